This design comes from an exercise in tuning for small area on the open sky130 flow, not from production work.
At most, simulation tests tie the RTL to the original design; equivalence was not proved.
Runs are listed by start time; runs that overlapped did not see each other's results, and the first one shown may already differ from the original design.
Some runs may be left out. An edit can pass the tests and still lose a function that they never use.
Function not checked in run 1: the RTL went through the layout flow alone.
Power is estimated from default activity; no workload was simulated. The flow treats the clock pin as an ideal source, which a real chip does not have.

==> design.v <==
module amc_crc16 (
    input  wire [95:0] data,
    output reg  [15:0] crc
);
    integer i;
    reg fb;
    always @* begin
        crc = 16'hFFFF;
        for (i = 95; i >= 0; i = i - 1) begin
            fb  = crc[15] ^ data[i];
            crc = {crc[14:0], 1'b0} ^ (fb ? 16'h1021 : 16'h0000);
        end
    end
endmodule
module amc131m0x_spi (
    input  wire        clk,
    input  wire        rst_n,         
    input  wire        cs_n,
    input  wire        sclk,
    input  wire        mosi,
    output wire        miso,
    input  wire        rst_line_n,    
    output reg         timer_arm,     
    input  wire        timer_done,    
    input  wire [23:0] ch0_code,
    input  wire [23:0] ch1_code,
    input  wire [23:0] ch2_code
);
    localparam integer NCH   = 3;
    localparam integer FBITS = 120;           
    localparam [1:0] S_IDLE   = 2'd0;
    localparam [1:0] S_ACTIVE = 2'd1;
    localparam [1:0] S_HOLD   = 2'd2;
    localparam [2:0] OPC_READ  = 3'b101;
    localparam [2:0] OPC_WRITE = 3'b011;
    reg  [1:0]        ctl;
    reg               sclk_q, cs_q, rstl_q;
    reg  [6:0]        bit_cnt;
    reg  [FBITS-1:0]  rx_sr;
    reg  [FBITS-1:0]  tx_buf;
    reg               frame_done;
    reg  [15:0]       resp;
    reg               resp_set;
    reg               timer_pending;
    reg  [15:0]       regs [0:63];
    wire sclk_rise = sclk & ~sclk_q;
    wire cs_fall   = ~cs_n & cs_q;
    wire cs_rise   = cs_n & ~cs_q;
    wire bank_rst  = ~rst_line_n & rstl_q;
    wire [15:0] rx_cmd     = rx_sr[119:104];
    wire [15:0] rx_wval    = rx_sr[95:80];
    wire [15:0] rx_trailer = rx_sr[23:8];
    wire [15:0] rx_crc;
    amc_crc16 u_rx_crc (.data(rx_sr[119:24]), .crc(rx_crc));
    wire       crc_ok   = (rx_crc == rx_trailer);
    wire [2:0] op       = rx_cmd[15:13];
    wire [6:0] addr     = rx_cmd[12:6];
    wire       is_null  = (rx_cmd == 16'h0000);
    wire       is_read  = !is_null && (op == OPC_READ);
    wire       is_write = !is_null && (op == OPC_WRITE);
    wire [15:0] rd_data = (addr < 7'd64) ? regs[addr[5:0]] : 16'h0000;
    reg [15:0] cmd_resp;
    always @* begin
        if (is_null)
            cmd_resp = regs[1];
        else if (is_read)
            cmd_resp = rd_data;
        else if (is_write)
            cmd_resp = 16'h2000 | {3'b000, rx_cmd[12:0]};
        else
            cmd_resp = 16'h0000;
    end
    wire accept   = frame_done && crc_ok;
    wire wr_ok    = accept && is_write && (addr >= 7'd2) && (addr < 7'd64);
    wire arm_now  = wr_ok && (addr == 7'h31) && !regs[49][0] && rx_wval[0]
                    && !timer_pending;
    wire [15:0] hdr = frame_done ? cmd_resp : (resp_set ? resp : regs[1]);
    wire [95:0] tx_body = {hdr, 8'h00, ch0_code, ch1_code, ch2_code};
    wire [15:0] tx_crc;
    amc_crc16 u_tx_crc (.data(tx_body), .crc(tx_crc));
    wire [FBITS-1:0] tx_frame = {tx_body, tx_crc, 8'h00};
    assign miso = (ctl == S_ACTIVE) ? tx_buf[7'd119 - bit_cnt] : 1'b0;
    always @(posedge clk) begin
        if (!rst_n) begin
            ctl           <= S_IDLE;
            sclk_q        <= 1'b0;
            cs_q          <= 1'b1;
            rstl_q        <= 1'b1;
            bit_cnt       <= 7'd0;
            rx_sr         <= {FBITS{1'b0}};
            tx_buf        <= {FBITS{1'b0}};
            frame_done    <= 1'b0;
            resp          <= 16'h0000;
            resp_set      <= 1'b0;
            timer_pending <= 1'b0;
            timer_arm     <= 1'b0;
        end else begin
            sclk_q     <= sclk;
            cs_q       <= cs_n;
            rstl_q     <= rst_line_n;
            frame_done <= 1'b0;
            timer_arm  <= 1'b0;
            if (frame_done) begin
                if (crc_ok) begin
                    resp     <= cmd_resp;
                    resp_set <= 1'b1;
                    tx_buf   <= tx_frame;
                end else begin
                    ctl <= S_HOLD;
                end
            end
            if (ctl == S_ACTIVE && !cs_n && sclk_rise) begin
                rx_sr <= {rx_sr[FBITS-2:0], mosi};
                if (bit_cnt == FBITS - 1) begin
                    bit_cnt    <= 7'd0;
                    frame_done <= 1'b1;
                end else begin
                    bit_cnt <= bit_cnt + 7'd1;
                end
            end
            if (cs_fall) begin
                tx_buf  <= tx_frame;
                bit_cnt <= 7'd0;
                ctl     <= S_ACTIVE;
            end else if (cs_rise) begin
                bit_cnt <= 7'd0;
                ctl     <= S_IDLE;
            end
            if (arm_now) begin
                timer_pending <= 1'b1;
                timer_arm     <= 1'b1;
            end else if (timer_done && timer_pending) begin
                timer_pending <= 1'b0;
            end
        end
    end
    integer k;
    always @(posedge clk) begin
        if (!rst_n || bank_rst) begin
            for (k = 0; k < 64; k = k + 1)
                regs[k] <= 16'h0000;
            regs[0] <= NCH;
            regs[1] <= 16'h0040;
        end else begin
            if (wr_ok)
                regs[addr[5:0]] <= rx_wval;
            if (timer_done && timer_pending)
                regs[1][6] <= 1'b0;
        end
    end
endmodule
==> run.sh <==
#!/bin/bash
# synth_recipe.tcl (not shown) runs the flow's synth.tcl, then flattens the netlist and writes it again
# the make line also repeats each setting of config.mk as NAME=value (left out here)
make -C /OpenROAD-flow-scripts/flow DESIGN_CONFIG=/design/flow/config.mk WORK_HOME=/design/flow/orfs CLKGATE_MAP_FILE= SYNTH_SCRIPT=/design/flow/synth_recipe.tcl finish
==> config.mk <==
export PLATFORM = sky130hd
export DESIGN_NAME = amc131m0x_spi
export DESIGN_NICKNAME = amc131m0x_spi
export VERILOG_FILES = /design/flow/design.v
export SDC_FILE = /design/flow/constraint.sdc
export NUM_CORES = 4
export LEC_CHECK = 0
export CAP_MARGIN = 20
export CORE_MARGIN = 2
export CORE_UTILIZATION = 40
export SLEW_MARGIN = 20
==> constraint.sdc <==
create_clock -name core_clock -period 12.0 [get_ports {clk}]
set_input_delay 2.4000 -clock core_clock [delete_from_list [all_inputs] [get_ports {clk}]]
set_output_delay 2.4000 -clock core_clock [all_outputs]
set_load 0.01 [all_outputs]
==> results of run 1 <==
## stage by stage
| step | std cells | util | instance area, sq um | worst slack [ns] |
|---|---|---|---|---|
| floorplan | 5227 | - | 66300 | 4.09 |
| global placement | 7190 | 0.418 | 68700 | 2.41 |
| detailed placement | 7190 | 0.418 | 68800 | 2.44 |
| CTS | 7450 | 0.446 | 73400 | 2.42 |
| global route | 7453 | 0.446 | 73400 | 2.09 |
| finish | 7457 | 0.446 | 73400 | 2.39 |
## registers in the layout, indices dropped and copies added (netlist names), named ones only
name           flops
bit_cnt            7
cs_q               1
ctl                2
frame_done         1
regs            1024
resp              16
resp_set           1
rstl_q             1
rx_sr            120
sclk_q             1
timer_arm          1
timer_pending      1
tx_buf           104
## routing by layer
layer / vias to the layer above / global-route usage / wire length, microns
met5: - / 0 / 7
met4: 2 / 0.0928 / 8300
met2: 1810 / 0.365 / 91600
li1: 18400 / - / -
met1: 21300 / 0.326 / 84000
met3: 381 / 0.0432 / 16300
## final timing paths
| check | start | end | slack (ns) |
|---|---|---|---|
| hold reg to reg | rx_sr[2] | rx_sr[3] | 0.45 |
| hold / removal | rx_sr[2] | rx_sr[3] | 0.45 |
| setup reg to reg | rx_sr[118] | regs[15][15] | 2.39 |
| setup / recovery | rx_sr[118] | regs[15][15] | 2.39 |
## kinds of logic (layout without fill, tap and decap cells)
logic type / count (synthesis) / in the layout
and+or+nand+nor: 1869 / 1869
buffers and inverters: 430 / 466
adders and majority gates: 7 / 7
xor gates and xnor gates: 564 / 564
other: 2 / 36
AOI/OAI and AO/OA: 476 / 476
DFF: 1286 / 1286
muxes: 564 / 564
## worst min-delay path: stages (launching register included)
cell	delay, ns
dfxtp_1	0.31
nand2_1	0.05
a21oi_1	0.05
## final cells by class
cell class | count | area, sq um | area share
clock inverter | 83 | 840 | 0.0114
timing repair buffer | 185 | 1660 | 0.0226
inverter | 21 | 86.3 | 0.00118
sequential | 1286 | 36000 | 0.491
antenna | 5 | 12.5 | 0.000170
clock buffer | 177 | 3770 | 0.0513
multi-input combinational | 3511 | 28300 | 0.385
tap | 2189 | 2740 | 0.0373
## placed cells by master, fill, tap and decap left out, types with 44 or more instances in the layout
cell type and instances:
mux2i_1 356, a22oi_1 91, edfxtp_1 1024, nor2_1 676, dfxtp_1 241, a21oi_1 179
nand2b_1 44, xnor2_1 237, and2_1 494, buf_4 98, clkbuf_16 144, mux4_2 167
xnor3_1 146, clkdlybuf4s50_1 80, nand2_1 471, xor2_1 109
==> impl_metrics.ini, run 1 <==
[run_status]
status = no timing/DRC/antenna violations

[floorplanning]
ioPinCount = 81
floorplan.initialDensity = 0.402
core.rowCount = 149
die_area_sq_mm = 0.169
die_h_microns = 411
core_area_sq_mm = 0.165
die_w_microns = 411

[setup_path]
timing.critical_path.arrival_ns = 10.04
worst-path-max-fanout = 102
timing.critical_path.max_delay_family = XOR/XNOR gates
critical_path.cell_chain = xnor3_1, xnor2_1, xor3_1, xnor3_2, xnor3_1, xnor3_1, xnor3_1, xor2_2, xnor2_4, xnor3_1, or3_1, a2111oi_2, o221ai_2, nor4_4, nand2_1, nor3_4, buf_4, nand3_4, buf_12, o21ai_2
cp_class = reg2reg
slowest_stage = o21ai_2
cp-end-kind = flop
reg2reg_depth = 20
crit_required_ns = 12.43
timing.critical_path.mode_cell = xnor3_1
crit_cells = 20
worstSetupStartpointType = flop
path_buf_inv = 2
max_stage_delay_ns = 0.88

[cts]
clkLatencyLatePin_ns = 0.83
h-tree-depth = 4
cts_tree = done
tritoncts_buffers = 144
post_cts_hold_buffer_count = 0
sink_count = 1286
cts_resized = 0
postCtsSetupBuffers = 0
cts.reportedPaths.clkPinSlew_ns = 0.06
clk_root_buffer_cell = clkbuf_16
cts.path.max_buffers = 3

[logic_synthesis]
yosys_warnings = 2
cell_accounting_for_the_most_synthesized_area = edfxtp_1
synth_top_area_frac = 0.465
xor_and_xnor_area_share_after_synthesis = 0.119
synth_cell_type_count = 112
synth_area_per_cell_sq_um = 12.7
postSynth.topFlopCell = edfxtp_1
synth.area.top_cells = edfxtp_1 (46%), dfxtp_1 (7.9%), mux4_2 (5.7%)
post-synth-top-count-cell = edfxtp_1
synthesized_area_fraction_occupied_by_ao_oa_aoi_and_oai_cells = 0.0477
synth_comb_area_leader = simple AND/OR/NAND/NOR gates
synth_edf_count = 1024
synth_seq_area_share = 0.544
synthesis.area_sq_mm = 0.0662
post_synth_fa_ha_maj_area_fraction = 0.00132
yosys_register_bits = 1286
synth_cells = 5198
synth_async_sr_flop_share = 0
mux_share_of_post_synthesis_cell_area = 0.119
netlist_top_cells_count = edfxtp_1 (1024), nor2_1 (677), and2_1 (495)
synth_simple_gate_area_frac = 0.135

[timing]
final.setup_skew_ns = 0.0541
final_hold_viol_count = 0
setup-violations-final = 0
timing.fmax_mhz = 104
timing.hold.ws_ns = 0.451
slew-limit-headroom = 0.236
layout_worst_path_cycle_share = 0.800
timing.setup.tns_ns = 0
period_minus_slack_ns = 9.61
unrepaired_setup_endpoints_after_global_routing = no
worstMarginPinSlew_ns = 1.13
max_slew_violation_total_from_the_final_report = 0

[layout]
area_delta_synth_final_pct = 11.0
fill_cells = 14800
layout-drive-gt1-share = 0.131
finalNetCount = 5235

[routing]
postRouteWirelength_mm = 200
detail_route.drc_violations = 0
drt_first_pass_iters = 6
route.detailed.vias_per_inst = 5.62
avgRoutedWirePerCell_microns = 26.9
dr.first_iter.drc_count = 5208
routed-via-count = 41900
drt.antenna.violating_nets = 0

[min_path]
hold_depth = 2
worst_hold_path_type = reg2reg

[flow_run]
max_cap_viol_count = 0

[global_routing]
initial_antenna_violation_count = 10
total_grt_usage = 0.235
globalRoute.totalOverflow = 0
grt_pass1_wl_mm = 291
grt_start_max_net_pins = 143
vias_in_the_first_global_route = 41100

[place]
global_placer_s_final_weighted_congestion = 0.910
dp_hpwl_mm = 133
place.port_buffers = 80
Power of run 1 is left out: the tool's default activity adds up to more than one toggle a clock period on the data nets, which glitch-free logic cannot reach.
==> run 2, diff against run 1 <==
==> design.v (replaced) <==
module amc_crc16 (
    input  wire [15:0] c,
    input  wire        d,
    output wire [15:0] n
);
    assign n = {c[14:0], 1'b0} ^ ((c[15] ^ d) ? 16'h1021 : 16'h0000);
endmodule
module amc131m0x_spi (
    input  wire        clk,
    input  wire        rst_n,         
    input  wire        cs_n,
    input  wire        sclk,
    input  wire        mosi,
    output wire        miso,
    input  wire        rst_line_n,    
    output reg         timer_arm,     
    input  wire        timer_done,    
    input  wire [23:0] ch0_code,
    input  wire [23:0] ch1_code,
    input  wire [23:0] ch2_code
);
    reg         sclk_q, rstl_q;
    reg         sel;             
    reg         act;             
    reg  [6:0]  k;               
    reg  [15:0] cmd;             
    reg  [15:0] x;               
    reg  [15:0] rxcrc, txcrc;
    reg  [71:0] chr;             
    reg  [15:0] resp;
    reg         resp_set;
    reg         st6;             
    reg         ctrl0;           
    reg         timer_pending;
    reg  [991:0] ring;           
    reg  [5:0]   pos;            
    reg          wr_pend;
    reg          clr_req, clearing;
    wire rise     = sclk & ~sclk_q;
    wire go       = rise & sel & act;
    wire last     = go & (k == 7'd119);
    wire bank_rst = ~rst_line_n & rstl_q;
    wire bank_clr = ~rst_n | bank_rst;
    wire [6:0]  addr     = cmd[12:6];
    wire        is_null  = (cmd == 16'h0000);
    wire        is_read  = (cmd[15:13] == 3'b101);
    wire        is_write = (cmd[15:13] == 3'b011);
    wire        crc_ok   = (rxcrc == 16'h0000);
    wire        accept   = last & crc_ok;
    wire        cs_fall  = ~sel & ~cs_n;
    wire        build    = cs_fall | accept;
    wire        wr_ok    = accept & is_write & (addr[5:1] != 5'd0) & ~addr[6];
    wire        wr_ctrl  = accept & is_write & (addr == 7'h31);
    wire        arm_now  = wr_ctrl & ~ctrl0 & x[0] & ~timer_pending;
    wire [15:0] reg1 = {9'b0, st6, 6'b0};
    reg  [15:0] rd_val, r;
    always @* begin
        if (addr[6])
            rd_val = 16'h0000;
        else if (addr[5:0] == 6'd0)
            rd_val = 16'h0003;
        else if (addr[5:0] == 6'd1)
            rd_val = reg1;
        else
            rd_val = x;
        if (is_null)
            r = reg1;
        else if (is_read)
            r = rd_val;
        else if (is_write)
            r = {3'b001, cmd[12:0]};
        else
            r = 16'h0000;
    end
    wire [15:0] hdr   = resp_set ? resp : reg1;
    wire [95:0] body  = {hdr, 8'h00, chr};
    wire        txbit = (k < 7'd96) ? body[7'd95 - k] : txcrc[15];
    assign miso = act & txbit;
    wire [15:0] rxcrc_n, txcrc_n;
    amc_crc16 u_rx_crc (.c(rxcrc), .d(mosi),  .n(rxcrc_n));
    amc_crc16 u_tx_crc (.c(txcrc), .d(txbit), .n(txcrc_n));
    wire [15:0] tap  = ring[991:976];
    wire        wnow = wr_pend & (pos == resp[11:6]);
    wire        pf   = cmd[15] & (k >= 7'd40) & (pos == cmd[11:6]);
    wire [15:0] tin  = clearing ? 16'h0000 : (wnow ? x : tap);
    always @(posedge clk) begin
        ring <= {ring[975:0], tin};
        pos  <= (pos == 6'd63) ? 6'd2 : pos + 6'd1;
        if (bank_clr)
            clr_req <= 1'b1;
        else if (pos == 6'd63)
            clr_req <= 1'b0;
        if (pos == 6'd63)
            clearing <= clr_req;
        if (bank_clr)
            wr_pend <= 1'b0;
        else if (wr_ok)
            wr_pend <= 1'b1;
        else if (wnow)
            wr_pend <= 1'b0;
    end
    always @(posedge clk) begin
        sclk_q    <= sclk;
        rstl_q    <= rst_line_n;
        sel       <= ~cs_n;
        timer_arm <= arm_now;
        act <= build | (act & ~last);
        if (build)
            k <= 7'd0;
        else if (go)
            k <= k + 7'd1;
        if (go && k < 7'd16)
            cmd <= {cmd[14:0], mosi};
        if (go && k >= 7'd24 && k < 7'd40)
            x <= {x[14:0], mosi};
        else if (pf)
            x <= tap;
        if (build)
            rxcrc <= 16'hFFFF;
        else if (go && k < 7'd112)
            rxcrc <= rxcrc_n;
        if (build)
            txcrc <= 16'hFFFF;
        else if (go)
            txcrc <= txcrc_n;
        if (build)
            chr <= {ch0_code, ch1_code, ch2_code};
        if (accept)
            resp <= r;
        if (!rst_n)
            resp_set <= 1'b0;
        else if (accept)
            resp_set <= 1'b1;
        if (bank_clr)
            st6 <= 1'b1;
        else if (timer_done && timer_pending)
            st6 <= 1'b0;
        if (bank_clr)
            ctrl0 <= 1'b0;
        else if (wr_ctrl)
            ctrl0 <= x[0];
        if (!rst_n)
            timer_pending <= 1'b0;
        else if (arm_now)
            timer_pending <= 1'b1;
        else if (timer_done)
            timer_pending <= 1'b0;
    end
endmodule
==> run 2 against run 1 <==
  * Die area down 58%
  * Highest routed layer is now met4
  * Critical endpoint is now miso
  * Still clean
  * Flip-flop and latch count is 117 lower
  * Wire length down 82%
==> impl_metrics.ini, run 2 <==
[run_status]
status = no timing/DRC/antenna violations

[floorplanning]
die_area_sq_mm = 0.0705
die_h_microns = 265
floorplan.initialDensity = 0.406
core.rowCount = 95
die_w_microns = 265
ioPinCount = 81
core_area_sq_mm = 0.0674

[timing]
setup-violations-final = 0
final.setup_skew_ns = 0.0279
slew-limit-headroom = 0.255
layout_worst_path_cycle_share = 0.498
unrepaired_setup_endpoints_after_global_routing = no
timing.fmax_mhz = 167
max_slew_violation_total_from_the_final_report = 0
final_hold_viol_count = 0
timing.hold.ws_ns = 0.305
timing.setup.tns_ns = 0
worstMarginPinSlew_ns = 1.11
period_minus_slack_ns = 5.98

[cts]
cts_resized = 0
cts_tree = done
clk_root_buffer_cell = clkbuf_16
h-tree-depth = 3
cts.reportedPaths.clkPinSlew_ns = 0.06
cts.path.max_buffers = 3
post_cts_hold_buffer_count = 0
clkLatencyLatePin_ns = 0.64
postCtsSetupBuffers = 0
sink_count = 1169
tritoncts_buffers = 102

[logic_synthesis]
synth_async_sr_flop_share = 0
cell_accounting_for_the_most_synthesized_area = dfxtp_1
netlist_top_cells_count = dfxtp_1 (1048), edfxtp_1 (121), nand2_1 (83)
synthesis.area_sq_mm = 0.0273
synth_area_per_cell_sq_um = 17.6
synth_top_area_frac = 0.767
synth.area.top_cells = dfxtp_1 (77%), edfxtp_1 (13%), mux4_2 (1.3%)
post-synth-top-count-cell = dfxtp_1
yosys_register_bits = 1169
yosys_warnings = 1
postSynth.topFlopCell = dfxtp_1
synth_seq_area_share = 0.900
synth_edf_count = 121
synth_cell_type_count = 50
synth_cells = 1556

[routing]
postRouteWirelength_mm = 35.7
route.detailed.vias_per_inst = 4.13
drt.antenna.violating_nets = 0
dr.first_iter.drc_count = 529
detail_route.drc_violations = 0
routed-via-count = 11000
drt_first_pass_iters = 4
avgRoutedWirePerCell_microns = 13.3

[layout]
layout-drive-gt1-share = 0.121
regMostFlops = ring
finalNetCount = 1805
layout_common_cells = dfxtp_1 (1048), edfxtp_1 (121), clkbuf_16 (108), nand2_1 (83), clkdlybuf4s50_1 (80)
largest_reg_flops = 992
area_delta_synth_final_pct = 19.1
antenna-diode-count = 0
final_common_cell = dfxtp_1
largest_registers = ring: 992 flops, chr: 72 flops

[setup_path]
timing.critical_path.mode_cell = nor2_1
critical_path.cell_chain = mux4_1, mux2_2, or4_1, o311ai_1, o31ai_2, nor2_1, nor2_1, clkdlybuf4s50_1
slowest_stage = dfxtp_1
timing.critical_path.max_delay_family = flip-flops
worst-path-max-fanout = 19
worstSetupStartpointType = flop
path_buf_inv = 1
timing.critical_path.arrival_ns = 3.58
crit_required_ns = 9.60
cp-end-kind = output pin
cp_class = reg2out
max_stage_delay_ns = 0.90

[power]
share_comb_of_total_power = 0.013
power.leakage_nw = 12.7
power_report.internal_total_w = 0.00583
swShare = 0.195
cellPowerDensity_mw_per_mm2 = 222
share_seq_of_total_power = 0.551
p_total_w = 0.00723
ir_worst_vdd_mv = 0.116
power_frac_clock = 0.436
power.net_switching_w = 0.00141

[flow_run]
max_cap_viol_count = 0

[place]
global_placer_s_final_weighted_congestion = 0.788
dp_hpwl_mm = 19.5
place.port_buffers = 80

[global_routing]
globalRoute.totalOverflow = 0
total_grt_usage = 0.104
vias_in_the_first_global_route = 11400
grt_start_max_net_pins = 88
grt_pass1_wl_mm = 59.8
initial_antenna_violation_count = 0

[min_path]
worst_hold_path_type = reg2reg
==> run 2: changes by cell type after synthesis, sizes merged, moves of 161 or more <==
cell and delta:
edfxtp -903, nand2 -392, dfxtp +786, xnor2 -249, and2 -496, nor2 -639
clkbuf -231, mux2i -332, a21oi -173, xnor3 -161
==> run 2: logic make-up (layout without fill, tap and decap cells) <==
group / count (synthesis) / count (layout) / share of synthesized area
DFF: 1169 / 1169 / 0.900
and+or+nand+nor: 203 / 203 / 0.0346
muxes: 65 / 65 / 0.0356
AOI/OAI and AO/OA: 48 / 48 / 0.0124
buffers and inverters: 41 / 288 / 0.00663
xor gates and xnor gates: 24 / 24 / 0.00796
adders and majority gates: 6 / 6 / 0.00275
==> run 2: per-stage QoR <==
| stage | instance area (sq um) | std cells | utilization | worst slack, ns |
|---|---|---|---|---|
| finish | 32600 | 2676 | 0.483 | 6.02 |
| CTS | 32600 | 2676 | 0.483 | 5.89 |
| floorplan | 27300 | 1556 | - | 5.12 |
| detailed placement | 29200 | 2489 | 0.433 | 6.13 |
| global placement | 29200 | 2489 | 0.433 | 6.26 |
| global route | 32600 | 2676 | 0.483 | 5.78 |
==> run 2: per-layer routing <==
metal | share of wire | GRT usage | vias to the layer above
met1 | 0.51 | 0.150 | 5242
met4 | 0.027 | 0.0402 | 0
met3 | 0.050 | 0.0305 | 92
li1 | - | - | 5499
met2 | 0.41 | 0.146 | 216
met5 | 0 | 0 | -
==> run 2: cell type report <==
cell class | count | area, sq um
flip-flops and latches | 1169 | 24600
repair buffers | 91 | 883
clock inverters | 37 | 310
clock buffers | 150 | 3060
well taps | 873 | 1090
fillers | 5505 | 34800
multi-input cells | 346 | 2570
inverters | 10 | 37.5
==> run 2: worst reg2reg max path, cell delays in order, from the launching register on <==
cell	delay (ns)
dfxtp_1	0.50
buf_4	0.39
ha_1	0.24
and3_1	0.21
nand4_1	0.17
nor2_1	0.14
buf_4	0.26
nor2_1	0.08
buf_4	0.24
inv_2	0.07
buf_4	0.77
or4_1	0.23
o31ai_1	0.07
nor2_1	0.12
==> run 2: final timing paths <==
path	startpoint	endpoint	slack (ns)	depth (start not counted)
worst max register to register	k[1]	txcrc[5]	8.45	13
worst max-delay path	k[2]	miso	6.02	8
worst min register to register	ring[954]	ring[970]	0.30	0
worst min-delay path	ring[954]	ring[970]	0.30	0
==> run 2: power groups by stage <==
stage	combinational (W)	sequential, W	clock, W
2_1_floorplan	0.0000551	0.00407	0
3_3_place_gp	0.0000919	0.00407	0
3_5_place_dp	0.0000950	0.00407	0
4_1_cts	0.0000954	0.00399	0.00326
5_1_grt	0.000103	0.00399	0.00342
6_report	0.0000932	0.00399	0.00316
==> run 3, diff against run 2 <==
==> flow/run.sh (new file) <==
#!/bin/bash
# Own layout flow: the standard flow (standard.sh, unchanged synthesis and steps)
# with two settings passed to ORFS through the environment:
#  - clock tree synthesis without dummy loads, with larger sink clusters;
#  - port buffers of the smallest buffer cell.
# make's output goes to make.log; ORFS writes each step's log under orfs/logs/.
set -euo pipefail
export CTS_ARGS="-sink_clustering_enable -repair_clock_nets -dont_use_dummy_load -sink_clustering_size 30 -sink_clustering_max_diameter 50"
export BUFFER_PORTS_ARGS="-buffer_cell sky130_fd_sc_hd__buf_1"
bash ./standard.sh > make.log 2>&1
==> standard.sh (new file) <==
#!/bin/bash
# synth_recipe.tcl (not shown) runs the flow's synth.tcl, then flattens the netlist and writes it again
# the make line also repeats each setting of config.mk as NAME=value (left out here)
make -C /OpenROAD-flow-scripts/flow DESIGN_CONFIG=/design/flow/config.mk WORK_HOME=/design/flow/orfs CLKGATE_MAP_FILE= SYNTH_SCRIPT=/design/flow/synth_recipe.tcl "${@:-finish}"
removed: run.sh
==> run 3 against run 2 <==
  * Still clean
  * Clock power fell by 37%
  * Synthesized cell count stayed put
  * Flip-flop and latch count is the same
  * Area after synthesis did not move
  * Sequential power is essentially flat
  * Global-route usage shrank 0.68 points
  * Wire length decreased by 5.1%
  * Critical path type unchanged
  * Largest power group unchanged
  * Highest routed layer unchanged
==> impl_metrics.ini, run 3 <==
[run_status]
status = no timing/DRC/antenna violations

[power]
cellPowerDensity_mw_per_mm2 = 200
share_comb_of_total_power = 0.013
ir_worst_vdd_mv = 0.103
share_seq_of_total_power = 0.660
power_report.internal_total_w = 0.00490
swShare = 0.188
p_total_w = 0.00604
power.net_switching_w = 0.00114
power_frac_clock = 0.328
power.leakage_nw = 11.5

[timing]
period_minus_slack_ns = 5.72
max_slew_violation_total_from_the_final_report = 0
timing.fmax_mhz = 175
unrepaired_setup_endpoints_after_global_routing = no
timing.setup.tns_ns = 0
final.setup_skew_ns = 0.0707
final_hold_viol_count = 0
timing.hold.ws_ns = 0.262
slew-limit-headroom = 0.304
setup-violations-final = 0
layout_worst_path_cycle_share = 0.477
worstMarginPinSlew_ns = 1.04

[routing]
routed-via-count = 10700
met2_wire_len_mm = 13.8
wirelength_met1_mm = 17.7
wl_met3_mm = 1.43
drt_first_pass_iters = 4
route.detailed.vias_per_inst = 4.19
detail_route.drc_violations = 0
avgRoutedWirePerCell_microns = 13.3
dr.first_iter.drc_count = 628
postRouteWirelength_mm = 33.9
maxUsedRoutingLayer = met4
drt.antenna.violating_nets = 0

[cts]
tritoncts_buffers = 61
post_cts_hold_buffer_count = 0
cts_tree = done
clkLatencyLatePin_ns = 0.65
cts_resized = 0
postCtsSetupBuffers = 0
h-tree-depth = 2
cts.path.max_buffers = 3
sink_count = 1169
cts.reportedPaths.clkPinSlew_ns = 0.10
clk_root_buffer_cell = clkbuf_16

[flow_run]
max_cap_viol_count = 0

[global_routing]
total_grt_usage = 0.0971
grt_start_max_net_pins = 88
initial_antenna_violation_count = 0
grt_pass1_wl_mm = 55.8
vias_in_the_first_global_route = 10700
globalRoute.totalOverflow = 0

[logic_synthesis]
yosys_register_bits = 1169
synth_async_sr_flop_share = 0
synth_cells = 1556
postSynth.topFlopCell = dfxtp_1
synth_cell_type_count = 50
yosys_warnings = 1
synth.area.top_cells = dfxtp_1 (77%), edfxtp_1 (13%), mux4_2 (1.3%)
synth_seq_area_share = 0.900
netlist_top_cells_count = dfxtp_1 (1048), edfxtp_1 (121), nand2_1 (83)
synth_edf_count = 121
synthesis.area_sq_mm = 0.0273
synth_top_area_frac = 0.767
post-synth-top-count-cell = dfxtp_1
synth_area_per_cell_sq_um = 17.6
cell_accounting_for_the_most_synthesized_area = dfxtp_1

[setup_path]
max_stage_delay_ns = 0.75
cp_class = reg2out
cp-end-kind = output pin
critical_path.startpoint = k[1]
crit_end = miso
timing.critical_path.arrival_ns = 3.32
reg2reg_from = k[2]
r2r-end = txcrc[12]
worstSetupStartpointType = flop
worst-path-max-fanout = 14
reg2reg_setup_slack_ns = 8.11
reg2reg_depth = 10
slowest_stage = dfxtp_1
crit_required_ns = 9.60
critical_path.cell_chain = mux4_1, mux2_2, or4_1, o311ai_1, o31ai_2, nor2_1, nor2_1, buf_1
timing.critical_path.mode_cell = nor2_1

[layout]
largest_registers = ring: 992 flops, chr: 72 flops
area_delta_synth_final_pct = 10.5
antenna-diode-count = 0
postLayoutCoreUtil = 0.448
layout-drive-gt1-share = 0.0675
layout_common_cells = dfxtp_1 (1048), edfxtp_1 (121), nand2_1 (83), buf_1 (80), clkbuf_16 (61)
fill_cells = 5745
largest_reg_flops = 992
final_common_cell = dfxtp_1
finalNetCount = 1762
regMostFlops = ring

[floorplanning]
floorplan.initialDensity = 0.406
die_h_microns = 265
ioPinCount = 81
core_area_sq_mm = 0.0674
core.rowCount = 95
die_area_sq_mm = 0.0705
die_w_microns = 265

[place]
global_placer_s_final_weighted_congestion = 0.760
place.port_buffers = 80
dp_hpwl_mm = 19.3

[min_path]
worst_hold_path_type = reg2reg
run 3: cell counts after synthesis:
Identical to the previous run, type by type.
run 3: layout make-up:
type                            instances  area (sq um)  share of cell area
Tap cell                              873          1090              0.0362
Inverter                               10          37.5             0.00124
Sequential cell                      1169         24600               0.815
Timing Repair Buffer                   89           368              0.0122
Multi-Input combinational cell        346          2570              0.0852
Clock buffer                           61          1530              0.0505
run 3: per-stage QoR:
step / area, sq um / setup slack, ns / cells
2_1_floorplan: 27300 / 5.12 / 1556
3_3_place_gp: 28700 / 5.89 / 2487
3_5_place_dp: 28700 / 6.11 / 2487
4_1_cts: 30200 / 6.16 / 2548
5_1_grt: 30200 / 6.07 / 2548
6_report: 30200 / 6.28 / 2548
run 3: power by group through the flow:
stage / combinational (W) / sequential [W] / clock, W
after floorplan: 0.0000551 / 0.00407 / 0
after global placement: 0.0000750 / 0.00407 / 0
after detailed placement: 0.0000773 / 0.00407 / 0
after CTS: 0.0000776 / 0.00398 / 0.00205
after global routing: 0.0000860 / 0.00399 / 0.00219
final: 0.0000759 / 0.00398 / 0.00198
run 3: logic make-up (layout without fill, tap and decap cells):
| family | Yosys count | after routing | share of synthesized area |
|---|---|---|---|
| buffers and inverters | 41 | 160 | 0.00663 |
| AO/OA/AOI/OAI | 48 | 48 | 0.0124 |
| flip-flops | 1169 | 1169 | 0.900 |
| multiplexers | 65 | 65 | 0.0356 |
| AND/OR/NAND/NOR | 203 | 203 | 0.0346 |
| XOR/XNOR | 24 | 24 | 0.00796 |
| adder cells (fa/ha/maj) | 6 | 6 | 0.00275 |
run 3: how the worst min path moves through the flow:
stage / cells past startpoint / start / to / slack [ns]
after global placement: 0 / ring[969] / ring[985] / 0.31
final: 0 / ring[663] / ring[679] / 0.26
after floorplan: 0 / ring[84] / ring[100] / 0.31
after global routing: 0 / ring[503] / ring[519] / 0.27
after detailed placement: 0 / ring[110] / ring[126] / 0.31
after CTS: 0 / ring[471] / ring[487] / 0.26
run 3: per-layer routing:
| layer | vias up | track usage |
|---|---|---|
| met5 | - | 0 |
| li1 | 5314 | - |
| met1 | 5136 | 0.141 |
| met4 | 0 | 0.0385 |
| met3 | 75 | 0.0214 |
| met2 | 149 | 0.141 |
run 3: worst max-delay path: cells and delay by family, from the launching register on:
family / cells / cell delay [ns]
mux: 2 / 0.92
flops: 1 / 0.75
simple gates: 3 / 0.61
compound gates: 2 / 0.29
buf+inv: 1 / 0.13
==> run 4, diff against run 3 <==
==> run.sh (new file) <==
#!/bin/bash
# synth_recipe.tcl (not shown) runs the flow's synth.tcl, then flattens the netlist and writes it again
# the make line also repeats each setting of config.mk as NAME=value (left out here)
make -C /OpenROAD-flow-scripts/flow DESIGN_CONFIG=/design/flow/config.mk WORK_HOME=/design/flow/orfs CLKGATE_MAP_FILE= SYNTH_SCRIPT=/design/flow/synth_recipe.tcl finish
--- a/config.mk
+++ b/config.mk
@@ -8,4 +8,6 @@
 export CAP_MARGIN = 20
 export CORE_MARGIN = 2
 export CORE_UTILIZATION = 40
+export CTS_CLUSTER_DIAMETER = 50
+export CTS_CLUSTER_SIZE = 30
 export SLEW_MARGIN = 20
removed: flow/run.sh
removed: standard.sh
==> run 4 against run 3 <==
  * Still clean
  * Critical path type unchanged
  * Cell count increased by 2.4%
  * Core utilization increased by 2.1 points
  * Synthesized cell count unchanged
  * First-iteration DRC count decreased by 32%
  * Largest cell class unchanged
==> impl_metrics.ini, run 4 <==
[cts]
cts_tree = done
clk_root_buffer_cell = clkbuf_16
cts_resized = 0
post_cts_hold_buffer_count = 0
cts.reportedPaths.clkPinSlew_ns = 0.10
cts.path.max_buffers = 3
clkLatencyLatePin_ns = 0.63
h-tree-depth = 3
postCtsSetupBuffers = 0
tritoncts_buffers = 67
sink_count = 1169

[setup_path]
reg2reg_depth = 13
crit_required_ns = 9.60
timing.critical_path.mode_cell = nor2_1
worstSetupStartpointType = flop
slowest_stage = dfxtp_1
worst-path-max-fanout = 19
critical_path.startpoint = k[2]
max_stage_delay_ns = 0.91
reg2reg_from = k[1]
cp_class = reg2out
reg2reg_setup_slack_ns = 8.45
critical_path.cell_chain = mux4_1, mux2_2, or4_1, o311ai_1, o31ai_2, nor2_1, nor2_1, clkdlybuf4s50_1
r2r-end = txcrc[5]
timing.critical_path.arrival_ns = 3.55
cp-end-kind = output pin

[global_routing]
total_grt_usage = 0.101
grt_start_max_net_pins = 88
use_met3 = 0.0275
met2_usage = 0.141
initial_antenna_violation_count = 0
grtUsageMet1 = 0.146
globalRoute.totalOverflow = 0
grt_pass1_wl_mm = 57.7
vias_in_the_first_global_route = 11000
global_route.peak_usage_layer = met1

[place]
dp_hpwl_mm = 19.5
global_placer_s_final_weighted_congestion = 0.788
placement.cell_area_sq_mm = 0.0292
post_place_setup_slack_ns = 6.13
place.port_buffers = 80

[floorplanning]
ioPinCount = 81
core_area_sq_mm = 0.0674
core.rowCount = 95
floorplan.initialDensity = 0.406
die_w_microns = 265
die_area_sq_mm = 0.0705
die_h_microns = 265

[logic_synthesis]
synth_edf_count = 121
post-synth-top-count-cell = dfxtp_1
synth_cell_type_count = 50
yosys_register_bits = 1169
synth_async_sr_flop_share = 0
synth_area_per_cell_sq_um = 17.6
synth_cells = 1556
synth_seq_area_share = 0.900
synthesis.area_sq_mm = 0.0273
synth.area.top_cells = dfxtp_1 (77%), edfxtp_1 (13%), mux4_2 (1.3%)
postSynth.topFlopCell = dfxtp_1
netlist_top_cells_count = dfxtp_1 (1048), edfxtp_1 (121), nand2_1 (83)
cell_accounting_for_the_most_synthesized_area = dfxtp_1
yosys_warnings = 1
synth_top_area_frac = 0.767

[routing]
route.detailed.vias_per_inst = 4.13
detail_route.drc_violations = 0
routed-via-count = 10800
drt_first_pass_iters = 4
drt.antenna.violating_nets = 0
dr.first_iter.drc_count = 427
postRouteWirelength_mm = 35.1
avgRoutedWirePerCell_microns = 13.4

[layout]
fill_cells = 5583
fin_area_sq_mm = 0.0316
postLayoutCoreUtil = 0.469
final_common_cell = dfxtp_1
layout-drive-gt1-share = 0.0968
antenna-diode-count = 0
regMostFlops = ring
layout_common_cells = dfxtp_1 (1048), edfxtp_1 (121), nand2_1 (83), clkdlybuf4s50_1 (80), clkbuf_16 (69)
largest_registers = ring: 992 flops, chr: 72 flops
finalNetCount = 1770
area_delta_synth_final_pct = 15.7
largest_reg_flops = 992

[min_path]
hold_path_startpoint = ring[451]
hold-path-endpoint = ring[467]
worst_hold_path_type = reg2reg
hold_depth = 0

[power]
p_total_w = 0.00667
cellPowerDensity_mw_per_mm2 = 211
power.leakage_nw = 12.2
ir_worst_vdd_mv = 0.125

[timing]
unrepaired_setup_endpoints_after_global_routing = no
post-route-worst-setup-slack_ns = 6.05
setup-violations-final = 0
worstMarginPinSlew_ns = 1.08
timing.fmax_mhz = 168
period_minus_slack_ns = 5.95
final_hold_viol_count = 0
layout_worst_path_cycle_share = 0.496
timing.setup.tns_ns = 0
max_slew_violation_total_from_the_final_report = 0
slew-limit-headroom = 0.278
final.setup_skew_ns = 0.0433

[flow_run]
max_cap_viol_count = 0

[run_status]
status = no timing/DRC/antenna violations
-- run 4: cell counts after synthesis --
Identical to the previous run, type by type.
-- run 4: layer usage --
metal  vias up  routed length (microns)  part of all wire
met5         -                        0                 0
met4         0                     1220             0.035
met3        91                     1440             0.041
met2       163                    14200              0.41
met1      5138                    18200              0.52
li1       5396                        -                 -
-- run 4: final cells by class --
type	instances	area, sq um	share of cell area
clock inverter	42	642	0.0203
inverter	10	37.5	0.00119
multi-input combinational	346	2570	0.0812
tap	873	1090	0.0345
timing repair buffer	91	883	0.0279
sequential	1169	24600	0.778
clock buffer	78	1800	0.0569
-- run 4: cells by family after synthesis --
kind of cell | Yosys count | share of synthesized area
DFF | 1169 | 0.900
and+or+nand+nor | 203 | 0.0346
muxes | 65 | 0.0356
AOI/OAI and AO/OA | 48 | 0.0124
buffers and inverters | 41 | 0.00663
xor gates and xnor gates | 24 | 0.00796
adders and majority gates | 6 | 0.00275
-- run 4: worst max-delay path by stage --
stage                            to
final                          miso
after global routing           miso
after CTS                      miso
after detailed placement   txcrc[5]
after global placement    txcrc[12]
after floorplan              chr[0]
-- run 4: critical path, delay by kind of cell (launching register included) --
| kind | cells | cell delay [ns] |
|---|---|---|
| DFF | 1 | 0.91 |
| muxes | 2 | 0.70 |
| and+or+nand+nor | 3 | 0.59 |
| buffers and inverters | 1 | 0.48 |
| AOI/OAI and AO/OA | 2 | 0.28 |
-- run 4: power breakdown --
part | switching [W] | internal [W] | leakage (nW)
Sequential | 0.0000154 | 0.00397 | 9.55
Combinational | 0.0000409 | 0.0000524 | 1.44
Clock | 0.00135 | 0.00124 | 1.18
-- run 4: metrics by stage --
step | hold slack [ns] | instances
2_1_floorplan | 0.310 | 1556
3_3_place_gp | 0.310 | 2489
3_5_place_dp | 0.312 | 2489
4_1_cts | 0.295 | 2609
5_1_grt | 0.309 | 2609
6_report | 0.302 | 2609
==> run 5, diff against run 4 <==
--- a/design.v
+++ b/design.v
@@ -21,7 +21,6 @@
 );
     reg         sclk_q, rstl_q;
     reg         sel;             
-    reg         act;             
     reg  [6:0]  k;               
     reg  [15:0] cmd;             
     reg  [15:0] x;               
@@ -36,6 +35,7 @@
     reg  [5:0]   pos;            
     reg          wr_pend;
     reg          clr_req, clearing;
+    wire act      = ~(k[6] & k[5] & k[4] & k[3]);    
     wire rise     = sclk & ~sclk_q;
     wire go       = rise & sel & act;
     wire last     = go & (k == 7'd119);
@@ -72,25 +72,29 @@
         else
             r = 16'h0000;
     end
-    wire [15:0] hdr   = resp_set ? resp : reg1;
-    wire [95:0] body  = {hdr, 8'h00, chr};
-    wire        txbit = (k < 7'd96) ? body[7'd95 - k] : txcrc[15];
-    assign miso = act & txbit;
+    wire [15:0]  hdr   = resp_set ? resp : reg1;
+    wire [127:0] fr    = {hdr, 8'h00, chr, {32{txcrc[15]}}};
+    wire [6:0]   kn    = ~k;
+    wire         txbit = fr[kn];
+    assign miso = txbit;
     wire [15:0] rxcrc_n, txcrc_n;
     amc_crc16 u_rx_crc (.c(rxcrc), .d(mosi),  .n(rxcrc_n));
     amc_crc16 u_tx_crc (.c(txcrc), .d(txbit), .n(txcrc_n));
-    wire [15:0] tap  = ring[991:976];
-    wire        wnow = wr_pend & (pos == resp[11:6]);
-    wire        pf   = cmd[15] & (k >= 7'd40) & (pos == cmd[11:6]);
-    wire [15:0] tin  = clearing ? 16'h0000 : (wnow ? x : tap);
+    wire [15:0] tap   = ring[991:976];
+    wire        wnow  = wr_pend & (pos == resp[11:6]);
+    wire        pf    = cmd[15] & (k >= 7'd40) & (pos == cmd[11:6]);
+    wire        s_x   = wnow & ~clearing;
+    wire        s_t   = ~wnow & ~clearing;
+    wire [15:0] tin   = ({16{s_x}} & x) | ({16{s_t}} & tap);
+    wire        pos_m = (pos[4:0] == 5'd0);
     always @(posedge clk) begin
         ring <= {ring[975:0], tin};
-        pos  <= (pos == 6'd63) ? 6'd2 : pos + 6'd1;
+        pos  <= pos_m ? 6'd2 : {pos[4:0], pos[5] ^ pos[4]};
         if (bank_clr)
             clr_req <= 1'b1;
-        else if (pos == 6'd63)
+        else if (pos_m)
             clr_req <= 1'b0;
-        if (pos == 6'd63)
+        if (pos_m)
             clearing <= clr_req;
         if (bank_clr)
             wr_pend <= 1'b0;
@@ -104,7 +108,6 @@
         rstl_q    <= rst_line_n;
         sel       <= ~cs_n;
         timer_arm <= arm_now;
-        act <= build | (act & ~last);
         if (build)
             k <= 7'd0;
         else if (go)
==> flow/run.sh (new file) <==
#!/bin/bash
# Own layout flow: the standard flow (standard.sh, unchanged synthesis and steps)
# with two settings passed to ORFS through the environment:
#  - clock tree synthesis without dummy loads, with larger sink clusters;
#  - port buffers of the smallest buffer cell.
# make's output goes to make.log; ORFS writes each step's log under orfs/logs/.
set -euo pipefail
export CTS_ARGS="-sink_clustering_enable -repair_clock_nets -dont_use_dummy_load -sink_clustering_size 30 -sink_clustering_max_diameter 50"
export BUFFER_PORTS_ARGS="-buffer_cell sky130_fd_sc_hd__buf_1"
bash ./standard.sh > make.log 2>&1
==> standard.sh (new file) <==
#!/bin/bash
# synth_recipe.tcl (not shown) runs the flow's synth.tcl, then flattens the netlist and writes it again
# the make line also repeats each setting of config.mk as NAME=value (left out here)
make -C /OpenROAD-flow-scripts/flow DESIGN_CONFIG=/design/flow/config.mk WORK_HOME=/design/flow/orfs CLKGATE_MAP_FILE= SYNTH_SCRIPT=/design/flow/synth_recipe.tcl "${@:-finish}"
--- a/config.mk
+++ b/config.mk
@@ -8,6 +8,4 @@
 export CAP_MARGIN = 20
 export CORE_MARGIN = 2
 export CORE_UTILIZATION = 40
-export CTS_CLUSTER_DIAMETER = 50
-export CTS_CLUSTER_SIZE = 30
 export SLEW_MARGIN = 20
removed: run.sh
==> run 5 against run 4 <==
  * Combinational power down 5.7%
  * Clock skew up 0.016 ns
  * Critical path type unchanged
  * Wire length down 1.7%
  * Largest cell class unchanged
  * Cell count down 2.4%
  * Worst setup slack better by 0.51 ns
  * Still clean
  * Core utilization down 1.9 points
==> impl_metrics.ini, run 5 <==
[setup_path]
worst-path-max-fanout = 25
cp-end-kind = output pin
cp_class = reg2out
crit_required_ns = 9.60
timing.critical_path.arrival_ns = 3.04
worstSetupStartpointType = flop

[routing]
dr.first_iter.drc_count = 611
postRouteWirelength_mm = 34.5
detail_route.drc_violations = 0
drt_first_pass_iters = 5
avgRoutedWirePerCell_microns = 13.5
drt.antenna.violating_nets = 0
routed-via-count = 10700
route.detailed.vias_per_inst = 4.21

[timing]
unrepaired_setup_endpoints_after_global_routing = no
period_minus_slack_ns = 5.44
setup-violations-final = 0
final.setup_skew_ns = 0.0593
worstMarginPinSlew_ns = 1.03
timing.hold.ws_ns = 0.273
layout_worst_path_cycle_share = 0.454
max_slew_violation_total_from_the_final_report = 0
timing.fmax_mhz = 184
timing.setup.tns_ns = 0
final_hold_viol_count = 0
slew-limit-headroom = 0.313

[min_path]
worst_hold_path_type = reg2reg

[cts]
post_cts_hold_buffer_count = 0
cts.reportedPaths.clkPinSlew_ns = 0.09
tritoncts_buffers = 71
cts_tree = done
clkLatencyLatePin_ns = 0.61
clk_root_buffer_cell = clkbuf_16
cts_resized = 0
h-tree-depth = 3
cts.path.max_buffers = 3
sink_count = 1168
postCtsSetupBuffers = 0

[global_routing]
total_grt_usage = 0.100
globalRoute.totalOverflow = 0
grt_pass1_wl_mm = 56.8
grt_start_max_net_pins = 81
initial_antenna_violation_count = 2
vias_in_the_first_global_route = 10700

[layout]
finalNetCount = 1755
regMostFlops = ring
fill_cells = 5729
layout-drive-gt1-share = 0.0730
layout_common_cells = dfxtp_1 (1047), edfxtp_1 (121), buf_1 (80), nand2_1 (72), clkbuf_16 (71)
largest_registers = ring: 992 flops, chr: 72 flops
largest_reg_flops = 992
area_delta_synth_final_pct = 11.4
layout.cells.non_filler = 2547
final_common_cell = dfxtp_1
postLayoutCoreUtil = 0.450

[place]
place.port_buffers = 80
dpl.cell_count = 2474
global_placer_s_final_weighted_congestion = 0.778
dp_hpwl_mm = 19.4

[floorplanning]
core_area_sq_mm = 0.0673
floorplan.initialDensity = 0.404
ioPinCount = 81
core.rowCount = 95
die_w_microns = 265
die_area_sq_mm = 0.0701
die_h_microns = 265

[logic_synthesis]
synth_cell_type_count = 49
yosys_register_bits = 1168
yosys_warnings = 1
synth_area_per_cell_sq_um = 17.6
netlist_top_cells_count = dfxtp_1 (1047), edfxtp_1 (121), nand2_1 (72)
synth_cells = 1547
synthesis.area_sq_mm = 0.0272
synth_async_sr_flop_share = 0
postSynth.topFlopCell = dfxtp_1
synth.area.top_cells = dfxtp_1 (77%), edfxtp_1 (13%), mux4_2 (1.4%)
synth_top_area_frac = 0.771
synth_edf_count = 121
synth_seq_area_share = 0.905
cell_accounting_for_the_most_synthesized_area = dfxtp_1
post-synth-top-count-cell = dfxtp_1

[run_status]
status = no timing/DRC/antenna violations

[power]
swShare = 0.187
p_total_w = 0.00623
share_seq_of_total_power = 0.640
ir_worst_vdd_mv = 0.118
power.leakage_nw = 11.5
share_comb_of_total_power = 0.014
cellPowerDensity_mw_per_mm2 = 206
power_frac_clock = 0.346
power_report.internal_total_w = 0.00506
power.net_switching_w = 0.00117

[flow_run]
max_cap_viol_count = 0
-- run 5: cell families (layout without fill, tap and decap cells) --
group,Yosys count,count (layout),share of synthesized area
xor gates and xnor gates,26,26,0.00838
buffers and inverters,41,166,0.00658
muxes,61,61,0.0323
DFF,1168,1168,0.905
AOI/OAI and AO/OA,55,55,0.0140
other,0,2,0
adders and majority gates,2,2,0.000921
and+or+nand+nor,194,194,0.0330
-- run 5: power groups by stage --
stage,Clock [W],Combinational [W],Sequential [W]
finish,0.00215,0.0000879,0.00398
floorplan,0,0.0000648,0.00407
global placement,0,0.0000861,0.00407
CTS,0.00224,0.0000895,0.00398
detailed placement,0,0.0000885,0.00407
global route,0.00237,0.0000978,0.00399
-- run 5: per-layer routing --
metal | vias up | global-route usage | wire [microns]
met4 | 4 | 0.0394 | 1050
met1 | 5093 | 0.147 | 17700
li1 | 5283 | - | -
met2 | 247 | 0.139 | 13600
met3 | 89 | 0.0294 | 2130
met5 | - | 0 | 26
-- run 5: cell type report --
class / instances / area [sq um] / share of cell area
antenna: 2 / 5.00 / 0.000165
sequential: 1168 / 24600 / 0.812
tap: 873 / 1090 / 0.0361
inverter: 8 / 30.0 / 0.000992
multi-input combinational: 338 / 2430 / 0.0802
clock buffer: 71 / 1780 / 0.0587
timing repair buffer: 87 / 353 / 0.0117
-- run 5: through the flow --
step / setup WS [ns] / cell area (sq um)
2_1_floorplan: 6.54 / 27200
3_3_place_gp: 6.61 / 28500
3_5_place_dp: 6.56 / 28500
4_1_cts: 6.49 / 30300
5_1_grt: 6.37 / 30300
6_report: 6.56 / 30300
-- run 5: critical path, stage by stage (launching register included) --
cell and delay, ns:
dfxtp_1 1.00, mux4_2 0.43, mux4_2 0.51, nor3_2 0.11, a31oi_1 0.07, o2bb2ai_2 0.19
buf_1 0.17
-- run 5: final timing paths --
check	from	slack (ns)	depth (start not counted)	to
worst max-delay path	k[3]	6.56	6	miso
worst min-delay path	ring[91]	0.27	0	ring[107]
worst max register to register	k[4]	8.52	12	txcrc[0]
worst min register to register	ring[91]	0.27	0	ring[107]
==> run 6, diff against run 5 <==
--- a/config.mk
+++ b/config.mk
@@ -7,5 +7,5 @@
 export LEC_CHECK = 0
 export CAP_MARGIN = 20
 export CORE_MARGIN = 2
-export CORE_UTILIZATION = 40
+export CORE_UTILIZATION = 60
 export SLEW_MARGIN = 20
==> run 6 against run 5 <==
  * Still clean
  * Area after synthesis unchanged
  * Clock skew up 0.0092 ns
  * Global-route usage is 4.9 points higher
  * Critical endpoint unchanged
  * Largest cell class unchanged
==> impl_metrics.ini, run 6 <==
[place]
post_place_setup_slack_ns = 6.65
dp_hpwl_mm = 19.2
dpl.cell_count = 2195
place.port_buffers = 80
global_placer_s_final_weighted_congestion = 0.777

[layout]
finalNetCount = 1744
layout.cells.non_filler = 2254
final_common_cell = dfxtp_1
postLayoutCoreUtil = 0.665
largest_registers = ring: 992 flops, chr: 72 flops
layout-drive-gt1-share = 0.0662
area_delta_synth_final_pct = 8.94
layout_common_cells = dfxtp_1 (1047), edfxtp_1 (121), buf_1 (80), nand2_1 (72), clkbuf_16 (58)
largest_reg_flops = 992
regMostFlops = ring

[cts]
cts_tree = done
h-tree-depth = 2
tritoncts_buffers = 58
cts.reportedPaths.clkPinSlew_ns = 0.10
postCtsSetupBuffers = 0
clk_root_buffer_cell = clkbuf_16
sink_count = 1168
clkLatencyLatePin_ns = 0.62
cts_resized = 0
cts.path.max_buffers = 3
post_cts_hold_buffer_count = 0

[logic_synthesis]
post-synth-top-count-cell = dfxtp_1
yosys_register_bits = 1168
synth.area.top_cells = dfxtp_1 (77%), edfxtp_1 (13%), mux4_2 (1.4%)
synth_top_area_frac = 0.771
netlist_top_cells_count = dfxtp_1 (1047), edfxtp_1 (121), nand2_1 (72)
yosys_warnings = 1
synthesis.area_sq_mm = 0.0272
synth_area_per_cell_sq_um = 17.6
synth_edf_count = 121
cell_accounting_for_the_most_synthesized_area = dfxtp_1
synth_seq_area_share = 0.905
synth_cells = 1547
synth_async_sr_flop_share = 0
synth_cell_type_count = 49
postSynth.topFlopCell = dfxtp_1

[setup_path]
slowest_stage = dfxtp_1
cp-end-kind = output pin
critical_path.cell_chain = buf_4, mux4_2, mux2i_1, a21oi_1, a31oi_1, o2bb2ai_2, buf_1
cp_class = reg2out
max_stage_delay_ns = 0.74
timing.critical_path.arrival_ns = 3.12
crit_required_ns = 9.60
worst-path-max-fanout = 12
worstSetupStartpointType = flop

[routing]
avgRoutedWirePerCell_microns = 15.1
detail_route.drc_violations = 0
route.detailed.vias_per_inst = 4.68
drt_first_pass_iters = 4
dr.first_iter.drc_count = 611
routed-via-count = 10500
postRouteWirelength_mm = 34.0
drt.antenna.violating_nets = 0

[timing]
worstMarginPinSlew_ns = 1.00
setup-violations-final = 0
final_hold_viol_count = 0
layout_worst_path_cycle_share = 0.460
timing.fmax_mhz = 181
unrepaired_setup_endpoints_after_global_routing = no
max_slew_violation_total_from_the_final_report = 0
timing.setup.tns_ns = 0
period_minus_slack_ns = 5.52
post-route-worst-setup-slack_ns = 6.48
final.setup_skew_ns = 0.0685
slew-limit-headroom = 0.334

[run_status]
status = no timing/DRC/antenna violations

[floorplanning]
floorplan.initialDensity = 0.611
core_area_sq_mm = 0.0445
die_h_microns = 217
die_w_microns = 217
ioPinCount = 81
die_area_sq_mm = 0.0470
core.rowCount = 77

[global_routing]
globalRoute.totalOverflow = 0
vias_in_the_first_global_route = 10500
grt_start_max_net_pins = 81
total_grt_usage = 0.149
grt_pass1_wl_mm = 55.8
initial_antenna_violation_count = 1

[power]
p_total_w = 0.00600
ir_worst_vdd_mv = 0.184
cellPowerDensity_mw_per_mm2 = 203
power.leakage_nw = 11.3

[flow_run]
max_cap_viol_count = 0

[min_path]
worst_hold_path_type = reg2reg
-- run 6: power breakdown --
group	total (W)	internal, W	switching [W]
sequential	0.00399	0.00397	0.0000183
clock	0.00193	0.000858	0.00107
combinational	0.0000866	0.0000421	0.0000445
total	0.00600	0.00487	0.00113
-- run 6: cell families after synthesis --
family / count (synthesis) / share of synthesized area
AND/OR/NAND/NOR: 194 / 0.0330
XOR/XNOR: 26 / 0.00838
AO/OA/AOI/OAI: 55 / 0.0140
adder cells (fa/ha/maj): 2 / 0.000921
buffers and inverters: 41 / 0.00658
multiplexers: 61 / 0.0323
flip-flops: 1168 / 0.905
-- run 6: cell type report --
class / count / area (sq um)
clock buffer: 58 / 1450
timing repair buffer: 89 / 368
inverter: 8 / 30.0
tap: 592 / 741
fill: 3103 / 14900
multi-input combinational: 338 / 2420
antenna: 1 / 2.50
sequential: 1168 / 24600
-- run 6: per-layer routing --
metal	GRT usage	vias up	wire, microns
li1	-	5249	-
met2	0.207	225	13400
met5	0	-	0
met1	0.232	5005	18000
met4	0.0537	0	792
met3	0.0292	60	1860
-- run 6: path summary, 6_finish.rpt --
path / from / to / slack [ns] / cells past startpoint
max: k[0] / miso / 6.48 / 7
min: ring[464] / ring[480] / 0.28 / 0
max reg2reg: k[4] / chr[10] / 8.59 / 11
min reg2reg: ring[464] / ring[480] / 0.28 / 0
-- run 6: per-stage QoR --
stage	cell area (sq um)	hold WS, ns
3_5_place_dp	28200	0.312
6_report	29600	0.282
2_1_floorplan	27200	0.310
3_3_place_gp	28200	0.310
5_1_grt	29600	0.285
4_1_cts	29600	0.287
-- run 6: worst max-delay path, delay by kind of cell, from the launching register on --
family | cells | cell delay (ns)
flops | 1 | 0.74
mux | 2 | 0.69
compound gates | 3 | 0.56
buf+inv | 2 | 0.53
==> run 7, diff against run 6 <==
--- a/flow/run.sh
+++ b/flow/run.sh
@@ -5,6 +5,6 @@
 #  - port buffers of the smallest buffer cell.
 # make's output goes to make.log; ORFS writes each step's log under orfs/logs/.
 set -euo pipefail
-export CTS_ARGS="-sink_clustering_enable -repair_clock_nets -dont_use_dummy_load -sink_clustering_size 30 -sink_clustering_max_diameter 50"
+export CTS_ARGS="-sink_clustering_enable -repair_clock_nets -dont_use_dummy_load -sink_clustering_size 30 -sink_clustering_max_diameter 150"
 export BUFFER_PORTS_ARGS="-buffer_cell sky130_fd_sc_hd__buf_1"
 bash ./standard.sh > make.log 2>&1
==> run 7 against run 6 <==
  * Still clean on timing, DRC and antenna
  * Flip-flop and latch count is the same
  * Core utilization is 0.78 points lower
  * Synthesized cell count unchanged
  * Clock power down 12%
  * Non-clock buffer count is the same
  * Largest cell class unchanged
  * Highest routed layer unchanged
==> impl_metrics.ini, run 7 <==
[timing]
slew-limit-headroom = 0.329
setup-violations-final = 0
post-route-worst-setup-slack_ns = 6.50
final_hold_viol_count = 0
unrepaired_setup_endpoints_after_global_routing = no
final.setup_skew_ns = 0.0288
timing.fmax_mhz = 182
layout_worst_path_cycle_share = 0.459
timing.setup.tns_ns = 0
max_slew_violation_total_from_the_final_report = 0
timing.hold.ws_ns = 0.322
period_minus_slack_ns = 5.50
worstMarginPinSlew_ns = 1.01

[layout]
layout.cells.non_filler = 2241
area_delta_synth_final_pct = 7.66
sequential_cell_area_sq_mm = 0.0246
final_common_cell = dfxtp_1
fill_cells = 3135
regMostFlops = ring
layout-drive-gt1-share = 0.0583
largest_registers = ring: 992 flops, chr: 72 flops
layout_common_cells = dfxtp_1 (1047), edfxtp_1 (121), buf_1 (80), nand2_1 (72), nor2_1 (45)
fin_area_sq_mm = 0.0293
multiInputGateArea_sq_mm = 0.00242
largest_reg_flops = 992
finalNetCount = 1730

[logic_synthesis]
yosys_register_bits = 1168
postSynth.topFlopCell = dfxtp_1
synth_async_sr_flop_share = 0
synth_top_area_frac = 0.771
cell_accounting_for_the_most_synthesized_area = dfxtp_1
synthesis.area_sq_mm = 0.0272
post-synth-top-count-cell = dfxtp_1
netlist_top_cells_count = dfxtp_1 (1047), edfxtp_1 (121), nand2_1 (72)
synth_edf_count = 121
synth.area.top_cells = dfxtp_1 (77%), edfxtp_1 (13%), mux4_2 (1.4%)
synth_cells = 1547
synth_seq_area_share = 0.905
synth_cell_type_count = 49
synth_area_per_cell_sq_um = 17.6
yosys_warnings = 1

[routing]
dr.first_iter.drc_count = 530
drt_first_pass_iters = 5
avgRoutedWirePerCell_microns = 15.0
routed-via-count = 10500
drt.antenna.violating_nets = 0
detail_route.drc_violations = 0
route.detailed.vias_per_inst = 4.67
postRouteWirelength_mm = 33.6

[setup_path]
path_buf_inv = 2
critical_path.cell_chain = buf_4, mux4_2, mux2i_1, a21oi_1, a31oi_1, o2bb2ai_2, buf_1
max_stage_delay_ns = 0.75
reg2reg_from = k[4]
worstSetupStartpointType = flop
r2r-end = chr[27]
reg2reg_setup_slack_ns = 8.60
worst-path-max-fanout = 12
crit_required_ns = 9.60
cp_class = reg2out
timing.critical_path.arrival_ns = 3.10
timing.critical_path.max_delay_family = flip-flops
cp-end-kind = output pin
slowest_stage = dfxtp_1
reg2reg_depth = 11

[min_path]
worst_hold_path_type = reg2reg
hold_depth = 0
hold_path_startpoint = ring[255]
hold-path-endpoint = ring[271]

[floorplanning]
core_area_sq_mm = 0.0445
core.rowCount = 77
die_w_microns = 217
floorplan.initialDensity = 0.611
die_area_sq_mm = 0.0470
die_h_microns = 217
ioPinCount = 81

[power]
power_frac_clock = 0.293
share_seq_of_total_power = 0.692
ir_worst_vdd_mv = 0.165
power.net_switching_w = 0.00109
power_report.internal_total_w = 0.00467
share_comb_of_total_power = 0.015
cellPowerDensity_mw_per_mm2 = 197
swShare = 0.189
power.leakage_nw = 11.2

[global_routing]
total_grt_usage = 0.147
grt_start_max_net_pins = 81
grt_pass1_wl_mm = 55.0
vias_in_the_first_global_route = 10300
initial_antenna_violation_count = 1
globalRoute.totalOverflow = 0

[cts]
cts_tree = done
clkLatencyLatePin_ns = 0.59
tritoncts_buffers = 44
postCtsSetupBuffers = 0
h-tree-depth = 2
sink_count = 1168
cts_resized = 0
cts.reportedPaths.clkPinSlew_ns = 0.11
clk_root_buffer_cell = clkbuf_16
cts.path.max_buffers = 3
post_cts_hold_buffer_count = 0

[place]
placement.cell_area_sq_mm = 0.0282
post_place_setup_slack_ns = 6.65
global_placer_s_final_weighted_congestion = 0.777
place.port_buffers = 80
dp_hpwl_mm = 19.2
dpl.cell_count = 2195

[run_status]
status = no timing/DRC/antenna violations

[flow_run]
max_cap_viol_count = 0
-- run 7: per-layer routing --
metal	track usage	vias to the layer above	wire, microns
met4	0.0438	0	780
met5	0	-	0
li1	-	5227	-
met3	0.0316	54	1690
met1	0.234	4989	18100
met2	0.203	200	13100
-- run 7: layout make-up --
| class | instances | share of cell area |
|---|---|---|
| flip-flops and latches | 1168 | 0.841 |
| multi-input cells | 338 | 0.0828 |
| clock buffers | 44 | 0.0376 |
| well taps | 592 | 0.0253 |
| repair buffers | 89 | 0.0126 |
| inverters | 8 | 0.00103 |
| diodes | 2 | 0.000171 |
-- run 7: power groups by stage --
stage | Sequential [W] | Clock, W | Combinational (W)
finish | 0.00399 | 0.00169 | 0.0000867
global route | 0.00399 | 0.00189 | 0.0000963
CTS | 0.00399 | 0.00175 | 0.0000882
detailed placement | 0.00408 | 0 | 0.0000874
global placement | 0.00407 | 0 | 0.0000859
floorplan | 0.00407 | 0 | 0.0000648
-- run 7: cells by family after synthesis --
kind of cell / after synthesis / share of synthesized area
compound gates: 55 / 0.0140
xor+xnor: 26 / 0.00838
fa+ha+maj: 2 / 0.000921
buf+inv: 41 / 0.00658
flops: 1168 / 0.905
mux: 61 / 0.0323
simple gates: 194 / 0.0330
-- run 7: worst register-to-register path, stage by stage, from the launching register on --
cell and delay [ns]:
dfxtp_1 0.48, nand2_1 0.18, nor2_1 0.11, a21oi_1 0.16
buf_4 0.25, nand3_1 0.15, nor3_2 0.23, buf_4 0.28
nor2_1 0.08, buf_4 0.23, inv_2 0.08, buf_4 0.72
-- run 7: through the flow --
stage               power, W  utilization
floorplan            0.00413            -
global placement     0.00416        0.633
detailed placement   0.00416        0.633
CTS                  0.00583        0.657
global route         0.00598        0.657
finish               0.00576        0.657
-- run 7: worst max-delay path by stage --
stage	start	to	slack [ns]	depth (start not counted)
after global routing	k[0]	miso	6.24	7
after global placement	sclk	chr[71]	6.69	11
final	k[0]	miso	6.50	7
after CTS	k[0]	miso	6.34	7
after detailed placement	sclk	chr[68]	6.65	11
after floorplan	sclk	chr[0]	6.54	6
==> run 8, diff against run 7 <==
--- a/config.mk
+++ b/config.mk
@@ -7,5 +7,5 @@
 export LEC_CHECK = 0
 export CAP_MARGIN = 20
 export CORE_MARGIN = 2
-export CORE_UTILIZATION = 60
+export CORE_UTILIZATION = 70
 export SLEW_MARGIN = 20
==> run 8 against run 7 <==
  * Still clean
  * Largest power group unchanged
  * Count of clock-buffer cells in the layout stayed put
  * Cell count shrank 3.4%
  * Synthesized cell count unchanged
  * Via count grew 1.1%
  * Clock skew grew 0.018 ns
  * First-iteration DRC count up 7.2%
  * Highest routed layer is now met5
  * Die area fell by 14%
  * Global-route usage increased by 4.7 points
==> impl_metrics.ini, run 8 <==
[run_status]
status = no timing/DRC/antenna violations

[timing]
max_slew_violation_total_from_the_final_report = 0
timing.hold.ws_ns = 0.308
worstMarginPinSlew_ns = 0.970
layout_worst_path_cycle_share = 0.449
timing.fmax_mhz = 186
final.setup_skew_ns = 0.0470
timing.setup.tns_ns = 0
slew-limit-headroom = 0.353
final_hold_viol_count = 0
period_minus_slack_ns = 5.39
unrepaired_setup_endpoints_after_global_routing = no
setup-violations-final = 0

[layout]
area_delta_synth_final_pct = 7.30
fill_cells = 2161
largest_registers = ring: 992 flops, chr: 72 flops
multiInputGateArea_sq_mm = 0.00242
largest_reg_flops = 992
regMostFlops = ring
sequential_cell_area_sq_mm = 0.0246
layout_common_cells = dfxtp_1 (1047), edfxtp_1 (121), buf_1 (80), nand2_1 (72), nor2_1 (45)
finalNetCount = 1730
antenna-diode-count = 0
layout-drive-gt1-share = 0.0583
final_common_cell = dfxtp_1

[cts]
cts_resized = 0
clk_root_buffer_cell = clkbuf_16
postCtsSetupBuffers = 0
cts.reportedPaths.clkPinSlew_ns = 0.12
h-tree-depth = 2
cts_tree = done
clkLatencyLatePin_ns = 0.61
sink_count = 1168
tritoncts_buffers = 44
post_cts_hold_buffer_count = 0
cts.path.max_buffers = 3

[power]
cellPowerDensity_mw_per_mm2 = 198
ir_worst_vdd_mv = 0.219
power.leakage_nw = 11.2

[setup_path]
critical_path.cell_chain = buf_4, mux4_1, mux4_2, nor3_2, a31oi_1, o2bb2ai_2, buf_1
timing.critical_path.arrival_ns = 2.99
max_stage_delay_ns = 0.64
reg2reg_setup_slack_ns = 8.65
reg2reg_from = k[4]
path_buf_inv = 2
crit_end = miso
critical_path.startpoint = k[1]
timing.critical_path.max_delay_family = multiplexers
worstSetupStartpointType = flop
crit_required_ns = 9.60
crit_cells = 7
reg2reg_depth = 11
slowest_stage = mux4_1
cp_class = reg2out
cp-end-kind = output pin
worst-path-max-fanout = 29
r2r-end = chr[60]

[logic_synthesis]
synth_async_sr_flop_share = 0
yosys_warnings = 1
synth_cells = 1547
yosys_register_bits = 1168
synth_edf_count = 121
synth_cell_type_count = 49
synth_top_area_frac = 0.771
synth_seq_area_share = 0.905
synth.area.top_cells = dfxtp_1 (77%), edfxtp_1 (13%), mux4_2 (1.4%)
synth_area_per_cell_sq_um = 17.6
cell_accounting_for_the_most_synthesized_area = dfxtp_1
postSynth.topFlopCell = dfxtp_1
netlist_top_cells_count = dfxtp_1 (1047), edfxtp_1 (121), nand2_1 (72)
post-synth-top-count-cell = dfxtp_1
synthesis.area_sq_mm = 0.0272

[global_routing]
grt_pass1_wl_mm = 60.8
total_grt_usage = 0.194
globalRoute.totalOverflow = 0
vias_in_the_first_global_route = 10800
grt_start_max_net_pins = 81
initial_antenna_violation_count = 3

[routing]
drt.antenna.violating_nets = 0
route.detailed.vias_per_inst = 4.89
postRouteWirelength_mm = 37.9
drt_first_pass_iters = 6
routed-via-count = 10600
detail_route.drc_violations = 0
dr.first_iter.drc_count = 568
avgRoutedWirePerCell_microns = 17.5

[floorplanning]
die_area_sq_mm = 0.0404
die_h_microns = 201
core_area_sq_mm = 0.0385
core.rowCount = 72
ioPinCount = 81
die_w_microns = 201
floorplan.initialDensity = 0.707

[place]
dp_hpwl_mm = 19.7
place.port_buffers = 80
global_placer_s_final_weighted_congestion = 0.801

[flow_run]
max_cap_viol_count = 0

[min_path]
worst_hold_path_type = reg2reg
run 8: cell count changes in the layout (fill, tap and decap cells not counted), sizes merged:
cell and delta:
diode -2
run 8: power by group:
part | leakage (nW) | total [W] | switching [W] | internal (W)
combinational | 1.00 | 0.0000900 | 0.0000479 | 0.0000421
clock | 0.542 | 0.00171 | 0.00105 | 0.000664
sequential | 9.61 | 0.00398 | 0.0000156 | 0.00397
total | 11.2 | 0.00578 | 0.00111 | 0.00467
run 8: through the flow:
step                worst slack, ns  utilization  power (W)  instance area [sq um]  cells
finish                         6.61        0.758    0.00578                  29200   2165
floorplan                      6.54            -    0.00413                  27200   1547
global route                   6.47        0.758    0.00596                  29200   2165
detailed placement             6.61        0.730    0.00416                  28100   2121
global placement               6.73        0.730    0.00416                  28100   2121
CTS                            6.55        0.758    0.00582                  29200   2165
run 8: worst min-delay path by stage:
stage,startpoint,to,slack (ns),cells after the start
finish,ring[693],ring[709],0.31,0
CTS,ring[98],ring[114],0.31,0
detailed placement,ring[470],ring[486],0.31,0
global route,ring[954],ring[970],0.32,0
floorplan,ring[84],ring[100],0.31,0
global placement,ring[970],ring[986],0.31,0
run 8: logic make-up after synthesis:
kind of cell,after synthesis,synth area share
DFF,1168,0.905
buffers and inverters,41,0.00658
adders and majority gates,2,0.000921
xor gates and xnor gates,26,0.00838
and+or+nand+nor,194,0.0330
AOI/OAI and AO/OA,55,0.0140
muxes,61,0.0323
run 8: layout make-up:
cell class                 instances  area share
tap                              518      0.0222
inverter                           8     0.00103
timing repair buffer              89      0.0126
clock buffer                      44      0.0378
multi-input combinational        338      0.0831
sequential                      1168       0.843
run 8: per-layer routing:
layer  part of all wire  global-route usage  up-vias
li1                   -                   -     5220
met1               0.49               0.294     5089
met2               0.44               0.296      210
met3              0.043              0.0313       60
met4              0.021              0.0542        6
met5            0.00095                   0        -
==> run 9, diff against run 8 <==
--- a/design.v
+++ b/design.v
@@ -25,7 +25,9 @@
     reg  [15:0] cmd;             
     reg  [15:0] x;               
     reg  [15:0] rxcrc, txcrc;
-    reg  [71:0] chr;             
+    reg  [71:0] cr;              
+    reg  [1:0]  ph;              
+    reg         obit;            
     reg  [15:0] resp;
     reg         resp_set;
     reg         st6;             
@@ -73,7 +75,7 @@
             r = 16'h0000;
     end
     wire [15:0]  hdr   = resp_set ? resp : reg1;
-    wire [127:0] fr    = {hdr, 8'h00, chr, {32{txcrc[15]}}};
+    wire [127:0] fr    = {hdr, 8'h00, {72{obit}}, {32{txcrc[15]}}};
     wire [6:0]   kn    = ~k;
     wire         txbit = fr[kn];
     assign miso = txbit;
@@ -81,8 +83,9 @@
     amc_crc16 u_rx_crc (.c(rxcrc), .d(mosi),  .n(rxcrc_n));
     amc_crc16 u_tx_crc (.c(txcrc), .d(txbit), .n(txcrc_n));
     wire [15:0] tap   = ring[991:976];
-    wire        wnow  = wr_pend & (pos == resp[11:6]);
-    wire        pf    = cmd[15] & (k >= 7'd40) & (pos == cmd[11:6]);
+    wire        hit   = (pos == (wr_pend ? resp[11:6] : cmd[11:6]));
+    wire        wnow  = wr_pend & hit;
+    wire        pf    = cmd[15] & (k >= 7'd40) & hit;
     wire        s_x   = wnow & ~clearing;
     wire        s_t   = ~wnow & ~clearing;
     wire [15:0] tin   = ({16{s_x}} & x) | ({16{s_t}} & tap);
@@ -102,6 +105,25 @@
             wr_pend <= 1'b1;
         else if (wnow)
             wr_pend <= 1'b0;
+    end
+    wire [71:0] chv = {ch0_code, ch1_code, ch2_code};
+    wire        ld  = sel & (k == 7'd0) & ~rise;
+    wire [31:0] ctap;
+    genvar c;
+    generate
+        for (c = 0; c < 18; c = c + 1) begin : g_cr
+            wire [3:0] src = chv[71 - 4*c -: 4];    
+            always @(posedge clk)
+                cr[4*c +: 4] <= {cr[4*c +: 3], ld ? src[3 - ph] : cr[4*c + 3]};
+            assign ctap[c + 6] = cr[4*c + 3];
+        end
+    endgenerate
+    assign ctap[5:0]   = 6'd0;
+    assign ctap[31:24] = 8'd0;
+    always @(posedge clk) begin
+        ph <= ph + 2'd1;
+        if (ph == k[1:0])
+            obit <= ctap[k[6:2]];
     end
     always @(posedge clk) begin
         sclk_q    <= sclk;
@@ -126,8 +148,6 @@
             txcrc <= 16'hFFFF;
         else if (go)
             txcrc <= txcrc_n;
-        if (build)
-            chr <= {ch0_code, ch1_code, ch2_code};
         if (accept)
             resp <= r;
         if (!rst_n)
--- a/config.mk
+++ b/config.mk
@@ -7,5 +7,5 @@
 export LEC_CHECK = 0
 export CAP_MARGIN = 20
 export CORE_MARGIN = 2
-export CORE_UTILIZATION = 70
+export CORE_UTILIZATION = 60
 export SLEW_MARGIN = 20
==> run 9 against run 8 <==
  * Hold slack got worse by 0.054 ns
  * Die area up 15%
  * Wire length fell by 19%
  * Clock skew increased by 0.014 ns
  * Cell area shrank 1.1%
  * Flip-flop and latch count rose by 3
  * Sequential power is 2% higher
  * Synthesized cell count increased by 0.58%
  * Critical endpoint unchanged
  * Sequential share of layout area down 1.3 points
  * Area after synthesis shrank 1.5%
  * Cell count is 3.6% higher
==> impl_metrics.ini, run 9 <==
[timing]
layout_worst_path_cycle_share = 0.410
final_hold_viol_count = 0
max_slew_violation_total_from_the_final_report = 0
post-route-worst-setup-slack_ns = 7.08
period_minus_slack_ns = 4.92
setup-violations-final = 0
final.setup_skew_ns = 0.0613
worstMarginPinSlew_ns = 1.07
unrepaired_setup_endpoints_after_global_routing = no
timing.fmax_mhz = 203
slew-limit-headroom = 0.280
timing.setup.tns_ns = 0

[power]
cellPowerDensity_mw_per_mm2 = 202
swShare = 0.188
power_report.internal_total_w = 0.00473
power.leakage_nw = 11.3
ir_worst_vdd_mv = 0.164
share_comb_of_total_power = 0.015
p_total_w = 0.00582
power.net_switching_w = 0.00109
share_seq_of_total_power = 0.693
power_frac_clock = 0.291

[logic_synthesis]
synth_area_per_cell_sq_um = 17.2
synth_cells = 1556
cell_accounting_for_the_most_synthesized_area = dfxtp_1
post_synth_fa_ha_maj_area_fraction = 0.000934
postSynth.topFlopCell = dfxtp_1
synth_seq_area_share = 0.894
synth_top_area_frac = 0.838
yosys_register_bits = 1171
synthesized_area_fraction_occupied_by_ao_oa_aoi_and_oai_cells = 0.0186
xor_and_xnor_area_share_after_synthesis = 0.00589
synth_simple_gate_area_frac = 0.0328
synth_async_sr_flop_share = 0
synthesis.area_sq_mm = 0.0268
post-synth-top-count-cell = dfxtp_1
netlist_top_cells_count = dfxtp_1 (1121), nand2_1 (77), edfxtp_1 (50)
synth.area.top_cells = dfxtp_1 (84%), edfxtp_1 (5.6%), mux4_2 (2.1%)
mux_share_of_post_synthesis_cell_area = 0.0406
yosys_warnings = 1
synth_edf_count = 50
synth_comb_area_leader = multiplexers
synth_cell_type_count = 49

[cts]
sink_count = 1171
cts_tree = done
clkLatencyLatePin_ns = 0.58
post_cts_hold_buffer_count = 0
clk_root_buffer_cell = clkbuf_16
cts.reportedPaths.clkPinSlew_ns = 0.11
cts_resized = 0
tritoncts_buffers = 45
cts.path.max_buffers = 3
postCtsSetupBuffers = 0
h-tree-depth = 2

[floorplanning]
die_w_microns = 215
core.rowCount = 77
floorplan.initialDensity = 0.607
die_h_microns = 215
die_area_sq_mm = 0.0463
ioPinCount = 81
core_area_sq_mm = 0.0441

[place]
dp_hpwl_mm = 17.2
placement.cell_area_sq_mm = 0.0277
place.port_buffers = 80
global_placer_s_final_weighted_congestion = 0.779
post_place_setup_slack_ns = 7.49

[routing]
detail_route.drc_violations = 0
drt_first_pass_iters = 4
avgRoutedWirePerCell_microns = 13.7
postRouteWirelength_mm = 30.7
routed-via-count = 10300
drt.antenna.violating_nets = 0
route.detailed.vias_per_inst = 4.60
dr.first_iter.drc_count = 550

[flow_run]
max_cap_viol_count = 0

[global_routing]
global_route.peak_usage_layer = met1
globalRoute.totalOverflow = 0
grtUsageMet1 = 0.212
grt_pass1_wl_mm = 51.7
total_grt_usage = 0.136
met2_usage = 0.187
use_met3 = 0.0297
vias_in_the_first_global_route = 10200
initial_antenna_violation_count = 0
grt_start_max_net_pins = 33

[setup_path]
reg2reg_from = wr_pend
worst-path-max-fanout = 11
reg2reg_depth = 6
reg2reg_setup_slack_ns = 9.21
cp_class = reg2out
worstSetupStartpointType = flop
r2r-end = ring[3]
timing.critical_path.arrival_ns = 2.52
crit_required_ns = 9.60
cp-end-kind = output pin

[layout]
largest_registers = ring: 992 flops, cr: 72 flops
area_delta_synth_final_pct = 7.75
layout_common_cells = dfxtp_1 (1121), buf_1 (80), nand2_1 (77), edfxtp_1 (50), clkbuf_16 (45)
fill_cells = 3217
finalNetCount = 1735
regMostFlops = ring
postLayoutCoreUtil = 0.654
layout-drive-gt1-share = 0.0738
fin_area_sq_mm = 0.0289
multiInputGateArea_sq_mm = 0.00266
antenna-diode-count = 0
final_common_cell = dfxtp_1
largest_reg_flops = 992
sequential_cell_area_sq_mm = 0.0239

[min_path]
hold_depth = 0
worst_hold_path_type = reg2reg
hold-path-endpoint = ring[344]
hold_path_startpoint = ring[328]

[run_status]
status = no timing/DRC/antenna violations
[run 9: changes by cell type after synthesis, moves of 10 or more]
cell and change:
dfxtp_1 +74, edfxtp_1 -71, mux2_2 +17, a22o_1 +16
nor2_1 -15, mux2i_1 -11, xnor2_1 -10
[run 9: worst max-delay path by stage]
stage | start | to | slack, ns | cells past startpoint
detailed placement | sclk | txcrc[5] | 7.49 | 10
floorplan | sclk | cmd[0] | 7.41 | 2
global route | k[2] | miso | 6.87 | 6
CTS | k[2] | miso | 6.97 | 6
global placement | sclk | txcrc[5] | 7.55 | 10
finish | k[0] | miso | 7.08 | 6
[run 9: area by class of cell]
type                    instances  share of cell area
repair buffers                 87              0.0122
clock buffers                  45              0.0390
multi-input cells             340              0.0921
well taps                     592              0.0257
inverters                       9             0.00117
flip-flops and latches       1171               0.830
[run 9: kinds of logic (layout without fill, tap and decap cells)]
kind of cell | count (synthesis) | after routing
compound gates | 63 | 63
simple gates | 184 | 184
fa+ha+maj | 2 | 2
mux | 73 | 73
buf+inv | 45 | 141
flops | 1171 | 1171
xor+xnor | 18 | 18
[run 9: power groups by stage]
stage | clock, W | combinational, W | sequential, W
2_1_floorplan | 0 | 0.0000708 | 0.00411
3_3_place_gp | 0 | 0.0000866 | 0.00413
3_5_place_dp | 0 | 0.0000886 | 0.00413
4_1_cts | 0.00177 | 0.0000894 | 0.00404
5_1_grt | 0.00190 | 0.0000988 | 0.00405
6_report | 0.00170 | 0.0000879 | 0.00404
[run 9: critical path: stages, from the launching register on]
cell and delay [ns]:
dfxtp_1 0.63, mux4_2 0.57, o2111ai_1 0.24, nand2_1 0.11, o21ai_0 0.16, nand2_1 0.10
buf_1 0.14
[run 9: routing by layer]
| metal | up-vias | share of wire |
|---|---|---|
| li1 | 5224 | - |
| met1 | 4905 | 0.54 |
| met2 | 142 | 0.39 |
| met3 | 54 | 0.047 |
| met4 | 0 | 0.024 |
| met5 | - | 0 |
[run 9: per-stage QoR]
step	hold slack [ns]	cells
after global placement	0.311	2199
after detailed placement	0.312	2199
after CTS	0.252	2244
after global routing	0.256	2244
final	0.254	2244
after floorplan	0.310	1556
==> run 10, diff against run 9 <==
--- a/flow/run.sh
+++ b/flow/run.sh
@@ -5,6 +5,6 @@
 #  - port buffers of the smallest buffer cell.
 # make's output goes to make.log; ORFS writes each step's log under orfs/logs/.
 set -euo pipefail
-export CTS_ARGS="-sink_clustering_enable -repair_clock_nets -dont_use_dummy_load -sink_clustering_size 30 -sink_clustering_max_diameter 150"
+export CTS_ARGS="-sink_clustering_enable -repair_clock_nets -dont_use_dummy_load -sink_clustering_size 34 -sink_clustering_max_diameter 150"
 export BUFFER_PORTS_ARGS="-buffer_cell sky130_fd_sc_hd__buf_1"
 bash ./standard.sh > make.log 2>&1
--- a/config.mk
+++ b/config.mk
@@ -8,4 +8,5 @@
 export CAP_MARGIN = 20
 export CORE_MARGIN = 2
 export CORE_UTILIZATION = 60
+export PLACE_DENSITY = 0.85
 export SLEW_MARGIN = 20
==> run 10 against run 9 <==
  * Register-to-register slack got worse by 0.27 ns
  * Fmax fell by 0.66%
  * Die area did not move
  * Still clean on timing, DRC and antenna
  * Critical endpoint unchanged
  * Highest routed layer unchanged
  * Sequential power hardly changed
==> impl_metrics.ini, run 10 <==
[run_status]
status = no timing/DRC/antenna violations

[cts]
cts_tree = done
postCtsSetupBuffers = 0
cts.path.max_buffers = 3
cts.reportedPaths.clkPinSlew_ns = 0.12
clkLatencyLatePin_ns = 0.59
h-tree-depth = 2
cts_resized = 0
clk_root_buffer_cell = clkbuf_16
post_cts_hold_buffer_count = 0
tritoncts_buffers = 40
sink_count = 1171

[setup_path]
r2r-end = txcrc[5]
critical_path.cell_chain = mux4_2, o2111ai_1, nand2_1, o21ai_0, nand2_1, buf_1
reg2reg_depth = 9
critical_path.startpoint = k[0]
worst-path-max-fanout = 11
timing.critical_path.arrival_ns = 2.56
path_buf_inv = 1
cp_class = reg2out
max_stage_delay_ns = 0.63
worstSetupStartpointType = flop
crit_required_ns = 9.60
timing.critical_path.max_delay_family = flip-flops
cp-end-kind = output pin
slowest_stage = dfxtp_1
reg2reg_from = k[5]
reg2reg_setup_slack_ns = 8.94
timing.critical_path.mode_cell = nand2_1

[layout]
largest_reg_flops = 992
fill_cells = 2954
layout_common_cells = dfxtp_1 (1121), buf_1 (80), nand2_1 (77), edfxtp_1 (50), clkbuf_16 (40)
largest_registers = ring: 992 flops, cr: 72 flops
layout-drive-gt1-share = 0.0710
final_common_cell = dfxtp_1
area_delta_synth_final_pct = 7.30
finalNetCount = 1730
regMostFlops = ring
antenna-diode-count = 0

[logic_synthesis]
synthesis.area_sq_mm = 0.0268
post-synth-top-count-cell = dfxtp_1
synth_async_sr_flop_share = 0
synth_area_per_cell_sq_um = 17.2
cell_accounting_for_the_most_synthesized_area = dfxtp_1
synth_cells = 1556
synth_seq_area_share = 0.894
netlist_top_cells_count = dfxtp_1 (1121), nand2_1 (77), edfxtp_1 (50)
synth_cell_type_count = 49
synth_top_area_frac = 0.838
synth_edf_count = 50
yosys_register_bits = 1171
synth.area.top_cells = dfxtp_1 (84%), edfxtp_1 (5.6%), mux4_2 (2.1%)
postSynth.topFlopCell = dfxtp_1
yosys_warnings = 1

[floorplanning]
ioPinCount = 81
core_area_sq_mm = 0.0441
floorplan.initialDensity = 0.607
core.rowCount = 77
die_h_microns = 215
die_w_microns = 215
die_area_sq_mm = 0.0463

[timing]
timing.fmax_mhz = 202
setup-violations-final = 0
max_slew_violation_total_from_the_final_report = 0
worstMarginPinSlew_ns = 1.03
final_hold_viol_count = 0
timing.hold.ws_ns = 0.289
timing.setup.tns_ns = 0
slew-limit-headroom = 0.314
final.setup_skew_ns = 0.0453
period_minus_slack_ns = 4.96
layout_worst_path_cycle_share = 0.413
unrepaired_setup_endpoints_after_global_routing = no

[routing]
wl_met3_mm = 1.20
detail_route.drc_violations = 0
postRouteWirelength_mm = 35.7
avgRoutedWirePerCell_microns = 15.9
route.detailed.vias_per_inst = 4.64
drt_first_pass_iters = 5
met2_wire_len_mm = 16.8
maxUsedRoutingLayer = met4
wirelength_met1_mm = 17.2
routed-via-count = 10400
drt.antenna.violating_nets = 0
dr.first_iter.drc_count = 591

[place]
dp_hpwl_mm = 20.6
place.port_buffers = 80
global_placer_s_final_weighted_congestion = 0.814

[global_routing]
grt_start_max_net_pins = 35
grt_pass1_wl_mm = 57.4
vias_in_the_first_global_route = 10800
initial_antenna_violation_count = 1
total_grt_usage = 0.155
globalRoute.totalOverflow = 0

[min_path]
worst_hold_path_type = reg2reg
hold_depth = 0
hold-path-endpoint = ring[507]
hold_path_startpoint = ring[491]

[power]
power.leakage_nw = 11.2
cellPowerDensity_mw_per_mm2 = 201
ir_worst_vdd_mv = 0.186

[flow_run]
max_cap_viol_count = 0
[run 10: worst reg2reg max path, stage by stage, from the launching register on]
cell and delay (ns):
dfxtp_1 0.65, and2_0 0.35, a211o_1 0.21, nor3_2 0.05, buf_4 0.21, nor2_1 0.80, buf_4 0.35, and3_1 0.18
mux2i_1 0.07, o31a_1 0.10
[run 10: kinds of logic (layout without fill, tap and decap cells)]
kind of cell    after synthesis  count (layout)  share of synthesized area
compound gates               63              63                     0.0186
xor+xnor                     18              18                    0.00589
fa+ha+maj                     2               2                   0.000934
buf+inv                      45             136                    0.00701
flops                      1171            1171                      0.894
mux                          73              73                     0.0406
simple gates                184             184                     0.0328
[run 10: where the power goes]
group,switching (W),internal (W)
clock,0.00102,0.000609
sequential,0.0000405,0.00400
combinational,0.0000375,0.0000513
[run 10: how the worst max path moves through the flow]
stage | end | slack (ns) | cells past startpoint
final | miso | 7.04 | 6
after global routing | miso | 6.83 | 6
after CTS | miso | 7.00 | 6
after detailed placement | txcrc[5] | 7.16 | 10
after global placement | txcrc[5] | 7.25 | 10
after floorplan | cmd[0] | 7.41 | 2
[run 10: through the flow]
step / instance area, sq um / utilization / cells / power [W] / setup slack, ns
6_report: 28700 / 0.651 / 2239 / 0.00576 / 7.04
5_1_grt: 28700 / 0.651 / 2239 / 0.00594 / 6.83
4_1_cts: 28700 / 0.651 / 2239 / 0.00580 / 7.00
3_5_place_dp: 27700 / 0.628 / 2199 / 0.00422 / 7.16
3_3_place_gp: 27700 / 0.628 / 2199 / 0.00421 / 7.25
2_1_floorplan: 26800 / - / 1556 / 0.00418 / 7.41
[run 10: cell type report]
class | instances | area (sq um) | share of cell area
Clock buffer | 40 | 1000 | 0.0348
Tap cell | 592 | 741 | 0.0258
Timing Repair Buffer | 87 | 353 | 0.0123
Inverter | 9 | 33.8 | 0.00118
Multi-Input combinational cell | 340 | 2660 | 0.0927
Sequential cell | 1171 | 23900 | 0.833
[run 10: per-layer routing]
| metal | track usage | vias to the layer above |
|---|---|---|
| li1 | - | 5210 |
| met1 | 0.218 | 4981 |
| met2 | 0.257 | 149 |
| met3 | 0.0256 | 38 |
| met4 | 0.0322 | 0 |
| met5 | 0 | - |
==> run 11, diff against run 10 <==
==> run.sh (new file) <==
#!/bin/bash
# synth_recipe.tcl (not shown) runs the flow's synth.tcl, then flattens the netlist and writes it again
# the make line also repeats each setting of config.mk as NAME=value (left out here)
make -C /OpenROAD-flow-scripts/flow DESIGN_CONFIG=/design/flow/config.mk WORK_HOME=/design/flow/orfs CLKGATE_MAP_FILE= SYNTH_SCRIPT=/design/flow/synth_recipe.tcl finish
--- a/config.mk
+++ b/config.mk
@@ -8,5 +8,7 @@
 export CAP_MARGIN = 20
 export CORE_MARGIN = 2
 export CORE_UTILIZATION = 60
+export CTS_CLUSTER_DIAMETER = 150
+export CTS_CLUSTER_SIZE = 30
 export PLACE_DENSITY = 0.85
 export SLEW_MARGIN = 20
removed: flow/run.sh
removed: standard.sh
==> run 11 against run 10 <==
  * Count of clock-buffer cells in the layout is 14 higher
  * Fmax shrank 7.4%
  * First-iteration DRC count shrank 10%
  * Clock skew shrank 0.016 ns
  * Sequential share of layout area is 2.1 points lower
  * Via count rose by 2.2%
  * Clock power rose by 9.8%
  * Critical path type unchanged
==> impl_metrics.ini, run 11 <==
[setup_path]
max_stage_delay_ns = 0.80
cp-end-kind = output pin
reg2reg_from = k[1]
worstSetupStartpointType = flop
critical_path.startpoint = k[2]
cp_class = reg2out
critical_path.cell_chain = inv_1, mux2i_1, nor4bb_2, o21ai_0, nand2_1, clkdlybuf4s50_1
timing.critical_path.arrival_ns = 2.95
reg2reg_depth = 10
crit_required_ns = 9.60
reg2reg_setup_slack_ns = 9.29
slowest_stage = dfxtp_1
worst-path-max-fanout = 14

[cts]
cts.path.max_buffers = 3
post_cts_hold_buffer_count = 0
postCtsSetupBuffers = 0
clkLatencyLatePin_ns = 0.60
cts.reportedPaths.clkPinSlew_ns = 0.10
cts_resized = 0
cts_tree = done
clk_root_buffer_cell = clkbuf_16
h-tree-depth = 2
tritoncts_buffers = 45
sink_count = 1171

[logic_synthesis]
synth_top_area_frac = 0.838
yosys_register_bits = 1171
postSynth.topFlopCell = dfxtp_1
synth_cell_type_count = 49
netlist_top_cells_count = dfxtp_1 (1121), nand2_1 (77), edfxtp_1 (50)
post-synth-top-count-cell = dfxtp_1
synth_cells = 1556
synth_async_sr_flop_share = 0
yosys_warnings = 1
cell_accounting_for_the_most_synthesized_area = dfxtp_1
synthesis.area_sq_mm = 0.0268
synth.area.top_cells = dfxtp_1 (84%), edfxtp_1 (5.6%), mux4_2 (2.1%)
synth_edf_count = 50
synth_seq_area_share = 0.894
synth_area_per_cell_sq_um = 17.2

[power]
ir_worst_vdd_mv = 0.173
power.leakage_nw = 11.5
share_comb_of_total_power = 0.018
power.net_switching_w = 0.00116
share_seq_of_total_power = 0.681
power_frac_clock = 0.302
cellPowerDensity_mw_per_mm2 = 201
swShare = 0.195
power_report.internal_total_w = 0.00478

[layout]
fill_cells = 2864
area_delta_synth_final_pct = 10.1
layout-drive-gt1-share = 0.0763
antenna-diode-count = 0
regMostFlops = ring
final_common_cell = dfxtp_1
layout_common_cells = dfxtp_1 (1121), clkdlybuf4s50_1 (80), nand2_1 (77), edfxtp_1 (50), clkbuf_16 (46)
largest_registers = ring: 992 flops, cr: 72 flops
finalNetCount = 1736
fin_area_sq_mm = 0.0295
largest_reg_flops = 992

[global_routing]
grt_pass1_wl_mm = 60.2
total_grt_usage = 0.164
vias_in_the_first_global_route = 11100
globalRoute.totalOverflow = 0
initial_antenna_violation_count = 2
grt_start_max_net_pins = 33

[routing]
dr.first_iter.drc_count = 531
drt.antenna.violating_nets = 0
avgRoutedWirePerCell_microns = 16.6
detail_route.drc_violations = 0
route.detailed.vias_per_inst = 4.70
postRouteWirelength_mm = 37.4
drt_first_pass_iters = 5
routed-via-count = 10600

[timing]
final_hold_viol_count = 0
unrepaired_setup_endpoints_after_global_routing = no
setup-violations-final = 0
timing.setup.tns_ns = 0
timing.hold.ws_ns = 0.302
max_slew_violation_total_from_the_final_report = 0
worstMarginPinSlew_ns = 1.01
slew-limit-headroom = 0.325
final.setup_skew_ns = 0.0296
timing.fmax_mhz = 187
layout_worst_path_cycle_share = 0.446
period_minus_slack_ns = 5.35

[floorplanning]
die_w_microns = 215
core.rowCount = 77
die_area_sq_mm = 0.0463
die_h_microns = 215
core_area_sq_mm = 0.0441
ioPinCount = 81
floorplan.initialDensity = 0.607

[place]
place.port_buffers = 80
global_placer_s_final_weighted_congestion = 0.783
dp_hpwl_mm = 21.0
placement.cell_area_sq_mm = 0.0282

[min_path]
hold_path_startpoint = ring[379]
worst_hold_path_type = reg2reg
hold_depth = 0

[flow_run]
max_cap_viol_count = 0

[run_status]
status = no timing/DRC/antenna violations
run 11: cell counts after synthesis:
Identical to the previous run, type by type.
run 11: layout make-up:
type	instances	area, sq um	share of cell area
flip-flops and latches	1171	23900	0.812
multi-input cells	340	2660	0.0901
clock buffers	54	1180	0.0401
repair buffers	88	861	0.0292
well taps	592	741	0.0251
clock inverters	3	68.8	0.00233
inverters	9	33.8	0.00115
run 11: worst max-delay path: cells and delay by family (launching register included):
family / cells / cell delay (ns)
mux: 1 / 0.17
simple gates: 2 / 0.51
buf+inv: 2 / 0.76
compound gates: 1 / 0.12
flops: 1 / 0.80
run 11: per-layer routing:
| layer | vias to the layer above | global-route usage | part of all wire |
|---|---|---|---|
| li1 | 5235 | - | - |
| met5 | - | 0 | 0.00035 |
| met4 | 2 | 0.0425 | 0.020 |
| met3 | 54 | 0.0289 | 0.041 |
| met1 | 5118 | 0.223 | 0.46 |
| met2 | 197 | 0.275 | 0.48 |
run 11: final timing paths:
path,endpoint
setup reg to reg,txcrc[5]
hold reg to reg,ring[395]
setup / recovery,miso
hold / removal,ring[395]
run 11: per-stage QoR:
| stage | power, W | util | cells | setup slack (ns) |
|---|---|---|---|---|
| 6_report | 0.00594 | 0.668 | 2257 | 6.65 |
| 5_1_grt | 0.00612 | 0.668 | 2257 | 6.36 |
| 4_1_cts | 0.00598 | 0.668 | 2256 | 6.59 |
| 3_5_place_dp | 0.00424 | 0.640 | 2199 | 7.06 |
| 3_3_place_gp | 0.00423 | 0.640 | 2199 | 7.17 |
| 2_1_floorplan | 0.00418 | - | 1556 | 7.41 |
run 11: cell families after synthesis:
logic type / after synthesis / synth area share
AO/OA/AOI/OAI: 63 / 0.0186
buffers and inverters: 45 / 0.00701
XOR/XNOR: 18 / 0.00589
AND/OR/NAND/NOR: 184 / 0.0328
multiplexers: 73 / 0.0406
flip-flops: 1171 / 0.894
adder cells (fa/ha/maj): 2 / 0.000934
run 11: power groups by stage:
stage	Clock [W]	Sequential, W	Combinational [W]
2_1_floorplan	0	0.00411	0.0000708
3_3_place_gp	0	0.00413	0.000101
3_5_place_dp	0	0.00413	0.000105
4_1_cts	0.00183	0.00404	0.000106
5_1_grt	0.00196	0.00405	0.000115
6_report	0.00179	0.00404	0.000105

==> re-timing with driven ports <==
The results above use ideal ports. As a check the final layouts listed here were re-extracted and re-timed, cells and wires unchanged.
Step 1: set_driving_cell puts a clkbuf_16 on clk and a buf_2 on each other input, an assumption about the parent block.
Step 2 times the ports against the registers' clock, not the clock port: input delays grow and output delays shrink by t, the midpoint of the rising clock arrivals with the driver on.
Slacks: ideal ports / drivers / drivers and shift; pairs: ideal ports / drivers.
run | t (ns) | slack for setup (ns) | worst register clock-pin slew, ns | cell pins on the clock port's net
run 1 | 0.881 | 2.394 / 2.394 / 2.394 | 0.07 / 0.07 | 1
run 2 | 0.682 | 6.020 / 5.968 / 6.114 | 0.07 / 0.07 | 1
run 3 | 0.668 | 6.279 / 6.225 / 6.136 | 0.10 / 0.10 | 1
run 4 | 0.663 | 6.048 / 5.994 / 6.097 | 0.10 / 0.10 | 1
run 5 | 0.637 | 6.555 / 6.498 / 6.619 | 0.10 / 0.10 | 1
run 6 | 0.648 | 6.480 / 6.424 / 6.556 | 0.10 / 0.10 | 1
run 7 | 0.633 | 6.496 / 6.442 / 6.610 | 0.11 / 0.11 | 1
run 8 | 0.643 | 6.613 / 6.556 / 6.568 | 0.12 / 0.12 | 1
run 9 | 0.618 | 7.077 / 7.023 / 7.488 | 0.11 / 0.11 | 1
run 10 | 0.609 | 7.044 / 6.992 / 7.120 | 0.12 / 0.12 | 1
run 11 | 0.635 | 6.650 / 6.598 / 6.999 | 0.11 / 0.11 | 1
After both steps setup and hold are still met in every run listed. The setup slack of run 3, which loses most, moves by -0.054 ns with the drivers and by -0.143 ns with both steps.
